This design comes from an exercise in tuning for small area, a short achievable clock period and few clock cycles on the open sky130 flow, not from production work. In this exercise RTL edits were held to simulation tests only and were not proved equivalent to the original. The runs stand in the order in which they began. Some may have run side by side, so a run need not build on the results above it, and the first need not be the original design. Not every run is shown, and edits may drop behaviour that the tests do not exercise. No activity file was given, so power comes from the tool's default toggle rates.

--- design/flow/design.v ---
module zfu (
    input              clk,
    input              rst,
    input              cmd_valid,
    input      [2:0]   cmd_len,       
    input      [7:0]   cmd_op,        
    input      [47:0]  cmd_arg,       
    input      [63:0]  ts_sec,
    input      [31:0]  ts_usec,
    output reg         rsp_valid,
    output     [7:0]   rsp_status,
    output reg [4:0]   rsp_len,       
    output reg [151:0] rsp_data,      
    output reg         mem_req,
    output reg [31:0]  mem_addr,
    input              mem_ack,
    input      [7:0]   mem_rdata,
    input              mem_err
);
    localparam [15:0] CRC_POLY_LE     = 16'h8408;
    localparam [7:0]  DEFAULT_CHANNEL = 8'd26;
    localparam [15:0] DEVID_RESET     = 16'h0000;
    localparam [31:0] NTP_OFFSET      = 32'd2208988800;
    localparam [7:0] OP_RDREG   = 8'h01, OP_WRREG  = 8'h02, OP_RDBUF = 8'h03,
                     OP_CRCINIT = 8'h10, OP_CRCBYTE = 8'h11, OP_CRCBUF = 8'h12,
                     OP_CRCFIN  = 8'h13, OP_ZENC   = 8'h20, OP_ZDEC  = 8'h21,
                     OP_ZCHK    = 8'h22, OP_FRCLR  = 8'h30, OP_FRPUSH = 8'h31,
                     OP_BUILD   = 8'h32, OP_SEGRD  = 8'h33, OP_TXOK  = 8'h34;
    localparam [4:0] ST_OK        = 5'h00, ST_ILLEGAL   = 5'h01, ST_BADREG   = 5'h02,
                     ST_READONLY  = 5'h03, ST_BADVALUE  = 5'h04, ST_BADINDEX = 5'h05,
                     ST_BUSERROR  = 5'h06, ST_NOTREADY  = 5'h07, ST_FRAGFULL = 5'h08,
                     ST_LENOVF    = 5'h09, ST_CLOCKRNG  = 5'h0A, ST_TRUNC    = 5'h10,
                     ST_BADPRE    = 5'h11, ST_BADVER    = 5'h12, ST_BADTYPE  = 5'h13,
                     ST_NOHDR     = 5'h14, ST_LENMIS    = 5'h15, ST_BUFSMALL = 5'h16,
                     ST_CHANMIS   = 5'h17, ST_LENSHORT  = 5'h18;
    localparam [3:0] K_NONE = 4'd0,    
                     K_REG  = 4'd1,    
                     K_BUF  = 4'd2,    
                     K_CRC  = 4'd3,    
                     K_ZDEC = 4'd4,    
                     K_ZCHK = 4'd5,    
                     K_NFR  = 4'd6,    
                     K_BLD  = 4'd7,    
                     K_SEG  = 4'd8;    
    localparam [2:0] S_IDLE = 3'd0,
                     S_CRC  = 3'd1,    
                     S_ZDEC = 3'd2,    
                     S_BRD  = 3'd3,    
                     S_BNX  = 3'd4,    
                     S_WAIT = 3'd5;    
    reg [7:0]  chan;
    reg [15:0] devid;
    reg [31:0] seq;
    reg [15:0] crc;
    reg        hdrv, fcsv, rxv;
    reg [4:0]  nfrag;
    reg [4:0]  nseg;
    reg [7:0]  datalen;              
    reg [7:0]  fsum;                 
    reg        fovf;                 
    reg [7:0]  rx_chan, rx_lqimode, rx_lqi, rx_len;
    reg [15:0] rx_devid, rxlen;
    reg [31:0] rx_sec, rx_frac, rx_seq, rxbase;
    reg [7:0]  hb_chan, hb_len;
    reg [15:0] hb_devid;
    reg [31:0] hb_nsec, hb_frac, hb_seq;
    reg [15:0] fcs;
    reg [31:0] frag_base [0:15];
    reg [7:0]  frag_len  [0:15];
    reg [31:0] seg_base  [0:15];
    reg [7:0]  seg_len   [0:15];
    reg [2:0]  state;
    reg        is_build;
    reg [4:0]  st;           
    reg [3:0]  kind;         
    reg [5:0]  ix;           
    reg [15:0] rd_cnt;       
    reg [15:0] crc_acc;      
    reg [4:0]  fi;           
    reg        bad_pre, bad_ver, bad_type;
    reg [31:0] dq;           
    reg [4:0]  dr;           
    reg [4:0]  dcnt;         
    function [15:0] crc_step;
        input [15:0] c;
        input [7:0]  b;
        integer k;
        reg [15:0] t;
        begin
            t = c ^ {8'h00, b};
            for (k = 0; k < 8; k = k + 1)
                t = t[0] ? ((t >> 1) ^ CRC_POLY_LE) : (t >> 1);
            crc_step = t;
        end
    endfunction
    function [2:0] op_length;
        input [7:0] o;
        begin
            case (o)
                OP_RDREG, OP_RDBUF, OP_CRCBYTE, OP_ZENC, OP_SEGRD: op_length = 3'd2;
                OP_WRREG:                                         op_length = 3'd6;
                OP_CRCINIT, OP_ZCHK:                              op_length = 3'd3;
                OP_CRCBUF, OP_ZDEC, OP_FRPUSH:                    op_length = 3'd7;
                OP_CRCFIN, OP_FRCLR, OP_BUILD, OP_TXOK:           op_length = 3'd1;
                default:                                          op_length = 3'd0;
            endcase
        end
    endfunction
    wire [7:0]  c_imm8  = cmd_arg[47:40];
    wire [15:0] c_imm16 = cmd_arg[47:32];
    wire [31:0] c_addr  = cmd_arg[47:16];
    wire [15:0] c_len16 = cmd_arg[15:0];
    wire [31:0] c_val32 = cmd_arg[39:8];
    wire reg_ok = (c_imm8 <= 8'h08) || (c_imm8 >= 8'h10 && c_imm8 <= 8'h1A);
    wire       d_bit = ts_usec[dcnt - 5'd1];
    wire [6:0] d_t   = {1'b0, dr, 1'b0} + (d_bit ? 7'd10 : 7'd0);
    wire [1:0] d_d   = (d_t >= 7'd58) ? 2'd2 : (d_t >= 7'd29) ? 2'd1 : 2'd0;
    wire [6:0] d_r   = d_t - (d_d == 2'd2 ? 7'd58 : d_d == 2'd1 ? 7'd29 : 7'd0);
    wire [31:0] d_q  = {dq[30:0], 1'b0} + (d_bit ? 32'd4310 : 32'd0) + {30'd0, d_d};
    wire       d_done = (dcnt == 5'd0);
    wire [15:0] crc_rd   = crc_step(crc_acc, mem_rdata);
    wire        rd_last  = (rd_cnt == 16'd1);
    wire        rd_wrap  = (&mem_addr) && !rd_last;   
    wire        rd_fail  = mem_err || rd_wrap;
    wire [4:0]  zidx     = mem_addr[4:0] - rxbase[4:0];
    wire [31:0] fr_base  = frag_base[fi[3:0]];
    wire [7:0]  fr_len   = frag_len[fi[3:0]];
    wire        fr_end   = (fi == nfrag);
    wire        fr_go    = !fr_end && (fr_len != 8'd0);
    integer i;
    wire        clk_bad  = (ts_usec >= 32'd1000000);
    wire [8:0]  fr_sum   = {1'b0, fsum} + {1'b0, c_len16[7:0]};
    task commit;
        input [15:0] c;
        begin
            hb_chan   <= chan;
            hb_devid  <= devid;
            hb_seq    <= seq;
            hb_nsec   <= ts_sec[31:0] + NTP_OFFSET;
            hb_frac   <= dq;
            hdrv      <= 1'b1;
            rsp_valid <= 1'b1;
            fi        <= 5'd0;
            state     <= S_IDLE;
            if (is_build) begin
                hb_len  <= fsum + 8'd2;
                crc     <= c;
                fcs     <= c;
                fcsv    <= 1'b1;
                for (i = 0; i < 16; i = i + 1) begin
                    seg_base[i] <= frag_base[i];
                    seg_len[i]  <= frag_len[i];
                end
                nseg    <= nfrag + 5'd2;
                datalen <= fsum;
            end
        end
    endtask
    always @(posedge clk) begin
        rsp_valid <= 1'b0;
        if (rst) begin
            chan     <= DEFAULT_CHANNEL;
            devid    <= DEVID_RESET;
            seq      <= 32'd0;
            crc      <= 16'd0;
            hdrv     <= 1'b0;
            fcsv     <= 1'b0;
            rxv      <= 1'b0;
            nfrag    <= 5'd0;
            fsum     <= 8'd0;
            fovf     <= 1'b0;
            nseg     <= 5'd0;
            datalen  <= 8'd0;
            state    <= S_IDLE;
            mem_req  <= 1'b0;
            fi       <= 5'd0;
            dcnt     <= 5'd0;
        end else begin
            if (!d_done) begin
                dq   <= d_q;
                dr   <= d_r[4:0];
                dcnt <= dcnt - 5'd1;
            end
            case (state)
            S_IDLE: if (cmd_valid) begin
                rsp_valid <= 1'b1;
                st        <= ST_OK;
                kind      <= K_NONE;
                ix        <= c_imm8[5:0];
                if (cmd_len != op_length(cmd_op) || cmd_len == 3'd0) begin
                    st <= ST_ILLEGAL;
                end else begin
                    case (cmd_op)
                    OP_RDREG:
                        if (!reg_ok)
                            st <= ST_BADREG;
                        else if (c_imm8[4] && !rxv)
                            st <= ST_NOTREADY;
                        else
                            kind <= K_REG;
                    OP_WRREG:
                        if (!reg_ok)
                            st <= ST_BADREG;
                        else if (c_imm8 > 8'h02)
                            st <= ST_READONLY;
                        else if ((c_imm8[1:0] == 2'd0 && c_val32[31:8]  != 24'd0) ||
                                 (c_imm8[1:0] == 2'd1 && c_val32[31:16] != 16'd0))
                            st <= ST_BADVALUE;
                        else begin
                            case (c_imm8[1:0])
                                2'd0:    chan  <= c_val32[7:0];
                                2'd1:    devid <= c_val32[15:0];
                                default: seq   <= c_val32;
                            endcase
                        end
                    OP_RDBUF:
                        if (c_imm8 >= 8'd34)
                            st <= ST_BADINDEX;
                        else if (c_imm8[5] ? !fcsv : !hdrv)
                            st <= ST_NOTREADY;
                        else
                            kind <= K_BUF;
                    OP_CRCINIT:
                        crc <= c_imm16;
                    OP_CRCBYTE: begin
                        crc  <= crc_step(crc, c_imm8);
                        kind <= K_CRC;
                    end
                    OP_CRCBUF: begin
                        kind <= K_CRC;
                        if (c_len16 != 16'd0) begin
                            rsp_valid <= 1'b0;
                            crc_acc   <= crc;
                            rd_cnt    <= c_len16;
                            mem_addr  <= c_addr;
                            mem_req   <= 1'b1;
                            state     <= S_CRC;
                        end
                    end
                    OP_CRCFIN: begin
                        fcs  <= crc;
                        fcsv <= 1'b1;
                        kind <= K_CRC;
                    end
                    OP_ZENC:
                        if (clk_bad)
                            st <= ST_CLOCKRNG;
                        else begin
                            rsp_valid <= 1'b0;
                            is_build  <= 1'b0;
                            hb_len    <= c_imm8;
                            dq        <= 32'd0;
                            dr        <= 5'd0;
                            dcnt      <= 5'd20;
                            state     <= S_WAIT;
                        end
                    OP_ZDEC: begin
                        rxv      <= 1'b0;
                        rxbase   <= c_addr;
                        rxlen    <= c_len16;
                        bad_pre  <= 1'b0;
                        bad_ver  <= 1'b0;
                        bad_type <= 1'b0;
                        kind     <= K_ZDEC;
                        if (c_len16 == 16'd0)
                            st <= ST_TRUNC;
                        else begin
                            rsp_valid <= 1'b0;
                            rd_cnt    <= (c_len16 < 16'd32) ? c_len16 : 16'd32;
                            mem_addr  <= c_addr;
                            mem_req   <= 1'b1;
                            state     <= S_ZDEC;
                        end
                    end
                    OP_ZCHK: begin
                        kind <= K_ZCHK;
                        if (!rxv)
                            st <= ST_NOHDR;
                        else if ({7'd0, {1'b0, rx_len} + 9'd32} != rxlen)
                            st <= ST_LENMIS;
                        else if ({8'd0, rx_len} > c_imm16)
                            st <= ST_BUFSMALL;
                        else if (rx_chan != chan)
                            st <= ST_CHANMIS;
                        else if (rx_len < 8'd2)
                            st <= ST_LENSHORT;
                    end
                    OP_FRCLR: begin
                        nfrag <= 5'd0;
                        fsum  <= 8'd0;
                        fovf  <= 1'b0;
                    end
                    OP_FRPUSH:
                        if (nfrag[4])
                            st <= ST_FRAGFULL;
                        else begin
                            frag_base[nfrag[3:0]] <= c_addr;
                            frag_len[nfrag[3:0]]  <= c_len16[7:0];
                            nfrag <= nfrag + 5'd1;
                            fsum  <= fr_sum[7:0];
                            fovf  <= fovf || c_len16[15:8] != 8'd0 || fr_sum > 9'd253;
                            kind  <= K_NFR;
                        end
                    OP_BUILD:
                        if (fovf)
                            st <= ST_LENOVF;
                        else begin
                            rsp_valid <= 1'b0;
                            is_build  <= 1'b1;
                            kind      <= K_BLD;
                            crc_acc   <= 16'd0;
                            dq        <= 32'd0;
                            dr        <= 5'd0;
                            dcnt      <= 5'd20;
                            if (fr_go) begin
                                mem_addr <= fr_base;
                                rd_cnt   <= {8'd0, fr_len};
                                mem_req  <= 1'b1;
                                fi       <= fi + 5'd1;
                                state    <= S_BRD;
                            end else
                                state    <= S_BNX;
                        end
                    OP_SEGRD:
                        if (c_imm8 >= {3'd0, nseg})
                            st <= ST_BADINDEX;
                        else
                            kind <= K_SEG;
                    OP_TXOK: begin
                        seq  <= seq + 32'd1;
                        kind <= K_REG;
                        ix   <= 6'd2;
                    end
                    default:
                        st <= ST_ILLEGAL;
                    endcase
                end
            end
            S_CRC: if (mem_ack) begin
                if (rd_fail) begin
                    mem_req   <= 1'b0;
                    rsp_valid <= 1'b1;
                    st        <= ST_BUSERROR;
                    state     <= S_IDLE;
                end else if (rd_last) begin
                    mem_req   <= 1'b0;
                    crc       <= crc_rd;
                    rsp_valid <= 1'b1;
                    state     <= S_IDLE;
                end else begin
                    crc_acc  <= crc_rd;
                    rd_cnt   <= rd_cnt - 16'd1;
                    mem_addr <= mem_addr + 32'd1;
                end
            end
            S_ZDEC: if (mem_ack) begin
                if (rd_fail) begin
                    mem_req   <= 1'b0;
                    rsp_valid <= 1'b1;
                    st        <= ST_BUSERROR;
                    state     <= S_IDLE;
                end else begin
                    case (zidx)
                        5'd0:  if (mem_rdata != 8'h45) bad_pre <= 1'b1;
                        5'd1:  if (mem_rdata != 8'h58) bad_pre <= 1'b1;
                        5'd2:  if (mem_rdata != 8'h02) bad_ver <= 1'b1;
                        5'd3:  if (mem_rdata != 8'h01) bad_type <= 1'b1;
                        5'd4:  rx_chan <= mem_rdata;
                        5'd5:  rx_devid[15:8] <= mem_rdata;
                        5'd6:  rx_devid[7:0]  <= mem_rdata;
                        5'd7:  rx_lqimode <= mem_rdata;
                        5'd8:  rx_lqi <= mem_rdata;
                        5'd9:  rx_sec[31:24] <= mem_rdata;
                        5'd10: rx_sec[23:16] <= mem_rdata;
                        5'd11: rx_sec[15:8]  <= mem_rdata;
                        5'd12: rx_sec[7:0]   <= mem_rdata;
                        5'd13: rx_frac[31:24] <= mem_rdata;
                        5'd14: rx_frac[23:16] <= mem_rdata;
                        5'd15: rx_frac[15:8]  <= mem_rdata;
                        5'd16: rx_frac[7:0]   <= mem_rdata;
                        5'd17: rx_seq[31:24] <= mem_rdata;
                        5'd18: rx_seq[23:16] <= mem_rdata;
                        5'd19: rx_seq[15:8]  <= mem_rdata;
                        5'd20: rx_seq[7:0]   <= mem_rdata;
                        5'd31: rx_len <= mem_rdata;
                        default: ;
                    endcase
                    if (rd_last) begin
                        mem_req   <= 1'b0;
                        rsp_valid <= 1'b1;
                        state     <= S_IDLE;
                        if (rxlen < 16'd3)
                            st <= ST_TRUNC;
                        else if (bad_pre)
                            st <= ST_BADPRE;
                        else if (bad_ver || (zidx == 5'd2 && mem_rdata != 8'h02))
                            st <= ST_BADVER;
                        else if (rxlen < 16'd32)
                            st <= ST_TRUNC;
                        else if (bad_type)
                            st <= ST_BADTYPE;
                        else
                            rxv <= 1'b1;
                    end else begin
                        rd_cnt   <= rd_cnt - 16'd1;
                        mem_addr <= mem_addr + 32'd1;
                    end
                end
            end
            S_BRD: if (mem_ack) begin
                if (rd_fail) begin
                    mem_req   <= 1'b0;
                    rsp_valid <= 1'b1;
                    st        <= ST_BUSERROR;
                    fi        <= 5'd0;
                    state     <= S_IDLE;
                end else begin
                    crc_acc <= crc_rd;
                    if (rd_last) begin
                        if (fr_go) begin
                            mem_addr <= fr_base;
                            rd_cnt   <= {8'd0, fr_len};
                            fi       <= fi + 5'd1;
                        end else begin
                            mem_req <= 1'b0;
                            if (!fr_end)
                                state <= S_BNX;
                            else if (clk_bad) begin
                                rsp_valid <= 1'b1;
                                st        <= ST_CLOCKRNG;
                                fi        <= 5'd0;
                                state     <= S_IDLE;
                            end else if (d_done)
                                commit(crc_rd);
                            else
                                state <= S_WAIT;
                        end
                    end else begin
                        rd_cnt   <= rd_cnt - 16'd1;
                        mem_addr <= mem_addr + 32'd1;
                    end
                end
            end
            S_BNX: begin
                if (fr_end) begin
                    if (clk_bad) begin
                        rsp_valid <= 1'b1;
                        st        <= ST_CLOCKRNG;
                        fi        <= 5'd0;
                        state     <= S_IDLE;
                    end else
                        state <= S_WAIT;
                end else if (fr_go) begin
                    mem_addr <= fr_base;
                    rd_cnt   <= {8'd0, fr_len};
                    mem_req  <= 1'b1;
                    fi       <= fi + 5'd1;
                    state    <= S_BRD;
                end else
                    fi <= fi + 5'd1;
            end
            S_WAIT: if (d_done)
                commit(crc_acc);
            default: state <= S_IDLE;
            endcase
        end
    end
    assign rsp_status = {3'd0, st};
    wire [7:0] paylen = (nseg == 5'd0) ? 8'd0 : datalen + 8'd2;
    reg [31:0] reg_val;
    always @(*) begin
        case (ix[4:0])
            5'h00: reg_val = {24'd0, chan};
            5'h01: reg_val = {16'd0, devid};
            5'h02: reg_val = seq;
            5'h03: reg_val = {16'd0, crc};
            5'h04: reg_val = {29'd0, rxv, fcsv, hdrv};
            5'h05: reg_val = {27'd0, nfrag};
            5'h06: reg_val = {27'd0, nseg};
            5'h07: reg_val = {24'd0, paylen};
            5'h08: reg_val = {24'd0, datalen};
            5'h10: reg_val = 32'd1;
            5'h11: reg_val = {24'd0, rx_chan};
            5'h12: reg_val = {16'd0, rx_devid};
            5'h13: reg_val = {24'd0, rx_lqimode};
            5'h14: reg_val = {24'd0, rx_lqi};
            5'h15: reg_val = rx_sec;
            5'h16: reg_val = rx_frac;
            5'h17: reg_val = rx_seq;
            5'h18: reg_val = {24'd0, rx_len};
            5'h19: reg_val = {16'd0, rxlen};
            5'h1A: reg_val = rxbase;
            default: reg_val = 32'd0;
        endcase
    end
    reg [7:0] buf_byte;
    always @(*) begin
        case (ix)
            6'd0:  buf_byte = 8'h45;
            6'd1:  buf_byte = 8'h58;
            6'd2:  buf_byte = 8'h02;
            6'd3:  buf_byte = 8'h01;
            6'd4:  buf_byte = hb_chan;
            6'd5:  buf_byte = hb_devid[15:8];
            6'd6:  buf_byte = hb_devid[7:0];
            6'd7:  buf_byte = 8'h01;
            6'd8:  buf_byte = 8'hFF;
            6'd9:  buf_byte = hb_nsec[31:24];
            6'd10: buf_byte = hb_nsec[23:16];
            6'd11: buf_byte = hb_nsec[15:8];
            6'd12: buf_byte = hb_nsec[7:0];
            6'd13: buf_byte = hb_frac[31:24];
            6'd14: buf_byte = hb_frac[23:16];
            6'd15: buf_byte = hb_frac[15:8];
            6'd16: buf_byte = hb_frac[7:0];
            6'd17: buf_byte = hb_seq[31:24];
            6'd18: buf_byte = hb_seq[23:16];
            6'd19: buf_byte = hb_seq[15:8];
            6'd20: buf_byte = hb_seq[7:0];
            6'd31: buf_byte = hb_len;
            6'd32: buf_byte = fcs[7:0];
            6'd33: buf_byte = fcs[15:8];
            default: buf_byte = 8'h00;
        endcase
    end
    wire [3:0] seg_f    = ix[3:0] - 4'd1;
    wire       seg_hdr  = (ix == 6'd0);
    wire       seg_fcs  = (ix[4:0] == nseg - 5'd1);
    always @(*) begin
        rsp_data = 152'd0;
        rsp_len  = 5'd1;
        case (kind)
            K_REG:  begin rsp_len = 5'd5;  rsp_data[151:120] = reg_val; end
            K_BUF:  begin rsp_len = 5'd2;  rsp_data[151:144] = buf_byte; end
            K_CRC:  begin rsp_len = 5'd3;  rsp_data[151:136] = crc; end
            K_ZDEC: begin rsp_len = 5'd20;
                          rsp_data = {8'h01, rx_chan, rx_devid, rx_lqimode, rx_lqi,
                                      rx_sec, rx_frac, rx_seq, rx_len}; end
            K_ZCHK: begin rsp_len = 5'd3;  rsp_data[151:136] = {rx_len - 8'd2, rx_lqi}; end
            K_NFR:  begin rsp_len = 5'd2;  rsp_data[151:144] = {3'd0, nfrag}; end
            K_BLD:  begin rsp_len = 5'd4;  rsp_data[151:128] = {3'd0, nseg, paylen, datalen}; end
            K_SEG:  begin rsp_len = 5'd8;
                          if (seg_hdr)
                              rsp_data[151:96] = {8'd0, 32'd0, 16'd32};
                          else if (seg_fcs)
                              rsp_data[151:96] = {8'd0, 32'd32, 16'd2};
                          else
                              rsp_data[151:96] = {8'd1, seg_base[seg_f], 8'd0, seg_len[seg_f]};
                    end
            default: ;
        endcase
        if (st != ST_OK)
            rsp_len = 5'd1;
    end
endmodule
--- design/flow/run.sh ---
#!/bin/bash
# synth_recipe.tcl (not shown) runs the flow's synth.tcl, then flattens the netlist and writes it again
# the make line also repeats each setting of config.mk as NAME=value (left out here)
make -C /OpenROAD-flow-scripts/flow DESIGN_CONFIG=/design/flow/config.mk WORK_HOME=/design/flow/orfs CLKGATE_MAP_FILE= SYNTH_SCRIPT=/design/flow/synth_recipe.tcl finish
--- design/flow/config.mk ---
export PLATFORM = sky130hd
export DESIGN_NAME = zfu
export DESIGN_NICKNAME = zfu
export VERILOG_FILES = /design/flow/design.v
export SDC_FILE = /design/flow/constraint.sdc
export NUM_CORES = 4
export LEC_CHECK = 0
export CAP_MARGIN = 20
export CORE_MARGIN = 2
export CORE_UTILIZATION = 40
export SLEW_MARGIN = 20
--- design/flow/constraint.sdc ---
create_clock -name core_clock -period 22.0 [get_ports {clk}]
set_input_delay 4.4000 -clock core_clock [delete_from_list [all_inputs] [get_ports {clk}]]
set_output_delay 4.4000 -clock core_clock [all_outputs]
set_load 0.01 [all_outputs]
==> flow_metrics.env, run 1 <==
export IMPL_whs_path_depth=0
export IMPL_cts_resized=0
export IMPL_drv_slew=0
export IMPL_wl_per_cell_um=37.1
export IMPL_syn_area_per_cell_um2=14.8
export IMPL_synth_top_area_cell="edfxtp_1"
export IMPL_crit_chain="buf_4, nand2b_1, nor2_4, buf_4, buf_4, a22oi_1, nand4_1, o22a_1, a22o_1, a22oi_1, nor3_1, clkdlybuf4s50_1"
export IMPL_min_path_type="reg -> reg"
export IMPL_syn_area_um2=79800
export IMPL_vias=55500
export IMPL_crit_path_max_incr_delay_ns=0.74
export IMPL_cp_slowest_cell="buf_4"
export IMPL_async_flop_share=0
export IMPL_core_area_um2=198000
export IMPL_ys_top_cells_by_area="edfxtp_1, mux4_2, a22oi_1, dfxtp_1, nor2_1"
export IMPL_clkSinkCount=1857
export IMPL_ant_nets=0
export IMPL_design_area_um2=93400
export IMPL_min_from="frag_base[6][6]$_DFFE_PP_"
export IMPL_period_share=0.488
export IMPL_cts_tree="done"
export IMPL_critPathRequiredTime_ns=17.60
export IMPL_rr_startpoint="dcnt[0]$_SDFF_PP0_"
export IMPL_power_density_nw_per_um2=89.3
export IMPL_r2r_cells=22
export IMPL_placement_io_buffers=331
export IMPL_yosys_cell_count_top_type="edfxtp_1"
export IMPL_rsz0062_at_grt="false"
export IMPL_cp_end_kind="primary output"
export IMPL_hold_viol=0
export IMPL_htree_levels=4
export IMPL_path_class="reg -> out"
export IMPL_slew_headroom=0.186
export IMPL_yosysWarnings=3
export IMPL_skew_ns=0.0920
export IMPL_num_io_pins=367
export IMPL_synth_seq_cells=1857
export IMPL_area_delta_synth_final_pct=17.1
export IMPL_drv_cap=0
export IMPL_fin_nets=5997
export IMPL_leakagePower_nw=29.9
export IMPL_dpl_cell_area_um2=86900
export IMPL_cts_clk_slew_worst_paths_ns=0.06
export IMPL_ctsHoldBuffers=0
export IMPL_cts_buffers=193
export IMPL_fin_cells=8560
export IMPL_wl_um=318000
export IMPL_reg2reg_slack_ns=14.80
export IMPL_synth_edf_count=1736
export IMPL_die_h_um=451
export IMPL_drc_errors=0
export IMPL_min_to="seg_base[6][6]$_DFFE_PP_"
export IMPL_grt_overflow_total=0
export IMPL_viasPerCell=6.49
export IMPL_grt_antenna_before_repair=22
export IMPL_outcome="complete, no violations"
export IMPL_synth_cells=5380
export IMPL_globalplace_congestion=0.995
export IMPL_clock_fmax_ghz=0.0932
export IMPL_synth_top_area_frac=0.653
export IMPL_cts_buffer_depth=3
export IMPL_crit_top_cell="buf_4"
export IMPL_track_usage=0.305
export IMPL_path_max_fanout=32
export IMPL_grt_pass1_wl_um=431000
export IMPL_rows=163
export IMPL_synthFlopType="edfxtp_1"
export IMPL_utilization=0.472
export IMPL_power_total_mw=8.35
export IMPL_dr_first_iter_drc_count=8986
export IMPL_drive_gt1_frac=0.134
export IMPL_grt_max_degree=108
export IMPL_initial_core_util=0.403
export IMPL_fin_crit_ns=10.73
export IMPL_drt_pass1_iter_count=8
export IMPL_grt_pass1_vias=52500
export IMPL_crit_arrival_ns=6.33
export IMPL_ir_drop_uv=106
export IMPL_dp_hpwl_um=207000
export IMPL_cp_top_family="buffers and inverters"
export IMPL_yosysUniqueCellTypes=97
export IMPL_die_w_um=451
export IMPL_start_kind="flop"
export IMPL_path_buf_inv=4
export IMPL_seq_area_frac_synth=0.684
export IMPL_die_area_um2=203000
export IMPL_setup_violations_final=0
export IMPL_clk_root_buffer_cell="clkbuf_16"
export IMPL_r2r_end="dq[28]$_DFFE_PN_"
export IMPL_finalSetupTns_ns=0
export IMPL_worst_pin_slew_ns=1.21
export IMPL_worst_skew_pair_late_latency_ns=0.89
export IMPL_dp_cells=8195
export IMPL_post_cts_buffers=0
export IMPL_ys_top_cells_by_count="edfxtp_1, a22oi_1, nor2_1"
## worst max-delay path by stage
stage                         start                  endpoint  cells after the start
floorplan               ts_usec[23]  seg_base[0][0]$_DFFE_PP_                      7
global placement        ts_usec[31]          dq[28]$_DFFE_PN_                     21
detailed placement      ts_usec[18]          dq[24]$_DFFE_PN_                     22
CTS                 ix[0]$_DFFE_PP_             rsp_data[101]                     12
global route        ix[0]$_DFFE_PP_             rsp_data[101]                     12
finish              ix[0]$_DFFE_PP_             rsp_data[101]                     12
## final cells by class
type | count | area (µm²)
Clock buffer | 251 | 5170
Sequential cell | 1857 | 54600
Fill cell | 17100 | 104000
Tap cell | 2640 | 3300
Antenna cell | 10 | 25.0
Multi-Input combinational cell | 3094 | 24000
Inverter | 77 | 290
Clock inverter | 99 | 1230
Timing Repair Buffer | 532 | 4870
## layer usage
layer,global-route usage,up-vias,share of wire
met2,0.477,4025,0.46
met4,0.187,10,0.071
met3,0.0697,780,0.11
met5,0,-,0.00023
li1,-,22400,-
met1,0.387,28300,0.36
## state kept, by name, summed over array words and instances (netlist names), 128 cells and up, named ones only
signal and flops:
seg_len 128, frag_len 128, frag_base 512, seg_base 512
## where the power goes
part / leakage, nW / switching [mW] / internal, mW
Combinational: 10.0 / 0.602 / 0.434
Clock: 3.05 / 1.43 / 1.89
Sequential: 16.8 / 0.0546 / 3.93
## layout by cell type (no fill, tap or decap), types with 26 or more instances in the layout
cell type        Yosys  routed
edfxtp_1          1736    1736
a22oi_1            345     345
clkdlybuf4s50_1      0     330
nor2_1             329     295
nand2_1            260     260
mux4_2             205     205
buf_4                6     196
clkbuf_16            0     195
a21oi_1            191     191
o21ai_0            181     179
and3_1             143     143
nand3_1            130     129
xnor2_1            128     128
dfxtp_1            121     118
a221oi_1           105     105
mux2i_1             91      91
nand4_1             87      87
xor2_1              74      74
inv_1               75      73
a211oi_1            70      70
ha_1                69      69
nor3_1              82      68
a22o_1              56      56
o22ai_1             54      52
clkbuf_1           298      48
a31oi_1             41      41
nor4_1              39      38
a222oi_1            35      35
clkinv_1             1      31
o221ai_1            31      31
nor2_4               0      28
nand2b_1            28      26
a21o_1              26      26
## per-stage QoR
stage                     setup slack (ns)  hold slack (ns)
final                                11.27            0.411
after global routing                 11.33            0.417
after CTS                            11.48            0.415
after detailed placement             11.57            0.427
after global placement               11.58            0.425
after floorplan                       5.79            0.406
## logic make-up (layout without fill, tap and decap cells)
kind of cell               Yosys count  count (layout)  share of synthesized area
AOI/OAI and AO/OA                 1269            1269                      0.112
xor gates and xnor gates           202             202                     0.0222
adders and majority gates           76              76                     0.0123
buffers and inverters              431             959                     0.0212
DFF                               1857            1857                      0.684
muxes                              308             308                     0.0710
other                                1              13                  0.0000470
and+or+nand+nor                   1236            1236                     0.0772
Testbench counts, summed over its fixed seeds: cycles 63,705.
==> run 2: changes to the inputs <==
--- a/design/flow/design.v
+++ b/design/flow/design.v
@@ -11,3 +11,3 @@
     output     [7:0]   rsp_status,
-    output reg [4:0]   rsp_len,       
+    output     [4:0]   rsp_len,       
     output reg [151:0] rsp_data,      
@@ -49,3 +49,5 @@
                      S_BNX  = 3'd4,    
-                     S_WAIT = 3'd5;    
+                     S_WAIT = 3'd5,    
+                     S_PUSH = 3'd6,    
+                     S_SEG  = 3'd7;    
     reg [7:0]  chan;
@@ -67,6 +69,6 @@
     reg [15:0] fcs;
-    reg [31:0] frag_base [0:15];
-    reg [7:0]  frag_len  [0:15];
-    reg [31:0] seg_base  [0:15];
-    reg [7:0]  seg_len   [0:15];
+    reg [39:0] fr [0:15];
+    reg [39:0] sg [0:15];
+    reg [3:0]  fh, sh;
+    reg [4:0]  cp_cnt;       
     reg [2:0]  state;
@@ -78,3 +80,6 @@
     reg [15:0] crc_acc;      
-    reg [4:0]  fi;           
+    reg [4:0]  pidx;         
+    reg        pv;           
+    reg [31:0] pre_base;
+    reg [7:0]  pre_len;
     reg        bad_pre, bad_ver, bad_type;
@@ -83,2 +88,4 @@
     reg [4:0]  dcnt;         
+    reg        d_b;          
+    reg        nsec_c;       
     function [15:0] crc_step;
@@ -114,3 +121,3 @@
     wire reg_ok = (c_imm8 <= 8'h08) || (c_imm8 >= 8'h10 && c_imm8 <= 8'h1A);
-    wire       d_bit = ts_usec[dcnt - 5'd1];
+    wire       d_bit = d_b;
     wire [6:0] d_t   = {1'b0, dr, 1'b0} + (d_bit ? 7'd10 : 7'd0);
@@ -125,6 +132,27 @@
     wire [4:0]  zidx     = mem_addr[4:0] - rxbase[4:0];
-    wire [31:0] fr_base  = frag_base[fi[3:0]];
-    wire [7:0]  fr_len   = frag_len[fi[3:0]];
-    wire        fr_end   = (fi == nfrag);
-    wire        fr_go    = !fr_end && (fr_len != 8'd0);
+    wire        bld_cmd  = (state == S_IDLE) && cmd_valid && cmd_op == OP_BUILD &&
+                           cmd_len == 3'd1 && !fovf;
+    wire        bld_on   = bld_cmd || state == S_BRD || state == S_BNX;
+    wire        p_end    = (pidx == nfrag);
+    wire        fr_end   = p_end && !pv;       
+    wire        take     = pv;                 
+    wire        take_now = take && (state == S_BNX ||
+                           (state == S_BRD && mem_ack && !rd_fail && rd_last));
+    wire        p_hit    = bld_on && !p_end && (fh - 4'd4 == pidx[3:0]) &&
+                           (!pv || take_now);
+    wire        push_ok  = !nfrag[4] && cp_cnt == 5'd0 && fh == nfrag[3:0];
+    wire        wr_now   = (state == S_IDLE) && cmd_valid && cmd_op == OP_FRPUSH &&
+                           cmd_len == 3'd7 && push_ok;
+    wire        wr_late  = (state == S_PUSH) && push_ok;
+    wire [39:0] sg_in    = (cp_cnt != 5'd0) ? fr[15] : sg[15];
+    integer k;
+    always @(posedge clk) begin
+        for (k = 1; k < 16; k = k + 1) begin
+            fr[k] <= fr[k - 1];
+            sg[k] <= sg[k - 1];
+        end
+        fr[0] <= wr_now  ? {c_addr, c_len16[7:0]} :
+                 wr_late ? {mem_addr, rd_cnt[7:0]} : fr[15];
+        sg[0] <= sg_in;
+    end
     integer i;
@@ -138,3 +166,4 @@
             hb_seq    <= seq;
-            hb_nsec   <= ts_sec[31:0] + NTP_OFFSET;
+            hb_nsec   <= {ts_sec[31:16] + NTP_OFFSET[31:16] + {15'd0, nsec_c},
+                          ts_sec[15:0] + NTP_OFFSET[15:0]};
             hb_frac   <= dq;
@@ -142,3 +171,3 @@
             rsp_valid <= 1'b1;
-            fi        <= 5'd0;
+            pidx      <= 5'd0;
             state     <= S_IDLE;
@@ -149,6 +178,4 @@
                 fcsv    <= 1'b1;
-                for (i = 0; i < 16; i = i + 1) begin
-                    seg_base[i] <= frag_base[i];
-                    seg_len[i]  <= frag_len[i];
-                end
+                cp_cnt  <= 5'd16;
+                sh      <= fh + 4'd1;
                 nseg    <= nfrag + 5'd2;
@@ -175,5 +202,22 @@
             mem_req  <= 1'b0;
-            fi       <= 5'd0;
+            pidx     <= 5'd0;
+            pv       <= 1'b0;
             dcnt     <= 5'd0;
+            fh       <= 4'd0;
+            sh       <= 4'd0;
+            cp_cnt   <= 5'd0;
         end else begin
+            fh <= fh + 4'd1;
+            sh <= sh + 4'd1;
+            if (cp_cnt != 5'd0)
+                cp_cnt <= cp_cnt - 5'd1;
+            if (p_hit && fr[3][7:0] != 8'd0) begin
+                pre_base <= fr[3][39:8];
+                pre_len  <= fr[3][7:0];
+                pv       <= 1'b1;
+            end else if (take_now)
+                pv <= 1'b0;
+            if (p_hit)
+                pidx <= pidx + 5'd1;
+            nsec_c <= ({1'b0, ts_sec[15:0]} + {1'b0, NTP_OFFSET[15:0]}) > 17'hFFFF;
             if (!d_done) begin
@@ -182,2 +226,3 @@
                 dcnt <= dcnt - 5'd1;
+                d_b  <= ts_usec[dcnt - 5'd2];
             end
@@ -254,2 +299,3 @@
                             dcnt      <= 5'd20;
+                            d_b       <= ts_usec[19];
                             state     <= S_WAIT;
@@ -288,2 +334,3 @@
                     OP_FRCLR: begin
+                        fh    <= 4'd0;
                         nfrag <= 5'd0;
@@ -296,5 +343,2 @@
                         else begin
-                            frag_base[nfrag[3:0]] <= c_addr;
-                            frag_len[nfrag[3:0]]  <= c_len16[7:0];
-                            nfrag <= nfrag + 5'd1;
                             fsum  <= fr_sum[7:0];
@@ -302,2 +346,10 @@
                             kind  <= K_NFR;
+                            if (wr_now)
+                                nfrag <= nfrag + 5'd1;
+                            else begin
+                                rsp_valid <= 1'b0;
+                                mem_addr  <= c_addr;
+                                rd_cnt    <= c_len16;
+                                state     <= S_PUSH;
+                            end
                         end
@@ -314,10 +366,4 @@
                             dcnt      <= 5'd20;
-                            if (fr_go) begin
-                                mem_addr <= fr_base;
-                                rd_cnt   <= {8'd0, fr_len};
-                                mem_req  <= 1'b1;
-                                fi       <= fi + 5'd1;
-                                state    <= S_BRD;
-                            end else
-                                state    <= S_BNX;
+                            d_b       <= ts_usec[19];
+                            state     <= S_BNX;
                         end
@@ -326,4 +372,10 @@
                             st <= ST_BADINDEX;
-                        else
+                        else begin
                             kind <= K_SEG;
+                            if (c_imm8 != 8'd0 && c_imm8[4:0] != nseg - 5'd1 &&
+                                sh != c_imm8[3:0] - 4'd1) begin
+                                rsp_valid <= 1'b0;
+                                state     <= S_SEG;
+                            end
+                        end
                     OP_TXOK: begin
@@ -414,3 +466,4 @@
                     st        <= ST_BUSERROR;
-                    fi        <= 5'd0;
+                    pidx      <= 5'd0;
+                    pv        <= 1'b0;
                     state     <= S_IDLE;
@@ -419,6 +472,5 @@
                     if (rd_last) begin
-                        if (fr_go) begin
-                            mem_addr <= fr_base;
-                            rd_cnt   <= {8'd0, fr_len};
-                            fi       <= fi + 5'd1;
+                        if (take) begin
+                            mem_addr <= pre_base;
+                            rd_cnt   <= {8'd0, pre_len};
                         end else begin
@@ -430,3 +482,3 @@
                                 st        <= ST_CLOCKRNG;
-                                fi        <= 5'd0;
+                                pidx      <= 5'd0;
                                 state     <= S_IDLE;
@@ -444,3 +496,8 @@
             S_BNX: begin
-                if (fr_end) begin
+                if (take) begin
+                    mem_addr <= pre_base;
+                    rd_cnt   <= {8'd0, pre_len};
+                    mem_req  <= 1'b1;
+                    state    <= S_BRD;
+                end else if (fr_end) begin
                     if (clk_bad) begin
@@ -448,3 +505,3 @@
                         st        <= ST_CLOCKRNG;
-                        fi        <= 5'd0;
+                        pidx      <= 5'd0;
                         state     <= S_IDLE;
@@ -452,10 +509,12 @@
                         state <= S_WAIT;
-                end else if (fr_go) begin
-                    mem_addr <= fr_base;
-                    rd_cnt   <= {8'd0, fr_len};
-                    mem_req  <= 1'b1;
-                    fi       <= fi + 5'd1;
-                    state    <= S_BRD;
-                end else
-                    fi <= fi + 5'd1;
+                end
+            end
+            S_PUSH: if (push_ok) begin
+                nfrag     <= nfrag + 5'd1;
+                rsp_valid <= 1'b1;
+                state     <= S_IDLE;
+            end
+            S_SEG: if (sh == ix[3:0] - 4'd1) begin
+                rsp_valid <= 1'b1;
+                state     <= S_IDLE;
             end
@@ -468,6 +527,7 @@
     assign rsp_status = {3'd0, st};
-    wire [7:0] paylen = (nseg == 5'd0) ? 8'd0 : datalen + 8'd2;
+    reg  [4:0] okl;          
+    assign rsp_len = (st == ST_OK) ? okl : 5'd1;
     reg [31:0] reg_val;
     always @(*) begin
-        case (ix[4:0])
+        case (c_imm8[4:0])
             5'h00: reg_val = {24'd0, chan};
@@ -479,3 +539,3 @@
             5'h06: reg_val = {27'd0, nseg};
-            5'h07: reg_val = {24'd0, paylen};
+            5'h07: reg_val = {24'd0, (nseg == 5'd0) ? 8'd0 : datalen + 8'd2};
             5'h08: reg_val = {24'd0, datalen};
@@ -497,3 +557,3 @@
     always @(*) begin
-        case (ix)
+        case (c_imm8[5:0])
             6'd0:  buf_byte = 8'h45;
@@ -525,30 +585,45 @@
     end
-    wire [3:0] seg_f    = ix[3:0] - 4'd1;
-    wire       seg_hdr  = (ix == 6'd0);
-    wire       seg_fcs  = (ix[4:0] == nseg - 5'd1);
+    wire [55:0] seg_ent = {8'd1, sg_in[39:8], 8'd0, sg_in[7:0]};
+    reg [151:0] rd_n;
+    reg [4:0]   okl_n;
     always @(*) begin
-        rsp_data = 152'd0;
-        rsp_len  = 5'd1;
-        case (kind)
-            K_REG:  begin rsp_len = 5'd5;  rsp_data[151:120] = reg_val; end
-            K_BUF:  begin rsp_len = 5'd2;  rsp_data[151:144] = buf_byte; end
-            K_CRC:  begin rsp_len = 5'd3;  rsp_data[151:136] = crc; end
-            K_ZDEC: begin rsp_len = 5'd20;
-                          rsp_data = {8'h01, rx_chan, rx_devid, rx_lqimode, rx_lqi,
-                                      rx_sec, rx_frac, rx_seq, rx_len}; end
-            K_ZCHK: begin rsp_len = 5'd3;  rsp_data[151:136] = {rx_len - 8'd2, rx_lqi}; end
-            K_NFR:  begin rsp_len = 5'd2;  rsp_data[151:144] = {3'd0, nfrag}; end
-            K_BLD:  begin rsp_len = 5'd4;  rsp_data[151:128] = {3'd0, nseg, paylen, datalen}; end
-            K_SEG:  begin rsp_len = 5'd8;
-                          if (seg_hdr)
-                              rsp_data[151:96] = {8'd0, 32'd0, 16'd32};
-                          else if (seg_fcs)
-                              rsp_data[151:96] = {8'd0, 32'd32, 16'd2};
-                          else
-                              rsp_data[151:96] = {8'd1, seg_base[seg_f], 8'd0, seg_len[seg_f]};
-                    end
+        rd_n  = 152'd0;
+        okl_n = 5'd1;
+        case (state)
+        S_IDLE:
+            case (cmd_op)
+            OP_RDREG:   begin okl_n = 5'd5; rd_n[151:120] = reg_val; end
+            OP_RDBUF:   begin okl_n = 5'd2; rd_n[151:144] = buf_byte; end
+            OP_CRCBYTE: begin okl_n = 5'd3; rd_n[151:136] = crc_step(crc, c_imm8); end
+            OP_CRCBUF,
+            OP_CRCFIN:  begin okl_n = 5'd3; rd_n[151:136] = crc; end
+            OP_ZCHK:    begin okl_n = 5'd3; rd_n[151:136] = {rx_len - 8'd2, rx_lqi}; end
+            OP_FRPUSH:  begin okl_n = 5'd2; rd_n[151:144] = {3'd0, nfrag + 5'd1}; end
+            OP_SEGRD:   begin
+                            okl_n = 5'd8;
+                            if (c_imm8 == 8'd0)
+                                rd_n[151:96] = {8'd0, 32'd0, 16'd32};
+                            else if (c_imm8[4:0] == nseg - 5'd1)
+                                rd_n[151:96] = {8'd0, 32'd32, 16'd2};
+                            else
+                                rd_n[151:96] = seg_ent;
+                        end
+            OP_TXOK:    begin okl_n = 5'd5; rd_n[151:120] = seq + 32'd1; end
             default: ;
+            endcase
+        S_CRC:  begin okl_n = 5'd3; rd_n[151:136] = crc_rd; end
+        S_ZDEC: begin okl_n = 5'd20;
+                      rd_n = {8'h01, rx_chan, rx_devid, rx_lqimode, rx_lqi,
+                              rx_sec, rx_frac, rx_seq, mem_rdata}; end
+        S_PUSH: begin okl_n = 5'd2; rd_n[151:144] = {3'd0, nfrag + 5'd1}; end
+        S_SEG:  begin okl_n = 5'd8; rd_n[151:96] = seg_ent; end
+        default: begin
+                      okl_n = is_build ? 5'd4 : 5'd1;
+                      rd_n[151:128] = {3'd0, nfrag + 5'd2, fsum + 8'd2, fsum};
+                 end
         endcase
-        if (st != ST_OK)
-            rsp_len = 5'd1;
+    end
+    always @(posedge clk) begin
+        rsp_data <= rd_n;
+        okl      <= okl_n;
     end
==> design/flow/flow/run.sh (new file) <==
#!/bin/bash
# Standard ORFS layout (standard.sh) with the standard synthesis, then the
# rest of the flow with a tighter setup-repair target and a leaner clock tree.
set -uo pipefail
bash standard.sh synth > synth.log 2>&1 || exit 1
bash standard.sh \
  SETUP_SLACK_MARGIN=15 \
  "CTS_ARGS=-sink_clustering_enable -repair_clock_nets -dont_use_dummy_load -buf_list sky130_fd_sc_hd__clkbuf_8 -sink_clustering_size 25" \
  finish > layout.log 2>&1 || exit 1
==> design/flow/standard.sh (new file) <==
#!/bin/bash
# synth_recipe.tcl (not shown) runs the flow's synth.tcl, then flattens the netlist and writes it again
# the make line also repeats each setting of config.mk as NAME=value (left out here)
make -C /OpenROAD-flow-scripts/flow DESIGN_CONFIG=/design/flow/config.mk WORK_HOME=/design/flow/orfs CLKGATE_MAP_FILE= SYNTH_SCRIPT=/design/flow/synth_recipe.tcl "${@:-finish}"
removed: design/flow/run.sh
==> run 2 against run 1 <==
Net effect:
- still clean
- core utilization rose by 0.11 points
- via count shrank 18%
- area after synthesis down 17%
- combinational power fell by 29%
- clock skew is 0.010 ns higher
- clock power decreased by about 20%
- sequential share of layout area grew 0.77 points
- worst setup slack improved by 3.6 ns
- critical endpoint is now rsp_data[142]$_DFF_P_
- highest routed layer unchanged
==> flow_metrics.env, run 2 <==
export IMPL_area_delta_synth_final_pct=17.8
export IMPL_cts_tree="done"
export IMPL_setup_violations_final=0
export IMPL_rows=149
export IMPL_ys_top_cells_by_count="dfxtp_1, edfxtp_1, nor2_1"
export IMPL_vias=45500
export IMPL_finalSetupTns_ns=0
export IMPL_drive_gt1_frac=0.119
export IMPL_ctsHoldBuffers=0
export IMPL_grt_max_degree=76
export IMPL_dp_hpwl_um=171000
export IMPL_ir_drop_uv=61.6
export IMPL_worst_pin_slew_ns=1.29
export IMPL_grt_overflow_total=0
export IMPL_synth_top_area_frac=0.474
export IMPL_syn_area_per_cell_um2=12.7
export IMPL_grt_pass1_wl_um=327000
export IMPL_yosysUniqueCellTypes=104
export IMPL_fin_crit_ns=7.08
export IMPL_ys_top_cells_by_area="dfxtp_1, edfxtp_1, nor2_1, xnor2_1, mux2i_1"
export IMPL_cts_clk_slew_worst_paths_ns=0.06
export IMPL_wl_um=238000
export IMPL_layout_common_cells="dfxtp_1, edfxtp_1, nor2_1, clkbuf_8, clkdlybuf4s50_1"
export IMPL_outcome="complete, no violations"
export IMPL_synthFlopType="dfxtp_1"
export IMPL_track_usage=0.275
export IMPL_clkSinkCount=2060
export IMPL_ant_nets=0
export IMPL_slew_headroom=0.141
export IMPL_placement_io_buffers=331
export IMPL_power_density_nw_per_um2=95.3
export IMPL_yosysWarnings=3
export IMPL_grt_pass1_vias=42900
export IMPL_power_total_mw=7.44
export IMPL_period_share=0.322
export IMPL_clock_fmax_ghz=0.141
export IMPL_synth_seq_cells=2060
export IMPL_cts_buffers=335
export IMPL_cts_buffer_depth=4
export IMPL_async_flop_share=0
export IMPL_leakagePower_nw=29.1
export IMPL_drv_slew=0
export IMPL_wl_per_cell_um=29.7
export IMPL_min_path_type="reg -> reg"
export IMPL_path_max_fanout=75
export IMPL_yosys_cell_count_top_type="dfxtp_1"
export IMPL_drt_pass1_iter_count=7
export IMPL_die_w_um=411
export IMPL_cp_end_kind="flop"
export IMPL_syn_area_um2=66200
export IMPL_synth_edf_count=492
export IMPL_final_common_cell="dfxtp_1"
export IMPL_seq_area_frac_synth=0.697
export IMPL_viasPerCell=5.69
export IMPL_die_h_um=411
export IMPL_path_class="in -> reg"
export IMPL_synth_top_area_cell="dfxtp_1"
export IMPL_drc_errors=0
export IMPL_critPathRequiredTime_ns=22.85
export IMPL_core_area_um2=165000
export IMPL_htree_levels=5
export IMPL_synth_cells=5226
export IMPL_drv_cap=0
export IMPL_die_area_um2=169000
export IMPL_hold_viol=0
export IMPL_crit_arrival_ns=7.93
export IMPL_dr_first_iter_drc_count=5907
export IMPL_setup_ws_ns=14.92
export IMPL_globalplace_congestion=1.04
export IMPL_pre_cts_ws_ns=12.82
export IMPL_grt_antenna_before_repair=30
export IMPL_nFillCells=14700
export IMPL_clk_root_buffer_cell="clkbuf_8"
export IMPL_initial_core_util=0.402
export IMPL_worst_skew_pair_late_latency_ns=1.05
export IMPL_skew_ns=0.102
export IMPL_rsz0062_at_grt="false"
export IMPL_start_kind="input pin"
export IMPL_num_io_pins=367
export IMPL_fin_nets=6059
## run 2: cell count changes in the layout (fill, tap and decap cells not counted), moves of 194 or more
cell and change:
a22oi_1 -241, clkbuf_16 -194, clkbuf_8 +327, dfxtp_1 +1449, edfxtp_1 -1244, mux4_2 -195
## run 2: path summary, 6_finish.rpt
check,startpoint,end,slack (ns),cells past startpoint
max reg2reg,mem_addr[1]$_DFFE_PP_,bad_type$_DFFE_PP_,16.78,8
min reg2reg,sg[8][20]$_DFF_P_,sg[9][20]$_DFF_P_,0.26,0
min,sg[8][20]$_DFF_P_,sg[9][20]$_DFF_P_,0.26,0
max,cmd_op[1],rsp_data[142]$_DFF_P_,14.92,10
## run 2: layout make-up
type                    instances  area (µm²)  share of cell area
diodes                         11        27.5            0.000353
clock buffers                 335        4610              0.0591
inverters                      89         345             0.00443
multi-input cells            2817       19200               0.247
flip-flops and latches       2060       46200               0.592
well taps                    2189        2740              0.0351
repair buffers                505        4870              0.0625
## run 2: logic make-up (layout without fill, tap and decap cells)
logic type,after synthesis,after routing,synth area share
DFF,2060,2060,0.697
and+or+nand+nor,1288,1291,0.0960
AOI/OAI and AO/OA,1029,1029,0.109
buffers and inverters,354,929,0.0213
xor gates and xnor gates,248,248,0.0328
muxes,163,163,0.0272
adders and majority gates,83,83,0.0162
other,1,14,0.0000566
## run 2: power breakdown
group | internal [mW] | switching, mW
Clock | 1.34 | 1.30
Sequential | 3.99 | 0.0692
Combinational | 0.310 | 0.430
## run 2: what timing repair did
| item | 4_1_cts | 5_1_grt |
|---|---|---|
| resized for setup | 103 | 34 |
| setup endpoints to repair | 385 | 317 |
| setup buffers | 19 | 15 |
| pin swaps | 13 | 9 |
| cloned | 2 | 2 |
## run 2: critical path, cell delays in order
cell	delay [ns]
clkdlybuf4s50_1	0.50
inv_1	0.16
ha_1	0.24
nand2_1	0.15
or4_2	0.69
buf_12	0.20
nor2_1	0.45
a2111oi_2	0.10
o21ai_0	0.48
a21boi_1	0.43
## run 2: routing by layer
layer / GRT usage / share of wire / up-vias
met5: 0 / 0.00063 / -
met4: 0.152 / 0.060 / 22
met3: 0.0798 / 0.11 / 638
met2: 0.390 / 0.41 / 2704
met1: 0.377 / 0.42 / 22400
li1: - / - / 19800
## run 2: metrics by stage
stage | cell area (µm²) | std cells | hold slack (ns) | util
global route | 78000 | 8001 | 0.260 | 0.473
global placement | 72400 | 7616 | 0.310 | 0.440
detailed placement | 72400 | 7616 | 0.312 | 0.440
CTS | 77600 | 7972 | 0.267 | 0.471
finish | 78000 | 8006 | 0.261 | 0.473
floorplan | 66400 | 5228 | 0.310 | -
Testbench counts for the RTL of run 2, summed over its fixed seeds: cycles 65,714.
==> run 3: changes to the inputs <==
--- a/design/flow/design.v
+++ b/design/flow/design.v
@@ -11,4 +11,4 @@
     output     [7:0]   rsp_status,
-    output     [4:0]   rsp_len,       
-    output reg [151:0] rsp_data,      
+    output reg [4:0]   rsp_len,       
+    output     [151:0] rsp_data,      
     output reg         mem_req,
@@ -209,2 +209,3 @@
         end else begin
+            rsp_len <= okl_n;
             fh <= fh + 4'd1;
@@ -235,3 +236,3 @@
                 if (cmd_len != op_length(cmd_op) || cmd_len == 3'd0) begin
-                    st <= ST_ILLEGAL;
+                    begin st <= ST_ILLEGAL; rsp_len <= 5'd1; end
                 end else begin
@@ -240,5 +241,5 @@
                         if (!reg_ok)
-                            st <= ST_BADREG;
+                            begin st <= ST_BADREG; rsp_len <= 5'd1; end
                         else if (c_imm8[4] && !rxv)
-                            st <= ST_NOTREADY;
+                            begin st <= ST_NOTREADY; rsp_len <= 5'd1; end
                         else
@@ -247,8 +248,8 @@
                         if (!reg_ok)
-                            st <= ST_BADREG;
+                            begin st <= ST_BADREG; rsp_len <= 5'd1; end
                         else if (c_imm8 > 8'h02)
-                            st <= ST_READONLY;
+                            begin st <= ST_READONLY; rsp_len <= 5'd1; end
                         else if ((c_imm8[1:0] == 2'd0 && c_val32[31:8]  != 24'd0) ||
                                  (c_imm8[1:0] == 2'd1 && c_val32[31:16] != 16'd0))
-                            st <= ST_BADVALUE;
+                            begin st <= ST_BADVALUE; rsp_len <= 5'd1; end
                         else begin
@@ -262,5 +263,5 @@
                         if (c_imm8 >= 8'd34)
-                            st <= ST_BADINDEX;
+                            begin st <= ST_BADINDEX; rsp_len <= 5'd1; end
                         else if (c_imm8[5] ? !fcsv : !hdrv)
-                            st <= ST_NOTREADY;
+                            begin st <= ST_NOTREADY; rsp_len <= 5'd1; end
                         else
@@ -291,3 +292,3 @@
                         if (clk_bad)
-                            st <= ST_CLOCKRNG;
+                            begin st <= ST_CLOCKRNG; rsp_len <= 5'd1; end
                         else begin
@@ -311,3 +312,3 @@
                         if (c_len16 == 16'd0)
-                            st <= ST_TRUNC;
+                            begin st <= ST_TRUNC; rsp_len <= 5'd1; end
                         else begin
@@ -323,11 +324,11 @@
                         if (!rxv)
-                            st <= ST_NOHDR;
+                            begin st <= ST_NOHDR; rsp_len <= 5'd1; end
                         else if ({7'd0, {1'b0, rx_len} + 9'd32} != rxlen)
-                            st <= ST_LENMIS;
+                            begin st <= ST_LENMIS; rsp_len <= 5'd1; end
                         else if ({8'd0, rx_len} > c_imm16)
-                            st <= ST_BUFSMALL;
+                            begin st <= ST_BUFSMALL; rsp_len <= 5'd1; end
                         else if (rx_chan != chan)
-                            st <= ST_CHANMIS;
+                            begin st <= ST_CHANMIS; rsp_len <= 5'd1; end
                         else if (rx_len < 8'd2)
-                            st <= ST_LENSHORT;
+                            begin st <= ST_LENSHORT; rsp_len <= 5'd1; end
                     end
@@ -341,3 +342,3 @@
                         if (nfrag[4])
-                            st <= ST_FRAGFULL;
+                            begin st <= ST_FRAGFULL; rsp_len <= 5'd1; end
                         else begin
@@ -357,3 +358,3 @@
                         if (fovf)
-                            st <= ST_LENOVF;
+                            begin st <= ST_LENOVF; rsp_len <= 5'd1; end
                         else begin
@@ -371,3 +372,3 @@
                         if (c_imm8 >= {3'd0, nseg})
-                            st <= ST_BADINDEX;
+                            begin st <= ST_BADINDEX; rsp_len <= 5'd1; end
                         else begin
@@ -386,3 +387,3 @@
                     default:
-                        st <= ST_ILLEGAL;
+                        begin st <= ST_ILLEGAL; rsp_len <= 5'd1; end
                     endcase
@@ -394,3 +395,3 @@
                     rsp_valid <= 1'b1;
-                    st        <= ST_BUSERROR;
+                    begin st        <= ST_BUSERROR; rsp_len <= 5'd1; end
                     state     <= S_IDLE;
@@ -411,3 +412,3 @@
                     rsp_valid <= 1'b1;
-                    st        <= ST_BUSERROR;
+                    begin st        <= ST_BUSERROR; rsp_len <= 5'd1; end
                     state     <= S_IDLE;
@@ -444,11 +445,11 @@
                         if (rxlen < 16'd3)
-                            st <= ST_TRUNC;
+                            begin st <= ST_TRUNC; rsp_len <= 5'd1; end
                         else if (bad_pre)
-                            st <= ST_BADPRE;
+                            begin st <= ST_BADPRE; rsp_len <= 5'd1; end
                         else if (bad_ver || (zidx == 5'd2 && mem_rdata != 8'h02))
-                            st <= ST_BADVER;
+                            begin st <= ST_BADVER; rsp_len <= 5'd1; end
                         else if (rxlen < 16'd32)
-                            st <= ST_TRUNC;
+                            begin st <= ST_TRUNC; rsp_len <= 5'd1; end
                         else if (bad_type)
-                            st <= ST_BADTYPE;
+                            begin st <= ST_BADTYPE; rsp_len <= 5'd1; end
                         else
@@ -465,3 +466,3 @@
                     rsp_valid <= 1'b1;
-                    st        <= ST_BUSERROR;
+                    begin st        <= ST_BUSERROR; rsp_len <= 5'd1; end
                     pidx      <= 5'd0;
@@ -481,3 +482,3 @@
                                 rsp_valid <= 1'b1;
-                                st        <= ST_CLOCKRNG;
+                                begin st        <= ST_CLOCKRNG; rsp_len <= 5'd1; end
                                 pidx      <= 5'd0;
@@ -504,3 +505,3 @@
                         rsp_valid <= 1'b1;
-                        st        <= ST_CLOCKRNG;
+                        begin st        <= ST_CLOCKRNG; rsp_len <= 5'd1; end
                         pidx      <= 5'd0;
@@ -527,4 +528,4 @@
     assign rsp_status = {3'd0, st};
-    reg  [4:0] okl;          
-    assign rsp_len = (st == ST_OK) ? okl : 5'd1;
+    reg [55:0] rsp_hi;       
+    assign rsp_data = {rsp_hi, rx_sec[23:0], rx_frac, rx_seq, rx_len};
     reg [31:0] reg_val;
@@ -586,3 +587,3 @@
     wire [55:0] seg_ent = {8'd1, sg_in[39:8], 8'd0, sg_in[7:0]};
-    reg [151:0] rd_n;
+    reg [151:0] rd_n;        
     reg [4:0]   okl_n;
@@ -625,6 +626,4 @@
     end
-    always @(posedge clk) begin
-        rsp_data <= rd_n;
-        okl      <= okl_n;
-    end
+    always @(posedge clk)
+        rsp_hi <= rd_n[151:96];
 endmodule
==> design/flow/flow/run.sh (replaced) <==
#!/bin/bash
# Standard ORFS layout (standard.sh) with the standard synthesis, then the
# rest of the flow with a tighter setup-repair target, a leaner clock tree,
# single-strength port buffers and a denser floorplan.
set -uo pipefail
bash standard.sh synth > synth.log 2>&1 || exit 1
bash standard.sh \
  SETUP_SLACK_MARGIN=16 \
  CORE_UTILIZATION=60 PLACE_DENSITY=0.72 \
  "BUFFER_PORTS_ARGS=-inputs -outputs -buffer_cell sky130_fd_sc_hd__buf_1" \
  "CTS_ARGS=-sink_clustering_enable -repair_clock_nets -dont_use_dummy_load -buf_list sky130_fd_sc_hd__clkbuf_8 -sink_clustering_size 25" \
  finish > layout.log 2>&1 || exit 1
==> run 3 against run 2 <==
Net effect:
- still clean
- die area down 35%
- core utilization up 27 points
- via count up 11%
- critical endpoint is now rsp_hi[51]$_DFF_P_
- largest cell class unchanged
==> flow_metrics.env, run 3 <==
export IMPL_viasPerCell=6.79
export IMPL_cp_end_kind="flop"
export IMPL_rows=120
export IMPL_cts_buffer_depth=4
export IMPL_dpl_cell_area_um2=68600
export IMPL_leakagePower_nw=30.2
export IMPL_yosysWarnings=3
export IMPL_cts_clk_slew_worst_paths_ns=0.07
export IMPL_grt_max_degree=70
export IMPL_drc_errors=0
export IMPL_wl_per_cell_um=36.0
export IMPL_grt_pass1_wl_um=350000
export IMPL_grt_overflow_total=0
export IMPL_outcome="complete, no violations"
export IMPL_die_w_um=333
export IMPL_synth_cells=5157
export IMPL_design_area_um2=79900
export IMPL_start_kind="input pin"
export IMPL_slew_headroom=0.243
export IMPL_synth_comb_area_leader="compound AO/OA/AOI/OAI gates"
export IMPL_path_class="in -> reg"
export IMPL_globalplace_congestion=1.09
export IMPL_period_share=0.293
export IMPL_dp_hpwl_um=171000
export IMPL_vias=50400
export IMPL_internal_power_mw=5.41
export IMPL_core_area_um2=107000
export IMPL_drv_slew=0
export IMPL_muxShareOfSynthArea=0.0287
export IMPL_dr_first_iter_drc_count=9012
export IMPL_crit_arrival_ns=7.16
export IMPL_rsz0062_at_grt="true"
export IMPL_combPwrFrac=0.119
export IMPL_async_flop_share=0
export IMPL_synth_top_area_frac=0.453
export IMPL_ys_top_cells_by_area="dfxtp_1, edfxtp_1, nor2_1, nand2_1, xnor2_1"
export IMPL_area_delta_synth_final_pct=23.3
export IMPL_p_clk_frac=0.345
export IMPL_grt_antenna_before_repair=38
export IMPL_cts_buffers=308
export IMPL_seq_area_frac_synth=0.684
export IMPL_utilization=0.746
export IMPL_synth_top_area_cell="dfxtp_1"
export IMPL_layout_common_cells="dfxtp_1, edfxtp_1, nor2_1, nand2_1, clkbuf_8"
export IMPL_yosys_cell_count_top_type="dfxtp_1"
export IMPL_final_common_cell="dfxtp_1"
export IMPL_clk_root_buffer_cell="clkbuf_8"
export IMPL_skew_ns=0.138
export IMPL_drv_cap=0
export IMPL_grt_pass1_vias=46200
export IMPL_ys_top_cells_by_count="dfxtp_1, edfxtp_1, nor2_1"
export IMPL_num_io_pins=367
export IMPL_worst_skew_pair_late_latency_ns=1.01
export IMPL_fin_nets=6245
export IMPL_ir_drop_uv=157
export IMPL_synth_seq_cells=1964
export IMPL_drt_pass1_iter_count=10
export IMPL_yosysUniqueCellTypes=112
export IMPL_synthFlopType="dfxtp_1"
export IMPL_ctsHoldBuffers=0
export IMPL_sw_frac_of_total=0.252
export IMPL_syn_area_um2=64800
export IMPL_path_max_fanout=5
export IMPL_hold_viol=0
export IMPL_synthSimpleGateAreaFrac=0.0916
export IMPL_worst_pin_slew_ns=1.13
export IMPL_setup_violations_final=0
export IMPL_fin_crit_ns=6.44
export IMPL_p_switching_mw=1.82
export IMPL_synth_xor_area_frac=0.0338
export IMPL_power_density_nw_per_um2=90.5
export IMPL_clkSinkCount=1964
export IMPL_die_area_um2=111000
export IMPL_placement_io_buffers=331
export IMPL_ant_nets=0
export IMPL_track_usage=0.456
export IMPL_die_h_um=333
export IMPL_wl_um=267000
export IMPL_drive_gt1_frac=0.234
export IMPL_nFillCells=6614
export IMPL_min_path_type="reg -> reg"
export IMPL_synthAdderAreaFrac=0.0170
export IMPL_syn_area_per_cell_um2=12.6
export IMPL_htree_levels=5
export IMPL_synth_edf_count=497
export IMPL_critPathRequiredTime_ns=22.72
export IMPL_clock_fmax_ghz=0.155
export IMPL_finalSetupTns_ns=0
export IMPL_holdWs_ns=0.265
export IMPL_cts_tree="done"
export IMPL_synth_compound_area_share=0.119
export IMPL_initial_core_util=0.605
export IMPL_p_seq_frac=0.536
-- run 3: through the flow --
step,worst slack [ns],cells,power [mW]
after floorplan,12.17,5159,4.52
after global placement,13.60,6719,4.69
after detailed placement,13.67,6719,4.72
after CTS,15.79,7216,7.19
after global routing,15.60,7400,7.45
final,15.56,7412,7.23
-- run 3: worst paths after layout --
kind | start | to | slack (ns) | depth (start not counted)
max reg2reg | d_b$_DFFE_PN_ | dq[30]$_DFFE_PN_ | 17.36 | 19
max | cmd_arg[40] | rsp_hi[51]$_DFF_P_ | 15.56 | 13
min reg2reg | fr[1][28]$_DFF_P_ | fr[2][28]$_DFF_P_ | 0.26 | 0
min | fr[1][28]$_DFF_P_ | fr[2][28]$_DFF_P_ | 0.26 | 0
-- run 3: cells by family after synthesis --
group,after synthesis
adders and majority gates,85
other,1
DFF,1964
and+or+nand+nor,1241
xor gates and xnor gates,246
buffers and inverters,384
muxes,168
AOI/OAI and AO/OA,1068
-- run 3: worst max-delay path, stage by stage --
cell	delay, ns
buf_8	0.10
buf_12	0.14
buf_8	0.14
ha_4	0.18
buf_12	0.15
nand2_8	0.07
nor2_4	0.06
buf_12	0.16
buf_4	0.15
a22oi_1	0.83
a31oi_2	0.23
nor4_4	0.42
a221oi_2	0.10
-- run 3: power by group through the flow --
stage	clock [mW]	sequential [mW]	combinational [mW]
after global placement	0	3.95	0.742
after global routing	2.65	3.88	0.918
after CTS	2.50	3.87	0.810
after detailed placement	0	3.95	0.769
after floorplan	0	3.92	0.597
final	2.50	3.87	0.859
-- run 3: cell type report --
| cell class | count | area, µm² | area share |
|---|---|---|---|
| diodes | 19 | 47.5 | 0.000595 |
| multi-input cells | 2819 | 22000 | 0.276 |
| repair buffers | 807 | 7090 | 0.0888 |
| flip-flops and latches | 1964 | 44300 | 0.555 |
| well taps | 1403 | 1760 | 0.0220 |
| clock buffers | 308 | 4240 | 0.0531 |
| inverters | 92 | 393 | 0.00492 |
-- run 3: what timing repair did --
action | 4_1_cts | 5_1_grt
setup buffers | 163 | 149
resized for setup | 373 | 333
pin swaps | 76 | 143
gates cloned | 26 | 28
endpoints found under the setup margin | 800 | 626
-- run 3: layer usage --
metal,vias up,share of wire,track usage
li1,20200,-,-
met1,24200,0.35,0.584
met2,4638,0.39,0.625
met3,1267,0.17,0.209
met4,44,0.085,0.284
met5,-,0.0040,0
Testbench counts for the RTL of run 3, summed over its fixed seeds: cycles 65,714.
==> run 4: changes to the inputs <==
==> design/flow/flow/run.sh (replaced) <==
#!/bin/bash
# Standard ORFS layout (standard.sh) with the standard synthesis. Placement
# and clock tree use a tighter setup-repair target, a leaner clock tree,
# single-strength port buffers and a denser floorplan; routing repairs to
# the plain target, so it only fixes what routing breaks.
set -uo pipefail
COMMON=(
  CORE_UTILIZATION=60 PLACE_DENSITY=0.72
  "BUFFER_PORTS_ARGS=-inputs -outputs -buffer_cell sky130_fd_sc_hd__buf_1"
  "CTS_ARGS=-sink_clustering_enable -repair_clock_nets -dont_use_dummy_load -buf_list sky130_fd_sc_hd__clkbuf_8 -sink_clustering_size 25"
)
bash standard.sh synth > synth.log 2>&1 || exit 1
bash standard.sh "${COMMON[@]}" SETUP_SLACK_MARGIN=16 cts > place_cts.log 2>&1 || exit 1
bash standard.sh "${COMMON[@]}" SETUP_SLACK_MARGIN=0 finish > route.log 2>&1 || exit 1
==> run 4 against run 3 <==
Net effect:
- die area unchanged
- clock power about the same
- synthesized cell count stayed put
- still clean on timing, DRC and antenna
- final area is 4.3% lower
- area after synthesis stayed put
- via count decreased by 3.5%
- combinational power down 3.5%
- register-to-register slack barely moved
- hold slack improved by 0.0020 ns
==> flow_metrics.env, run 4 <==
export IMPL_fin_nets=6068
export IMPL_min_from="sg[8][36]$_DFF_P_"
export IMPL_die_area_um2=111000
export IMPL_hold_viol=0
export IMPL_start_kind="input pin"
export IMPL_synthAdderAreaFrac=0.0170
export IMPL_cts_tree="done"
export IMPL_cp_startpoint="cmd_arg[29]"
export IMPL_grt_max_degree=70
export IMPL_num_io_pins=367
export IMPL_vias=48600
export IMPL_cts_clk_slew_worst_paths_ns=0.06
export IMPL_synth_top_area_cell="dfxtp_1"
export IMPL_synthFlopType="dfxtp_1"
export IMPL_final_common_cell="dfxtp_1"
export IMPL_synth_cells=5157
export IMPL_cts_buffer_depth=4
export IMPL_ys_top_cells_by_area="dfxtp_1, edfxtp_1, nor2_1, nand2_1, xnor2_1"
export IMPL_muxShareOfSynthArea=0.0287
export IMPL_sw_frac_of_total=0.251
export IMPL_cts_buffers=308
export IMPL_dp_hpwl_um=171000
export IMPL_p_seq_frac=0.538
export IMPL_initial_core_util=0.605
export IMPL_synth_seq_cells=1964
export IMPL_dr_wl_met2_um=101000
export IMPL_period_share=0.297
export IMPL_dr_wl_met3_um=41900
export IMPL_path_buf_inv=1
export IMPL_nFillCells=7093
export IMPL_crit_arrival_ns=7.17
export IMPL_track_usage=0.456
export IMPL_clock_fmax_ghz=0.153
export IMPL_yosysWarnings=3
export IMPL_grt_pass1_vias=46200
export IMPL_worst_path_stages=9
export IMPL_utilization=0.714
export IMPL_internal_power_mw=5.39
export IMPL_setup_violations_final=0
export IMPL_ys_top_cells_by_count="dfxtp_1, edfxtp_1, nor2_1"
export IMPL_yosysUniqueCellTypes=112
export IMPL_syn_area_per_cell_um2=12.6
export IMPL_wl_um=256000
export IMPL_cp_end_kind="flop"
export IMPL_cp_slowest_cell="nor4_1"
export IMPL_r2r_end="dq[30]$_DFFE_PN_"
export IMPL_ant_nets=0
export IMPL_area_delta_synth_final_pct=18.0
export IMPL_min_path_type="reg -> reg"
export IMPL_clkSinkCount=1964
export IMPL_layout_common_cells="dfxtp_1, edfxtp_1, nor2_1, nand2_1, clkbuf_8"
export IMPL_core_area_um2=107000
export IMPL_synth_edf_count=497
export IMPL_synth_top_area_frac=0.453
export IMPL_finalSetupTns_ns=0
export IMPL_p_clk_frac=0.346
export IMPL_worst_skew_pair_late_latency_ns=1.01
export IMPL_htree_levels=5
export IMPL_combPwrFrac=0.115
export IMPL_grt_antenna_before_repair=43
export IMPL_drv_slew=0
export IMPL_die_w_um=333
export IMPL_reg2reg_slack_ns=17.35
export IMPL_synthSimpleGateAreaFrac=0.0916
export IMPL_placement_io_buffers=331
export IMPL_critPathRequiredTime_ns=22.64
export IMPL_dr_first_iter_drc_count=8427
export IMPL_synth_compound_area_share=0.119
export IMPL_p_switching_mw=1.80
export IMPL_rr_startpoint="d_b$_DFFE_PN_"
export IMPL_crit_end="rsp_len[0]$_DFFE_PN_"
export IMPL_r2r_cells=19
export IMPL_drc_errors=0
export IMPL_drt_met1_wl_um=92400
export IMPL_drv_cap=0
export IMPL_skew_ns=0.128
export IMPL_syn_area_um2=64800
export IMPL_synth_xor_area_frac=0.0338
export IMPL_seq_area_frac_synth=0.684
export IMPL_leakagePower_nw=28.7
export IMPL_rows=120
export IMPL_viasPerCell=6.72
export IMPL_globalplace_congestion=1.09
export IMPL_fin_crit_ns=6.53
export IMPL_clk_root_buffer_cell="clkbuf_8"
export IMPL_synth_comb_area_leader="compound AO/OA/AOI/OAI gates"
export IMPL_topRoutingLayerUsed="met5"
export IMPL_drive_gt1_frac=0.187
export IMPL_power_density_nw_per_um2=94.2
export IMPL_path_max_fanout=5
export IMPL_grt_pass1_wl_um=350000
export IMPL_async_flop_share=0
export IMPL_grt_overflow_total=0
export IMPL_outcome="complete, no violations"
export IMPL_crit_path_max_incr_delay_ns=0.64
export IMPL_crit_chain="buf_1, nor4_1, a41oi_2, nor2_1, nand2_1, nand3_1, nand3_1, nor4_1, o221ai_1"
export IMPL_drt_pass1_iter_count=9
export IMPL_worst_pin_slew_ns=1.17
export IMPL_rsz0062_at_grt="false"
export IMPL_cp_top_family="simple AND/OR/NAND/NOR gates"
export IMPL_yosys_cell_count_top_type="dfxtp_1"
export IMPL_slew_headroom=0.219
export IMPL_die_h_um=333
export IMPL_ir_drop_uv=157
export IMPL_wl_per_cell_um=35.4
export IMPL_path_class="in -> reg"
-- run 4: changes by cell type in the layout (fill, tap and decap cells not counted), moves of 20 or more --
| cell | change |
|---|---|
| buf_4 | -79 |
| buf_6 | -46 |
| buf_12 | -32 |
| buf_1 | +22 |
| clkbuf_16 | -20 |
-- run 4: worst register-to-register path: stages (launching register included) --
cell and delay, ns:
edfxtp_1 0.56, ha_1 0.30, ha_1 0.24, xor2_1 0.24, o21ai_0 0.14, a21o_1 0.19
o21ai_0 0.09, nand2_1 0.17, fa_1 0.40, inv_1 0.06, ha_1 0.17, fa_1 0.22
a31oi_1 0.14, o21bai_1 0.28, a21oi_1 0.11, o22ai_1 0.30, and3_1 0.30, nand4_1 0.13
xor2_1 0.19, a211oi_2 0.09
-- run 4: worst min-delay path by stage --
stage | cells past startpoint | endpoint | slack, ns
floorplan | 0 | fr[10][0]$_DFF_P_ | 0.31
global placement | 0 | sg[11][26]$_DFF_P_ | 0.31
detailed placement | 0 | fr[11][2]$_DFF_P_ | 0.31
CTS | 0 | sg[9][36]$_DFF_P_ | 0.26
global route | 0 | sg[7][34]$_DFF_P_ | 0.26
finish | 0 | sg[9][36]$_DFF_P_ | 0.27
-- run 4: power by group through the flow --
stage	Clock [mW]	Combinational, mW	Sequential (mW)
CTS	2.50	0.810	3.87
global placement	0	0.742	3.95
global route	2.65	0.892	3.88
finish	2.49	0.829	3.87
detailed placement	0	0.769	3.95
floorplan	0	0.597	3.92
-- run 4: stage by stage --
step | worst slack, ns | total power, mW | hold WS (ns) | instances | area, µm²
after global routing | 15.49 | 7.43 | 0.264 | 7219 | 76400
after floorplan | 12.17 | 4.52 | 0.310 | 5159 | 66500
after global placement | 13.60 | 4.69 | 0.309 | 6719 | 68600
after CTS | 15.79 | 7.19 | 0.256 | 7216 | 76400
after detailed placement | 13.67 | 4.72 | 0.312 | 6719 | 68600
final | 15.47 | 7.20 | 0.266 | 7230 | 76400
-- run 4: what timing repair did --
item / in CTS / in global routing
hold buffers: 0 / 0
setup endpoints to repair: 800 / 0
resized for setup: 373 / 0
setup buffers: 163 / 0
-- run 4: cell families (layout without fill, tap and decap cells) --
family | count (synthesis) | in the layout
mux | 168 | 168
flops | 1964 | 1964
fa+ha+maj | 85 | 85
simple gates | 1241 | 1244
other cells | 1 | 17
xor+xnor | 246 | 246
compound gates | 1068 | 1070
buf+inv | 384 | 1033
-- run 4: layer usage --
| metal | track usage | vias to the layer above |
|---|---|---|
| li1 | - | 19800 |
| met1 | 0.584 | 23500 |
| met2 | 0.625 | 4220 |
| met3 | 0.209 | 1040 |
| met4 | 0.284 | 36 |
| met5 | 0 | - |
-- run 4: area by class of cell --
| cell class | count | area [µm²] | area share |
|---|---|---|---|
| antenna | 14 | 35.0 | 0.000459 |
| clock buffer | 308 | 4240 | 0.0555 |
| inverter | 92 | 385 | 0.00504 |
| multi-input combinational | 2816 | 20900 | 0.274 |
| sequential | 1964 | 44300 | 0.580 |
| tap | 1403 | 1760 | 0.0230 |
| timing repair buffer | 633 | 4780 | 0.0625 |
==> run 5: changes to the inputs <==
--- a/design/flow/config.mk
+++ b/design/flow/config.mk
@@ -7,5 +7,7 @@
 export LEC_CHECK = 0
+export ABC_AREA = 1
 export CAP_MARGIN = 20
 export CORE_MARGIN = 2
-export CORE_UTILIZATION = 40
+export CORE_UTILIZATION = 60
+export PLACE_DENSITY = 0.72
 export SLEW_MARGIN = 20
==> run 5 against run 4 <==
Net effect:
- final area fell by 1.9%
- area after synthesis rose by 1.4%
- maximum frequency rose by 2.8%
- register-to-register slack got worse by 0.02 ns
- highest routed layer unchanged
- critical path type unchanged
- count of clock-buffer cells in the layout rose by 1
==> flow_metrics.env, run 5 <==
export IMPL_yosysWarnings=3
export IMPL_grt_pass1_wl_um=350000
export IMPL_synth_cells=6338
export IMPL_ys_top_cells_by_area="dfxtp_1, edfxtp_1, nand2_1, nor2_1, inv_1"
export IMPL_start_kind="input pin"
export IMPL_whs_path_depth=0
export IMPL_yosysUniqueCellTypes=63
export IMPL_cts_buffer_depth=4
export IMPL_fin_nets=7226
export IMPL_min_to="fr[10][13]$_DFF_P_"
export IMPL_layout_common_cells="dfxtp_1, nand2_1, nor2_1, edfxtp_1, inv_1"
export IMPL_drv_slew=0
export IMPL_final_common_cell="dfxtp_1"
export IMPL_cts_clk_slew_worst_paths_ns=0.06
export IMPL_multi_input_area_um2=19400
export IMPL_dp_hpwl_um=178000
export IMPL_combPwrFrac=0.110
export IMPL_outcome="complete, no violations"
export IMPL_area_delta_synth_final_pct=14.2
export IMPL_yosys_cell_count_top_type="dfxtp_1"
export IMPL_die_w_um=335
export IMPL_track_usage=0.444
export IMPL_ctsHoldBuffers=0
export IMPL_clkSinkCount=1964
export IMPL_synth_compound_area_share=0.0889
export IMPL_drv_cap=0
export IMPL_leakagePower_nw=30.3
export IMPL_rows=121
export IMPL_slew_headroom=0.287
export IMPL_rsz0062_at_grt="false"
export IMPL_rr_startpoint="d_b$_DFFE_PN_"
export IMPL_worst_pin_slew_ns=1.04
export IMPL_min_path_type="reg -> reg"
export IMPL_synth_comb_area_leader="simple AND/OR/NAND/NOR gates"
export IMPL_grt_overflow_total=0
export IMPL_syn_area_per_cell_um2=10.4
export IMPL_syn_area_um2=65600
export IMPL_muxShareOfSynthArea=0.000915
export IMPL_power_total_mw=7.30
export IMPL_grt_pass1_vias=49400
export IMPL_clk_root_buffer_cell="clkbuf_8"
export IMPL_skew_ns=0.112
export IMPL_ir_drop_uv=170
export IMPL_synthSimpleGateAreaFrac=0.154
export IMPL_seq_area_frac_synth=0.675
export IMPL_cp_end_kind="flop"
export IMPL_ys_top_cells_by_count="dfxtp_1, nand2_1, nor2_1"
export IMPL_period_share=0.288
export IMPL_power_density_nw_per_um2=97.4
export IMPL_worst_skew_pair_late_latency_ns=1.01
export IMPL_drive_gt1_frac=0.119
export IMPL_crit_arrival_ns=7.10
export IMPL_setup_violations_final=0
export IMPL_p_switching_mw=1.89
export IMPL_clock_fmax_ghz=0.158
export IMPL_drc_errors=0
export IMPL_r2r_cells=22
export IMPL_synth_top_area_frac=0.447
export IMPL_hold_viol=0
export IMPL_htree_levels=5
export IMPL_grt_max_degree=80
export IMPL_p_clk_frac=0.345
export IMPL_finalSetupTns_ns=0
export IMPL_synth_xor_area_frac=0.0199
export IMPL_async_flop_share=0
export IMPL_synthFlopType="dfxtp_1"
export IMPL_seqCellArea_um2=44300
export IMPL_globalplace_congestion=1.12
export IMPL_synth_edf_count=497
export IMPL_internal_power_mw=5.41
export IMPL_wl_um=252000
export IMPL_dr_first_iter_drc_count=7724
export IMPL_p_seq_frac=0.545
export IMPL_drt_pass1_iter_count=10
export IMPL_placement_io_buffers=331
export IMPL_r2r_end="dq[24]$_DFFE_PN_"
export IMPL_sw_frac_of_total=0.259
export IMPL_cts_buffers=309
export IMPL_ant_nets=0
export IMPL_synth_top_area_cell="dfxtp_1"
export IMPL_path_class="in -> reg"
export IMPL_fin_crit_ns=6.35
export IMPL_die_area_um2=112000
export IMPL_synth_seq_cells=1964
export IMPL_num_io_pins=367
export IMPL_wl_per_cell_um=30.1
export IMPL_core_area_um2=109000
export IMPL_initial_core_util=0.604
export IMPL_viasPerCell=6.22
export IMPL_cts_tree="done"
export IMPL_nFillCells=7885
export IMPL_vias=52200
export IMPL_critPathRequiredTime_ns=22.76
export IMPL_min_from="fr[9][13]$_DFF_P_"
export IMPL_path_max_fanout=16
export IMPL_grt_antenna_before_repair=32
export IMPL_die_h_um=335
export IMPL_reg2reg_slack_ns=17.33
export IMPL_synthAdderAreaFrac=0.0168
## run 5: power by group through the flow
stage	Sequential [mW]	Clock, mW	Combinational [mW]
floorplan	4.01	0	0.553
global placement	4.04	0	0.740
detailed placement	4.05	0	0.767
CTS	3.98	2.53	0.786
global route	3.99	2.67	0.880
finish	3.98	2.52	0.802
## run 5: area by class of cell
type | count | share of cell area
clock buffer | 309 | 0.0567
sequential | 1964 | 0.591
multi-input combinational | 3644 | 0.259
timing repair inverter | 1 | 0.000100
timing repair buffer | 524 | 0.0410
antenna | 10 | 0.000334
inverter | 529 | 0.0286
tap | 1414 | 0.0236
## run 5: metal layers
metal	up-vias	track usage	wire (µm)
met2	4205	0.611	101000
met3	873	0.181	38700
met4	24	0.295	19300
met1	24800	0.573	93000
met5	-	0	165
li1	22400	-	-
## run 5: cells by family (layout without fill, tap and decap cells)
| family | after synthesis | count (layout) |
|---|---|---|
| XOR/XNOR | 149 | 149 |
| other | 1 | 13 |
| multiplexers | 6 | 6 |
| AND/OR/NAND/NOR | 2414 | 2415 |
| AO/OA/AOI/OAI | 986 | 986 |
| adder cells (fa/ha/maj) | 85 | 85 |
| flip-flops | 1964 | 1964 |
| buffers and inverters | 733 | 1363 |
## run 5: repair_timing
item                       CTS  global route
gates resized for setup    220             0
setup endpoints to repair  706             0
setup buffers              109             0
## run 5: worst max-delay path by stage
| stage | from | to | depth (start not counted) |
|---|---|---|---|
| 3_3_place_gp | cmd_arg[42] | rsp_hi[51]$_DFF_P_ | 15 |
| 4_1_cts | rx_sec[1]$_DFFE_PP_ | rsp_data[73] | 1 |
| 3_5_place_dp | cmd_arg[42] | rsp_hi[48]$_DFF_P_ | 14 |
| 6_report | cmd_arg[44] | rsp_hi[51]$_DFF_P_ | 14 |
| 5_1_grt | cmd_arg[33] | rsp_len[0]$_DFFE_PN_ | 19 |
| 2_1_floorplan | ts_usec[8] | hb_chan[0]$_DFFE_PP_ | 13 |
## run 5: worst max-delay path: stages
cell and delay, ns:
buf_2 0.21, buf_12 0.21, clkinvlp_4 0.13, buf_6 0.19
nand3_1 0.16, nor2_2 0.13, nand2_1 0.09, nand4_1 0.30
nor3_1 0.24, nand3b_1 0.10, nand2_1 0.10, nand4_1 0.41
nand2_1 0.22, nand3_2 0.17
## run 5: stage by stage
step	util	setup WS [ns]	cells	hold slack, ns	instance area, µm²
2_1_floorplan	-	14.57	6340	0.310	66300
3_3_place_gp	0.634	13.38	7963	0.309	69000
3_5_place_dp	0.634	13.36	7963	0.312	69000
4_1_cts	0.689	15.85	8385	0.214	74900
5_1_grt	0.689	15.65	8386	0.219	74900
6_report	0.690	15.65	8395	0.230	75000
==> run 6: changes to the inputs <==
--- a/design/flow/flow/run.sh
+++ b/design/flow/flow/run.sh
@@ -9,3 +9,3 @@
   "BUFFER_PORTS_ARGS=-inputs -outputs -buffer_cell sky130_fd_sc_hd__buf_1"
-  "CTS_ARGS=-sink_clustering_enable -repair_clock_nets -dont_use_dummy_load -buf_list sky130_fd_sc_hd__clkbuf_8 -sink_clustering_size 25"
+  "CTS_ARGS=-sink_clustering_enable -repair_clock_nets -dont_use_dummy_load -buf_list sky130_fd_sc_hd__clkbuf_8 -sink_clustering_size 18 -sink_clustering_max_diameter 60"
 )
==> run 6 against run 5 <==
Net effect:
- still clean on timing, DRC and antenna
- critical path depth increased by 2
- count of clock-buffer cells in the layout decreased by 157
- clock power decreased by 33%
- final area decreased by 2.4%
- power decreased by 11%
- register-to-register slack got worse by 0.07 ns
- first-iteration DRC count decreased by 2.7%
- critical path type unchanged
==> flow_metrics.env, run 6 <==
export IMPL_outcome="complete, no violations"
export IMPL_multi_input_area_um2=19500
export IMPL_htree_levels=4
export IMPL_die_h_um=335
export IMPL_clk_root_buffer_cell="clkbuf_8"
export IMPL_grt_overflow_total=0
export IMPL_critPathRequiredTime_ns=22.65
export IMPL_path_max_fanout=13
export IMPL_wl_per_cell_um=30.0
export IMPL_seqCellArea_um2=44300
export IMPL_drv_cap=0
export IMPL_crit_path_max_incr_delay_ns=0.38
export IMPL_cts_buffers=152
export IMPL_setup_violations_final=0
export IMPL_grt_antenna_before_repair=25
export IMPL_worst_pin_slew_ns=1.04
export IMPL_grt_pass1_wl_um=341000
export IMPL_cts_clk_slew_worst_paths_ns=0.11
export IMPL_setup_ws_ns=15.59
export IMPL_ys_top_cells_by_area="dfxtp_1, edfxtp_1, nand2_1, nor2_1, inv_1"
export IMPL_cp_slowest_cell="nand4_1"
export IMPL_synth_edf_count=497
export IMPL_viasPerCell=6.19
export IMPL_path_class="in -> reg"
export IMPL_async_flop_share=0
export IMPL_synth_top_area_frac=0.447
export IMPL_clock_fmax_ghz=0.156
export IMPL_drive_gt1_frac=0.102
export IMPL_clkSinkCount=1964
export IMPL_vias=51000
export IMPL_num_io_pins=367
export IMPL_worst_skew_pair_late_latency_ns=0.90
export IMPL_period_share=0.291
export IMPL_leakagePower_nw=29.3
export IMPL_min_path_type="reg -> reg"
export IMPL_yosysUniqueCellTypes=63
export IMPL_grt_max_degree=80
export IMPL_die_w_um=335
export IMPL_rsz0062_at_grt="false"
export IMPL_cts_tree="done"
export IMPL_syn_area_per_cell_um2=10.4
export IMPL_crit_chain="clkbuf_2, buf_12, clkinv_8, nand2_2, nor2_4, buf_4, o21ai_2, nand2_1, nor2_1, nand2_2, nor2_4, nor2_4, nand2_1, nand4_1, nand2_1, nand3_2"
export IMPL_ant_nets=0
export IMPL_initial_core_util=0.604
export IMPL_dp_hpwl_um=178000
export IMPL_wl_um=247000
export IMPL_drc_errors=0
export IMPL_dp_cells=7963
export IMPL_dr_first_iter_drc_count=7514
export IMPL_drt_pass1_iter_count=9
export IMPL_track_usage=0.434
export IMPL_ctsHoldBuffers=0
export IMPL_synth_cells=6338
export IMPL_yosys_cell_count_top_type="dfxtp_1"
export IMPL_power_density_nw_per_um2=88.6
export IMPL_synthFlopType="dfxtp_1"
export IMPL_cp_end_kind="flop"
export IMPL_globalplace_congestion=1.12
export IMPL_syn_area_um2=65600
export IMPL_fin_nets=7081
export IMPL_power_total_mw=6.48
export IMPL_ir_drop_uv=180
export IMPL_grt_pass1_vias=47400
export IMPL_skew_ns=0.110
export IMPL_rows=121
export IMPL_core_area_um2=109000
export IMPL_fin_crit_ns=6.41
export IMPL_cts_buffer_depth=3
export IMPL_placement_io_buffers=331
export IMPL_final_common_cell="dfxtp_1"
export IMPL_start_kind="input pin"
export IMPL_synth_seq_cells=1964
export IMPL_yosysWarnings=3
export IMPL_hold_viol=0
export IMPL_seq_area_frac_synth=0.675
export IMPL_synth_top_area_cell="dfxtp_1"
export IMPL_pre_cts_ws_ns=13.36
export IMPL_utilization=0.673
export IMPL_drv_slew=0
export IMPL_crit_arrival_ns=7.06
export IMPL_finalSetupTns_ns=0
export IMPL_area_delta_synth_final_pct=11.4
export IMPL_die_area_um2=112000
export IMPL_fin_cells=8247
export IMPL_ys_top_cells_by_count="dfxtp_1, nand2_1, nor2_1"
export IMPL_layout_common_cells="dfxtp_1, nand2_1, nor2_1, edfxtp_1, inv_1"
export IMPL_nFillCells=8211
export IMPL_slew_headroom=0.286
-- run 6: cell counts after synthesis --
No cell type changed its count.
-- run 6: layout make-up --
class,instances,area share
timing repair inverter,1,0.000103
clock buffer,152,0.0286
multi-input combinational,3644,0.267
inverter,529,0.0293
sequential,1964,0.606
timing repair buffer,536,0.0449
antenna,7,0.000239
tap,1414,0.0242
-- run 6: repair_timing --
item | CTS | global route
gates resized for setup | 254 | 0
setup buffers | 119 | 0
endpoints found under the setup margin | 704 | 0
-- run 6: worst paths after layout --
check | from | end | slack, ns | cells past startpoint
worst max register to register | d_b$_DFFE_PN_ | dq[24]$_DFFE_PN_ | 17.26 | 22
worst min register to register | fr[0][8]$_DFF_P_ | fr[1][8]$_DFF_P_ | 0.27 | 0
worst min-delay path | fr[0][8]$_DFF_P_ | fr[1][8]$_DFF_P_ | 0.27 | 0
worst max-delay path | cmd_arg[42] | rsp_hi[51]$_DFF_P_ | 15.59 | 16
-- run 6: cells by family (layout without fill, tap and decap cells) --
kind of cell	Yosys count	after routing	share of synthesized area
AO/OA/AOI/OAI	986	986	0.0889
XOR/XNOR	149	149	0.0199
adder cells (fa/ha/maj)	85	85	0.0168
buffers and inverters	733	1218	0.0444
flip-flops	1964	1964	0.675
multiplexers	6	6	0.000915
other	1	10	0.0000571
AND/OR/NAND/NOR	2414	2415	0.154
-- run 6: power breakdown --
group / internal (mW) / switching (mW)
Clock: 0.619 / 1.08
Combinational: 0.284 / 0.521
Sequential: 3.88 / 0.0924
Total: 4.78 / 1.69
-- run 6: worst max-delay path, delay by kind of cell --
kind / cells / cell delay [ns]
and+or+nand+nor: 11 / 1.75
buffers and inverters: 4 / 0.66
AOI/OAI and AO/OA: 1 / 0.17
-- run 6: metal layers --
| metal | up-vias | global-route usage | wire length, µm | share of wire |
|---|---|---|---|---|
| met3 | 894 | 0.177 | 37600 | 0.15 |
| met5 | - | 0 | 166 | 0.00067 |
| li1 | 22100 | - | - | - |
| met1 | 24100 | 0.568 | 92500 | 0.37 |
| met4 | 21 | 0.292 | 20300 | 0.082 |
| met2 | 3871 | 0.587 | 96500 | 0.39 |
-- run 6: metrics by stage --
stage,hold WS (ns),cell area [µm²]
after floorplan,0.310,66300
after global placement,0.309,69000
after detailed placement,0.312,69000
after CTS,0.257,73100
after global routing,0.255,73100
final,0.267,73100
==> run 7: changes to the inputs <==
--- a/design/flow/design.v
+++ b/design/flow/design.v
@@ -73,2 +73,3 @@
     reg [4:0]  cp_cnt;       
+    reg        seg_f;        
     reg [2:0]  state;
@@ -146,3 +147,9 @@
     wire        wr_late  = (state == S_PUSH) && push_ok;
-    wire [39:0] sg_in    = (cp_cnt != 5'd0) ? fr[15] : sg[15];
+    wire [39:0] sg_in    = (cp_cnt != 5'd0) ? fr[7] : sg[15];
+    wire [3:0]  sh1      = sh + 4'd1;
+    wire [3:0]  shf1     = {~sh[3], sh[2:0]} + 4'd1;
+    wire [3:0]  seg_q    = (state == S_IDLE) ? c_imm8[3:0] : ix[3:0];
+    wire        seg_hs   = (sh1 == seg_q);
+    wire        seg_hf   = seg_f && (shf1 == seg_q);
+    wire [39:0] seg_rd   = seg_hf ? fr[15] : sg_in;
     integer k;
@@ -179,3 +186,4 @@
                 cp_cnt  <= 5'd16;
-                sh      <= fh + 4'd1;
+                sh      <= fh + 4'd9;
+                seg_f   <= 1'b1;
                 nseg    <= nfrag + 5'd2;
@@ -208,2 +216,3 @@
             cp_cnt   <= 5'd0;
+            seg_f    <= 1'b0;
         end else begin
@@ -214,2 +223,4 @@
                 cp_cnt <= cp_cnt - 5'd1;
+            if (wr_now || wr_late)
+                seg_f <= 1'b0;
             if (p_hit && fr[3][7:0] != 8'd0) begin
@@ -376,3 +387,3 @@
                             if (c_imm8 != 8'd0 && c_imm8[4:0] != nseg - 5'd1 &&
-                                sh != c_imm8[3:0] - 4'd1) begin
+                                !seg_hs && !seg_hf) begin
                                 rsp_valid <= 1'b0;
@@ -517,3 +528,3 @@
             end
-            S_SEG: if (sh == ix[3:0] - 4'd1) begin
+            S_SEG: if (seg_hs || seg_hf) begin
                 rsp_valid <= 1'b1;
@@ -586,3 +597,3 @@
     end
-    wire [55:0] seg_ent = {8'd1, sg_in[39:8], 8'd0, sg_in[7:0]};
+    wire [55:0] seg_ent = {8'd1, seg_rd[39:8], 8'd0, seg_rd[7:0]};
     reg [151:0] rd_n;        
--- a/design/flow/flow/run.sh
+++ b/design/flow/flow/run.sh
@@ -9,3 +9,3 @@
   "BUFFER_PORTS_ARGS=-inputs -outputs -buffer_cell sky130_fd_sc_hd__buf_1"
-  "CTS_ARGS=-sink_clustering_enable -repair_clock_nets -dont_use_dummy_load -buf_list sky130_fd_sc_hd__clkbuf_8 -sink_clustering_size 18 -sink_clustering_max_diameter 60"
+  "CTS_ARGS=-sink_clustering_enable -repair_clock_nets -dont_use_dummy_load -buf_list sky130_fd_sc_hd__clkbuf_8 -sink_clustering_size 25"
 )
==> run 7 against run 6 <==
Net effect:
- clock power increased by 48%
- wire length is 3.4% higher
- worst setup slack better by 0.065 ns
- via count is 1.5% higher
- power up 11%
- sequential power is 2% lower
- synthesized cell count is 0.84% lower
- combinational power shrank 1%
- first-iteration DRC count grew 7.4%
- largest cell class unchanged
==> flow_metrics.env, run 7 <==
export IMPL_outcome="complete, no violations"
export IMPL_area_delta_synth_final_pct=13.5
export IMPL_reg2reg_slack_ns=17.19
export IMPL_path_class="in -> reg"
export IMPL_p_switching_mw=1.88
export IMPL_setup_violations_final=0
export IMPL_path_max_fanout=18
export IMPL_drc_errors=0
export IMPL_grt_pass1_wl_um=354000
export IMPL_initial_core_util=0.605
export IMPL_start_kind="input pin"
export IMPL_placement_io_buffers=331
export IMPL_async_flop_share=0
export IMPL_sw_frac_of_total=0.262
export IMPL_grt_antenna_before_repair=27
export IMPL_crit_arrival_ns=7.10
export IMPL_ctsHoldBuffers=0
export IMPL_wl_um=256000
export IMPL_rsz0062_at_grt="false"
export IMPL_synth_cells=6285
export IMPL_synth_edf_count=497
export IMPL_drv_cap=0
export IMPL_viasPerCell=6.23
export IMPL_syn_area_per_cell_um2=10.5
export IMPL_core_area_um2=109000
export IMPL_p_clk_frac=0.349
export IMPL_path_buf_inv=2
export IMPL_leakagePower_nw=29.8
export IMPL_synthFlopType="dfxtp_1"
export IMPL_min_path_type="reg -> reg"
export IMPL_cp_end_kind="flop"
export IMPL_internal_power_mw=5.31
export IMPL_synth_seq_cells=1965
export IMPL_syn_area_um2=65700
export IMPL_combPwrFrac=0.111
export IMPL_power_density_nw_per_um2=96.4
export IMPL_cts_clk_slew_worst_paths_ns=0.06
export IMPL_ant_nets=0
export IMPL_skew_ns=0.137
export IMPL_grt_overflow_total=0
export IMPL_track_usage=0.450
export IMPL_synth_top_area_cell="dfxtp_1"
export IMPL_critPathRequiredTime_ns=22.75
export IMPL_clock_fmax_ghz=0.158
export IMPL_whs_path_depth=0
export IMPL_utilization=0.687
export IMPL_die_w_um=335
export IMPL_finalSetupTns_ns=0
export IMPL_crit_chain="buf_1, buf_6, nor2_2, nand2_1, nor2_2, nand2_1, nand2_1, a211oi_1, nand3_1, a21oi_1, nand2_1, nand2_1, nand4_1"
export IMPL_drv_slew=0
export IMPL_die_area_um2=112000
export IMPL_p_seq_frac=0.540
export IMPL_vias=51800
export IMPL_fin_crit_ns=6.34
export IMPL_worst_skew_pair_late_latency_ns=1.01
export IMPL_drt_pass1_iter_count=7
export IMPL_slew_headroom=0.247
export IMPL_fin_nets=7141
export IMPL_grt_pass1_vias=49400
export IMPL_r2r_cells=10
export IMPL_yosysUniqueCellTypes=67
export IMPL_cts_buffer_depth=4
export IMPL_hold_viol=0
export IMPL_die_h_um=335
export IMPL_final_common_cell="dfxtp_1"
export IMPL_ir_drop_uv=98.3
export IMPL_globalplace_congestion=1.09
export IMPL_grt_max_degree=79
export IMPL_htree_levels=5
export IMPL_seq_area_frac_synth=0.674
export IMPL_cp_slowest_cell="a211oi_1"
export IMPL_dr_first_iter_drc_count=8067
export IMPL_cts_tree="done"
export IMPL_ys_top_cells_by_area="dfxtp_1, edfxtp_1, nand2_1, nor2_1, o21ai_0"
export IMPL_wl_per_cell_um=30.7
export IMPL_layout_common_cells="dfxtp_1, nand2_1, edfxtp_1, nor2_1, inv_1"
export IMPL_crit_top_cell="nand2_1"
export IMPL_cts_buffers=307
export IMPL_period_share=0.288
export IMPL_yosysWarnings=3
export IMPL_synth_top_area_frac=0.447
export IMPL_worst_path_stages=13
export IMPL_crit_path_max_incr_delay_ns=0.67
export IMPL_rows=121
export IMPL_cp_top_family="simple AND/OR/NAND/NOR gates"
export IMPL_clk_root_buffer_cell="clkbuf_8"
export IMPL_worst_pin_slew_ns=1.13
export IMPL_num_io_pins=367
export IMPL_dp_hpwl_um=182000
export IMPL_ys_top_cells_by_count="dfxtp_1, nand2_1, nor2_1"
export IMPL_clkSinkCount=1965
export IMPL_drive_gt1_frac=0.118
export IMPL_yosys_cell_count_top_type="dfxtp_1"
-- run 7: timing repair --
item,CTS,global route
setup buffers,87,0
gates resized for setup,224,0
setup endpoints to repair,774,0
-- run 7: through the flow --
stage,hold slack (ns),worst slack (ns),instance area [µm²],power [mW],cells
final,0.254,15.66,74600,7.19,8316
after CTS,0.247,15.87,74600,7.18,8306
after floorplan,0.310,14.48,66200,4.47,6287
after global routing,0.260,15.71,74600,7.41,8308
after global placement,0.309,13.85,68800,4.68,7908
after detailed placement,0.312,13.83,68800,4.73,7908
-- run 7: logic make-up after synthesis --
logic type / count (synthesis) / synth area share
buf+inv: 728 / 0.0452
compound gates: 1019 / 0.0932
mux: 2 / 0.000305
xor+xnor: 139 / 0.0185
other cells: 1 / 0.0000570
flops: 1965 / 0.674
fa+ha+maj: 79 / 0.0156
simple gates: 2352 / 0.153
-- run 7: area by class of cell --
type | count | area [µm²]
sequential | 1965 | 44300
fill | 7751 | 34100
multi-input combinational | 3594 | 19200
clock buffer | 307 | 4230
timing repair buffer | 506 | 3030
inverter | 519 | 2060
tap | 1414 | 1770
antenna | 10 | 25.0
timing repair inverter | 1 | 5.00
-- run 7: power groups by stage --
stage               clock network (mW)  registers, mW  logic [mW]
floorplan                            0           3.93       0.540
global placement                     0           3.95       0.728
detailed placement                   0           3.96       0.765
CTS                               2.52           3.89       0.778
global route                      2.66           3.89       0.863
finish                            2.51           3.89       0.797
-- run 7: layer usage --
metal  vias up  track usage  wire [µm]  share of wire
met4        24        0.306      20400          0.080
met2      4024        0.627     104000           0.41
li1      22200            -          -              -
met1     24700        0.588      95600           0.37
met3       900        0.157      35500           0.14
met5         -            0        158        0.00062
-- run 7: final timing paths --
kind | startpoint | endpoint
setup / recovery | cmd_arg[44] | rsp_hi[51]$_DFF_P_
hold / removal | fr[1][26]$_DFF_P_ | fr[2][26]$_DFF_P_
setup reg to reg | dcnt[0]$_SDFF_PP0_ | nseg[2]$_SDFFE_PP0P_
hold reg to reg | fr[1][26]$_DFF_P_ | fr[2][26]$_DFF_P_
Testbench counts for the RTL of run 7, summed over its fixed seeds: cycles 64,890.
==> run 8: changes to the inputs <==
--- a/design/flow/flow/run.sh
+++ b/design/flow/flow/run.sh
@@ -9,3 +9,3 @@
   "BUFFER_PORTS_ARGS=-inputs -outputs -buffer_cell sky130_fd_sc_hd__buf_1"
-  "CTS_ARGS=-sink_clustering_enable -repair_clock_nets -dont_use_dummy_load -buf_list sky130_fd_sc_hd__clkbuf_8 -sink_clustering_size 25"
+  "CTS_ARGS=-sink_clustering_enable -repair_clock_nets -dont_use_dummy_load -buf_list sky130_fd_sc_hd__clkbuf_8 -sink_clustering_size 18 -sink_clustering_max_diameter 50"
 )
==> run 8 against run 7 <==
Net effect:
- hold slack improved by 0.024 ns
- area after synthesis is the same
- die area unchanged
- sequential power barely moved
- final area decreased by 2.3%
- clock skew up 0.018 ns
- sequential cell count did not move
==> flow_metrics.env, run 8 <==
export IMPL_whs_path_depth=0
export IMPL_ys_top_cells_by_area="dfxtp_1, edfxtp_1, nand2_1, nor2_1, o21ai_0"
export IMPL_drive_gt1_frac=0.101
export IMPL_globalplace_congestion=1.09
export IMPL_synth_edf_count=497
export IMPL_htree_levels=4
export IMPL_skew_ns=0.155
export IMPL_hold_viol=0
export IMPL_async_flop_share=0
export IMPL_path_class="in -> reg"
export IMPL_area_delta_synth_final_pct=10.9
export IMPL_vias=50800
export IMPL_dr_first_iter_drc_count=7917
export IMPL_yosysWarnings=3
export IMPL_ctsHoldBuffers=0
export IMPL_die_h_um=335
export IMPL_final_common_cell="dfxtp_1"
export IMPL_synth_top_area_cell="dfxtp_1"
export IMPL_grt_pass1_vias=47300
export IMPL_placement_io_buffers=331
export IMPL_rows=121
export IMPL_fin_nets=6992
export IMPL_min_to="fr[2][26]$_DFF_P_"
export IMPL_min_path_type="reg -> reg"
export IMPL_start_kind="input pin"
export IMPL_slew_headroom=0.297
export IMPL_num_io_pins=367
export IMPL_r2r_end="dq[26]$_DFFE_PN_"
export IMPL_dp_cells=7908
export IMPL_syn_area_per_cell_um2=10.5
export IMPL_drv_cap=0
export IMPL_yosysUniqueCellTypes=67
export IMPL_core_area_um2=109000
export IMPL_ys_top_cells_by_count="dfxtp_1, nand2_1, nor2_1"
export IMPL_critPathRequiredTime_ns=22.76
export IMPL_clkSinkCount=1965
export IMPL_clock_fmax_ghz=0.156
export IMPL_rsz0062_at_grt="false"
export IMPL_grt_pass1_wl_um=344000
export IMPL_synth_top_area_frac=0.447
export IMPL_initial_core_util=0.605
export IMPL_wl_um=250000
export IMPL_worst_skew_pair_late_latency_ns=0.94
export IMPL_track_usage=0.438
export IMPL_reg2reg_slack_ns=17.41
export IMPL_drv_slew=0
export IMPL_cts_buffer_depth=3
export IMPL_min_from="fr[1][26]$_DFF_P_"
export IMPL_power_density_nw_per_um2=88.1
export IMPL_cts_buffers=159
export IMPL_drt_pass1_iter_count=8
export IMPL_crit_arrival_ns=7.17
export IMPL_drc_errors=0
export IMPL_worst_pin_slew_ns=1.05
export IMPL_finalSetupTns_ns=0
export IMPL_seq_area_frac_synth=0.674
export IMPL_ant_nets=0
export IMPL_cts_tree="done"
export IMPL_viasPerCell=6.21
export IMPL_fin_crit_ns=6.42
export IMPL_period_share=0.292
export IMPL_syn_area_um2=65700
export IMPL_clk_root_buffer_cell="clkbuf_8"
export IMPL_die_w_um=335
export IMPL_dp_hpwl_um=182000
export IMPL_path_max_fanout=27
export IMPL_utilization=0.671
export IMPL_synth_seq_cells=1965
export IMPL_setup_violations_final=0
export IMPL_outcome="complete, no violations"
export IMPL_synthFlopType="dfxtp_1"
export IMPL_layout_common_cells="dfxtp_1, nand2_1, edfxtp_1, nor2_1, inv_1"
export IMPL_grt_overflow_total=0
export IMPL_leakagePower_nw=28.8
export IMPL_ir_drop_uv=88.6
export IMPL_wl_per_cell_um=30.5
export IMPL_r2r_cells=22
export IMPL_synth_cells=6285
export IMPL_rr_startpoint="d_b$_DFFE_PN_"
export IMPL_fin_cells=8173
export IMPL_grt_max_degree=79
export IMPL_grt_antenna_before_repair=40
export IMPL_cp_end_kind="flop"
export IMPL_die_area_um2=112000
export IMPL_yosys_cell_count_top_type="dfxtp_1"
export IMPL_cts_clk_slew_worst_paths_ns=0.11
-- run 8: worst max path at each step --
stage	start	cells past startpoint	slack [ns]	end
3_3_place_gp	cmd_op[0]	14	13.85	rsp_hi[40]$_DFF_P_
6_report	cmd_op[4]	13	15.58	rsp_hi[44]$_DFF_P_
5_1_grt	cmd_op[4]	14	15.64	rsp_hi[44]$_DFF_P_
4_1_cts	cmd_arg[43]	14	15.88	rsp_hi[44]$_DFF_P_
2_1_floorplan	ts_usec[8]	12	14.48	hb_chan[0]$_DFFE_PP_
3_5_place_dp	cmd_op[0]	14	13.83	rsp_hi[40]$_DFF_P_
-- run 8: logic make-up after synthesis --
kind of cell	share of synthesized area
AOI/OAI and AO/OA	0.0932
xor gates and xnor gates	0.0185
adders and majority gates	0.0156
buffers and inverters	0.0452
DFF	0.674
muxes	0.000305
other	0.0000570
and+or+nand+nor	0.153
-- run 8: per-stage QoR --
step | instance area [µm²] | total power, mW | hold WS (ns) | setup WS, ns
2_1_floorplan | 66200 | 4.47 | 0.310 | 14.48
3_3_place_gp | 68800 | 4.68 | 0.309 | 13.85
3_5_place_dp | 68800 | 4.73 | 0.312 | 13.83
4_1_cts | 72800 | 6.40 | 0.278 | 15.88
5_1_grt | 72900 | 6.62 | 0.286 | 15.64
6_report | 72900 | 6.42 | 0.278 | 15.58
-- run 8: power by group --
part / total [mW] / switching, mW / internal (mW)
logic: 0.797 / 0.529 / 0.269
registers: 3.88 / 0.0719 / 3.81
clock network: 1.74 / 1.10 / 0.645
-- run 8: worst max-delay path, stage by stage --
cell	delay, ns
buf_1	0.20
nand2_1	0.14
nor2_4	0.25
nand2_2	0.10
buf_12	0.18
clkinv_2	0.12
buf_4	0.44
nand3_1	0.40
nand3_1	0.43
nand2_1	0.12
o211ai_1	0.11
o21ai_1	0.13
inv_1	0.09
-- run 8: routing by layer --
layer  routed length [µm]  part of all wire  GRT usage  up-vias
met4                18100             0.073      0.269       32
met3                34600              0.14      0.141      791
met2               102000              0.41      0.616     3950
met5                  258            0.0010          0        -
met1                94800              0.38      0.589    24100
li1                     -                 -          -    21900
-- run 8: layout make-up --
type	instances	area [µm²]
Antenna cell	16	40.0
Sequential cell	1965	44300
Tap cell	1414	1770
Fill cell	8078	35800
Multi-Input combinational cell	3594	19300
Inverter	519	2070
Clock buffer	159	2190
Timing Repair inverter	1	5.00
Timing Repair Buffer	505	3190
-- run 8: repair_timing --
item,4_1_cts,5_1_grt
setup buffers,83,0
setup endpoints to repair,763,0
resized for setup,254,0
endpoints found under the hold margin,0,0
==> run 9: changes to the inputs <==
==> design/flow/flow/run.sh (replaced) <==
#!/bin/bash
# Standard ORFS layout (standard.sh) with the standard synthesis. Placement
# and clock tree use a tighter setup-repair target, a leaner clock tree,
# single-strength port buffers and a denser floorplan; routing repairs to
# a slightly looser target, so it only fixes the paths routing slowed most.
set -uo pipefail
COMMON=(
  CORE_UTILIZATION=60 PLACE_DENSITY=0.72
  "BUFFER_PORTS_ARGS=-inputs -outputs -buffer_cell sky130_fd_sc_hd__buf_1"
  "CTS_ARGS=-sink_clustering_enable -repair_clock_nets -dont_use_dummy_load -buf_list sky130_fd_sc_hd__clkbuf_8 -sink_clustering_size 18 -sink_clustering_max_diameter 60"
)
bash standard.sh synth > synth.log 2>&1 || exit 1
bash standard.sh "${COMMON[@]}" SETUP_SLACK_MARGIN=16 cts > place_cts.log 2>&1 || exit 1
bash standard.sh "${COMMON[@]}" SETUP_SLACK_MARGIN=15.6 finish > route.log 2>&1 || exit 1
==> run 9 against run 8 <==
Net effect:
- still clean on timing, DRC and antenna
- wire length shrank 0.27%
- maximum frequency fell by 0.81%
- critical path depth up 2
- first-iteration DRC count fell by 2.8%
- clock skew is 0.021 ns lower
- die area is the same
==> flow_metrics.env, run 9 <==
export IMPL_rows=121
export IMPL_ys_top_cells_by_area="dfxtp_1, edfxtp_1, nand2_1, nor2_1, o21ai_0"
export IMPL_die_w_um=335
export IMPL_rsz0062_at_grt="false"
export IMPL_worst_path_stages=15
export IMPL_ys_top_cells_by_count="dfxtp_1, nand2_1, nor2_1"
export IMPL_layout_common_cells="dfxtp_1, nand2_1, edfxtp_1, nor2_1, inv_1"
export IMPL_slew_headroom=0.287
export IMPL_grt_pass1_vias=47000
export IMPL_die_h_um=335
export IMPL_final_common_cell="dfxtp_1"
export IMPL_die_area_um2=112000
export IMPL_grt_overflow_total=0
export IMPL_whs_path_depth=0
export IMPL_viasPerCell=6.19
export IMPL_start_kind="input pin"
export IMPL_track_usage=0.437
export IMPL_r2r_cells=21
export IMPL_crit_path_max_incr_delay_ns=0.48
export IMPL_min_path_type="reg -> reg"
export IMPL_yosysUniqueCellTypes=67
export IMPL_yosys_cell_count_top_type="dfxtp_1"
export IMPL_drt_pass1_iter_count=7
export IMPL_critPathRequiredTime_ns=22.69
export IMPL_core_area_um2=109000
export IMPL_grt_antenna_before_repair=38
export IMPL_path_class="in -> reg"
export IMPL_fin_crit_ns=6.47
export IMPL_grt_max_degree=79
export IMPL_power_total_mw=6.35
export IMPL_syn_area_um2=65700
export IMPL_crit_top_cell="nand2_1"
export IMPL_globalplace_congestion=1.09
export IMPL_wl_um=249000
export IMPL_multi_input_area_um2=19300
export IMPL_seq_area_frac_synth=0.674
export IMPL_initial_core_util=0.605
export IMPL_area_delta_synth_final_pct=10.6
export IMPL_synth_cells=6285
export IMPL_synth_edf_count=497
export IMPL_drv_cap=0
export IMPL_cp_end_kind="flop"
export IMPL_grt_pass1_wl_um=344000
export IMPL_power_density_nw_per_um2=87.3
export IMPL_drive_gt1_frac=0.0972
export IMPL_ir_drop_uv=89.5
export IMPL_hold_viol=0
export IMPL_cp_top_family="simple AND/OR/NAND/NOR gates"
export IMPL_ant_nets=0
export IMPL_path_buf_inv=5
export IMPL_skew_ns=0.134
export IMPL_placement_io_buffers=331
export IMPL_dr_first_iter_drc_count=7693
export IMPL_clock_fmax_ghz=0.155
export IMPL_fin_nets=6977
export IMPL_crit_chain="buf_1, buf_6, inv_6, nor2_1, nand2_1, nor2_2, buf_12, a22oi_1, o211ai_1, nand2_1, nand4_1, nand2_1, nand3_1, nand2_1, inv_1"
export IMPL_num_io_pins=367
export IMPL_seqCellArea_um2=44300
export IMPL_cts_buffer_depth=3
export IMPL_holdWs_ns=0.279
export IMPL_cts_buffers=145
export IMPL_drc_errors=0
export IMPL_clk_root_buffer_cell="clkbuf_8"
export IMPL_period_share=0.294
export IMPL_wl_per_cell_um=30.5
export IMPL_worst_skew_pair_late_latency_ns=0.92
export IMPL_dpl_cell_area_um2=68800
export IMPL_outcome="complete, no violations"
export IMPL_leakagePower_nw=28.7
export IMPL_synth_top_area_frac=0.447
export IMPL_path_max_fanout=31
export IMPL_drv_slew=0
export IMPL_synth_top_area_cell="dfxtp_1"
export IMPL_worst_pin_slew_ns=1.07
export IMPL_cts_tree="done"
export IMPL_yosysWarnings=3
export IMPL_cp_slowest_cell="a22oi_1"
export IMPL_clkSinkCount=1965
export IMPL_syn_area_per_cell_um2=10.5
export IMPL_setup_violations_final=0
export IMPL_finalSetupTns_ns=0
export IMPL_async_flop_share=0
export IMPL_htree_levels=4
export IMPL_nFillCells=8114
export IMPL_cts_clk_slew_worst_paths_ns=0.10
export IMPL_vias=50500
export IMPL_ctsHoldBuffers=0
export IMPL_dp_hpwl_um=182000
export IMPL_synthFlopType="dfxtp_1"
export IMPL_crit_arrival_ns=7.16
export IMPL_design_area_um2=72700
export IMPL_synth_seq_cells=1965
-- run 9: cell types whose count changed in the layout (fill, tap and decap cells not counted), sizes merged --
| cell | change |
|---|---|
| buf | -4 |
| bufbuf | +3 |
| clkbuf | -14 |
| diode | -2 |
-- run 9: layout make-up --
class                   instances  area share
flip-flops and latches       1965       0.610
multi-input cells            3594       0.265
repair buffers                504      0.0440
inverters                     519      0.0285
clock buffers                 145      0.0275
well taps                    1414      0.0243
diodes                         14    0.000482
repair inverters                1   0.0000689
-- run 9: worst reg2reg max path, cell delays in order, from the launching register on --
cell and delay [ns]:
edfxtp_1 0.62, ha_1 0.42, nand3_1 0.11, nand2_1 0.07
nand2_1 0.08, nand2_1 0.09, nor3_1 0.22, a31oi_1 0.26
fa_1 0.42, inv_1 0.06, ha_1 0.18, fa_1 0.24
inv_1 0.07, nor3_1 0.20, nor2_1 0.09, o21ai_1 0.22
nand2_1 0.18, o21ai_2 0.27, nand2_1 0.17, nor2_1 0.18
xnor2_1 0.14, a21oi_1 0.08
-- run 9: worst paths after layout --
| path | start | endpoint | slack [ns] |
|---|---|---|---|
| setup / recovery | cmd_arg[42] | rsp_hi[42]$_DFF_P_ | 15.53 |
| hold / removal | sg[12][34]$_DFF_P_ | sg[13][34]$_DFF_P_ | 0.28 |
| setup reg to reg | d_b$_DFFE_PN_ | dq[22]$_DFFE_PN_ | 17.38 |
| hold reg to reg | sg[12][34]$_DFF_P_ | sg[13][34]$_DFF_P_ | 0.28 |
-- run 9: logic make-up (layout without fill, tap and decap cells) --
| group | Yosys count | in the layout | share of synthesized area |
|---|---|---|---|
| AND/OR/NAND/NOR | 2352 | 2352 | 0.153 |
| AO/OA/AOI/OAI | 1019 | 1019 | 0.0932 |
| XOR/XNOR | 139 | 139 | 0.0185 |
| flip-flops | 1965 | 1965 | 0.674 |
| buffers and inverters | 728 | 1169 | 0.0452 |
| multiplexers | 2 | 2 | 0.000305 |
| adder cells (fa/ha/maj) | 79 | 79 | 0.0156 |
| other | 1 | 17 | 0.0000570 |
-- run 9: through the flow --
stage                      util  instances  worst slack, ns
final                     0.669       8156            15.53
after global routing      0.668       8148            15.64
after CTS                 0.668       8142            15.86
after detailed placement  0.633       7908            13.83
after global placement    0.633       7908            13.85
after floorplan               -       6287            14.48
-- run 9: power by group --
| group | leakage [nW] | switching (mW) | internal (mW) | total [mW] |
|---|---|---|---|---|
| logic | 11.1 | 0.528 | 0.269 | 0.797 |
| clock network | 1.04 | 1.08 | 0.592 | 1.67 |
| registers | 16.5 | 0.0722 | 3.81 | 3.88 |
| total | 28.7 | 1.68 | 4.67 | 6.35 |
-- run 9: repair_timing --
action	in CTS	in global routing
endpoints found under the setup margin	758	0
gates resized for setup	241	0
setup buffers	79	0
-- run 9: layer usage --
layer / vias up / GRT usage / wire (µm)
met5: - / 0 / 312
met4: 34 / 0.274 / 18300
met3: 765 / 0.138 / 34900
met2: 3925 / 0.609 / 101000
met1: 23900 / 0.593 / 94900
li1: 21900 / - / -

## afterwards: timing with drivers on the ports
Ports are ideal in the flow. The routed layouts listed here were re-timed in OpenROAD. Step 1, drivers: a clkbuf_16 drives clk and a buf_2 each remaining input, both assumed. Step 2, shift: input delay + t, output delay - t, t = (earliest + latest rising clock arrival at the registers) / 2. This alone moves slack from input paths to output paths. Three values: no drivers, after step 1, after step 2; two values: the first two.
run | t, ns | setup WS [ns] | worst register clock-pin slew, ns | worst data-port slew with drivers (ns) | pins driven straight from the clock port
run 1 | 0.933 | 11.272 / 11.182 / 11.474 | 0.07 / 0.07 | 0.15 | 1
run 2 | 1.078 | 14.922 / 14.968 / 13.890 | 0.07 / 0.07 | 0.14 | 1
run 3 | 1.019 | 15.559 / 15.588 / 14.569 | 0.07 / 0.07 | 0.13 | 1
run 4 | 1.022 | 15.473 / 15.519 / 14.498 | 0.07 / 0.07 | 0.14 | 1
run 5 | 1.023 | 15.653 / 15.695 / 14.672 | 0.07 / 0.07 | 0.15 | 1
run 6 | 0.922 | 15.591 / 15.638 / 14.716 | 0.12 / 0.12 | 0.15 | 1
run 7 | 1.037 | 15.655 / 15.709 / 14.672 | 0.07 / 0.07 | 0.12 | 1
run 8 | 0.943 | 15.584 / 15.637 / 14.694 | 0.11 / 0.11 | 0.12 | 1
run 9 | 0.931 | 15.531 / 15.583 / 14.652 | 0.12 / 0.12 | 0.13 | 1
After both steps every run listed still meets setup and hold. For run 2, which loses most, drivers alone change the setup slack by +0.046 ns; drivers and shift together by -1.032 ns.
